Context: an optimization exercise on an open-source flow, tuned for small area. The choices shown serve that exercise and are no tape-out recipe. The RTL was checked by simulation tests, not by an equivalence proof against the original design. Runs are listed by start time; runs that overlapped did not see each other's results, and the first one shown may already differ from the original design. The series may have gaps, and a smaller design here may also do less where the tests do not look. No activity file was given, so power comes from the tool's default toggle rates.

===== design/flow/config.mk =====
export PLATFORM = sky130hd
export DESIGN_NAME = bt_bridge
export DESIGN_NICKNAME = bt_bridge
export VERILOG_FILES = /design/flow/design.v
export SDC_FILE = /design/flow/constraint.sdc
export NUM_CORES = 4
export LEC_CHECK = 0
export CAP_MARGIN = 20
export CORE_MARGIN = 2
export CORE_UTILIZATION = 40
export SLEW_MARGIN = 20

===== design/flow/run.sh =====
#!/bin/bash
# synth_recipe.tcl (not shown) runs the flow's synth.tcl, then flattens the netlist and writes it again
# the make line also repeats each setting of config.mk as NAME=value (left out here)
make -C /OpenROAD-flow-scripts/flow DESIGN_CONFIG=/design/flow/config.mk WORK_HOME=/design/flow/orfs CLKGATE_MAP_FILE= SYNTH_SCRIPT=/design/flow/synth_recipe.tcl finish

===== design/flow/constraint.sdc =====
create_clock -name core_clock -period 10.0 [get_ports {clk}]
set_input_delay 2.0000 -clock core_clock [delete_from_list [all_inputs] [get_ports {clk}]]
set_output_delay 2.0000 -clock core_clock [all_outputs]
set_load 0.01 [all_outputs]

===== design/flow/design.v =====
module bt_i2c_engine (
    input  wire       clk,
    input  wire       rst,
    input  wire       arm,         
    input  wire       arm_rd,      
    input  wire [6:0] arm_addr,
    input  wire [4:0] arm_len,     
    output wire       can_arm,
    output wire       busy,
    output reg        err,         
    output wire [4:0] buf_idx,     
    input  wire [7:0] buf_rdata,   
    output reg        buf_we,      
    output reg  [4:0] buf_widx,
    output reg  [7:0] buf_wdata,
    output reg        cmd_valid,
    output reg  [1:0] cmd_op,
    output reg  [7:0] cmd_data,
    input  wire       ev_valid,
    input  wire [1:0] ev_type,
    input  wire [7:0] ev_data,
    output wire       ev_ready,
    input  wire       stop_done
);
    localparam CMD_START = 2'd0, CMD_TX = 2'd1, CMD_STOP = 2'd2;
    localparam EV_TXE = 2'd0, EV_RXF = 2'd1, EV_NACK = 2'd2;
    localparam S_IDLE = 2'd0, S_ADDR = 2'd1, S_XFER = 2'd2, S_COMPL = 2'd3;
    reg [1:0] state;
    reg       dir_rd;
    reg [4:0] len;
    reg [4:0] idx;
    reg       stopreq;        
    reg       stop_pending;   
    assign can_arm  = (state == S_IDLE) && !stop_pending && !cmd_valid;
    assign busy     = (state != S_IDLE);
    assign ev_ready = !cmd_valid;
    assign buf_idx  = idx;
    wire ev = ev_valid && ev_ready;
    always @(posedge clk) begin
        cmd_valid <= 1'b0;
        buf_we    <= 1'b0;
        if (rst) begin
            state        <= S_IDLE;
            dir_rd       <= 1'b0;
            len          <= 5'd0;
            idx          <= 5'd0;
            err          <= 1'b0;
            stopreq      <= 1'b0;
            stop_pending <= 1'b0;
            cmd_op       <= 2'd0;
            cmd_data     <= 8'd0;
        end else begin
            if (stop_done)
                stop_pending <= 1'b0;
            if (arm && can_arm) begin
                state     <= S_ADDR;
                dir_rd    <= arm_rd;
                len       <= arm_len;
                idx       <= 5'd0;
                err       <= 1'b0;
                stopreq   <= 1'b0;
                cmd_valid <= 1'b1;
                cmd_op    <= CMD_START;
                cmd_data  <= {arm_addr, arm_rd};
            end else if (ev && state != S_IDLE) begin
                case (ev_type)
                    EV_TXE: begin
                        if (state == S_ADDR) begin
                            if (!dir_rd) begin
                                cmd_valid <= 1'b1;
                                cmd_op    <= CMD_TX;
                                cmd_data  <= buf_rdata;
                                idx       <= idx + 5'd1;
                                state     <= (len == 5'd1) ? S_COMPL : S_XFER;
                            end else if (len == 5'd1) begin
                                cmd_valid    <= 1'b1;
                                cmd_op       <= CMD_STOP;
                                stopreq      <= 1'b1;
                                stop_pending <= 1'b1;
                                state        <= S_COMPL;
                            end else begin
                                state <= S_XFER;
                            end
                        end else if (!dir_rd && state == S_XFER) begin
                            cmd_valid <= 1'b1;
                            cmd_op    <= CMD_TX;
                            cmd_data  <= buf_rdata;
                            idx       <= idx + 5'd1;
                            if (idx + 5'd1 == len)
                                state <= S_COMPL;
                        end else if (!dir_rd && state == S_COMPL) begin
                            cmd_valid    <= 1'b1;
                            cmd_op       <= CMD_STOP;
                            stopreq      <= 1'b1;
                            stop_pending <= 1'b1;
                            state        <= S_IDLE;
                        end
                    end
                    EV_RXF: begin
                        if (dir_rd && state != S_ADDR) begin
                            buf_we    <= 1'b1;
                            buf_widx  <= idx;
                            buf_wdata <= ev_data;
                            idx       <= idx + 5'd1;
                            if (state == S_COMPL) begin
                                state <= S_IDLE;
                            end else if (len - idx == 5'd2) begin
                                cmd_valid    <= 1'b1;
                                cmd_op       <= CMD_STOP;
                                stopreq      <= 1'b1;
                                stop_pending <= 1'b1;
                                state        <= S_COMPL;
                            end
                        end
                    end
                    EV_NACK: begin
                        err <= 1'b1;
                        if (!stopreq) begin
                            cmd_valid    <= 1'b1;
                            cmd_op       <= CMD_STOP;
                            stopreq      <= 1'b1;
                            stop_pending <= 1'b1;
                        end
                        state <= S_IDLE;
                    end
                    default: ;
                endcase
            end
        end
    end
endmodule
module bt_bridge (
    input  wire       clk,
    input  wire       rst,
    input  wire       in_valid,
    input  wire [7:0] in_data,
    input  wire       in_last,
    output wire       in_ready,
    output wire       out_valid,
    output wire [7:0] out_data,
    output wire       out_last,
    input  wire       out_ready,
    input  wire       link_open,
    input  wire       link_close,
    input  wire       tick,
    input  wire [7:0] pins,
    output wire       cmd_valid,
    output wire [1:0] cmd_op,
    output wire [7:0] cmd_data,
    input  wire       ev_valid,
    input  wire [1:0] ev_type,
    input  wire [7:0] ev_data,
    output wire       ev_ready,
    input  wire       stop_done,
    output wire       idle
);
    localparam MAX_FRAME = 31;
    localparam [3:0] PIN_MASK = 4'hF;
    localparam S_RX      = 3'd0;   
    localparam S_DECODE  = 3'd1;   
    localparam S_SEL     = 3'd2;   
    localparam S_RD      = 3'd3;   
    localparam S_WR      = 3'd4;   
    localparam S_WAIT    = 3'd5;   
    localparam S_SEND    = 3'd6;   
    localparam K_GPIO = 2'd0, K_WRITE = 2'd1, K_READ = 2'd2;
    reg  [2:0] state;
    reg  [2:0] after_wait;
    reg  [7:0] rx_buf [0:MAX_FRAME-1];
    reg  [7:0] rd_buf [0:MAX_FRAME-1];
    reg  [4:0] rx_cnt;            
    reg  [7:0] ownseq;
    reg        link_up;
    reg  [3:0] gpio_last;
    reg  [1:0] kind;
    reg  [2:0] resp_op;
    reg  [7:0] resp_corr;
    reg  [7:0] resp_b0;           
    reg  [7:0] resp_b1;           
    reg  [5:0] resp_len;          
    reg  [4:0] out_idx;           
    reg        wr_err;            
    reg  [4:0] rlen;
    wire [7:0] hdr0   = rx_buf[0];
    wire [2:0] f_op   = hdr0[7:5];
    wire [4:0] f_len  = hdr0[4:0];
    wire [7:0] f_p0   = rx_buf[3];
    wire [6:0] f_addr = f_p0[6:0];
    wire [4:0] sel_len  = f_len - 5'd5;    
    wire [4:0] data_len = f_len - 5'd4;    
    reg        eng_arm;
    reg        eng_arm_rd;
    reg  [4:0] eng_arm_len;
    wire       eng_can_arm, eng_busy, eng_err;
    wire [4:0] eng_idx;
    wire       eng_we;
    wire [4:0] eng_widx;
    wire [7:0] eng_wdata;
    wire [4:0] eng_base = (kind == K_READ) ? 5'd5 : 5'd4;
    wire [7:0] eng_rdata = rx_buf[eng_base + eng_idx];
    bt_i2c_engine u_eng (
        .clk(clk), .rst(rst),
        .arm(eng_arm), .arm_rd(eng_arm_rd), .arm_addr(f_addr), .arm_len(eng_arm_len),
        .can_arm(eng_can_arm), .busy(eng_busy), .err(eng_err),
        .buf_idx(eng_idx), .buf_rdata(eng_rdata),
        .buf_we(eng_we), .buf_widx(eng_widx), .buf_wdata(eng_wdata),
        .cmd_valid(cmd_valid), .cmd_op(cmd_op), .cmd_data(cmd_data),
        .ev_valid(ev_valid), .ev_type(ev_type), .ev_data(ev_data), .ev_ready(ev_ready),
        .stop_done(stop_done)
    );
    always @(posedge clk)
        if (eng_we)
            rd_buf[eng_widx] <= eng_wdata;
    wire [5:0] pj = {1'b0, out_idx} - 6'd3;     
    reg  [7:0] tx_byte;
    always @(*) begin
        if (out_idx == 5'd0)
            tx_byte = {resp_op, resp_len[4:0] + 5'd3};
        else if (out_idx == 5'd1)
            tx_byte = ownseq;
        else if (out_idx == 5'd2)
            tx_byte = resp_corr;
        else if (pj == 6'd0)
            tx_byte = resp_b0;
        else if (pj == 6'd1)
            tx_byte = resp_b1;
        else if (kind == K_WRITE)
            tx_byte = rx_buf[out_idx - 5'd1];              
        else if (pj < {1'b0, sel_len} + 6'd2)
            tx_byte = rx_buf[out_idx];                     
        else
            tx_byte = rd_buf[pj[4:0] - 5'd2 - sel_len];    
    end
    wire [4:0] frame_last = resp_len[4:0] + 5'd2;
    assign in_ready  = (state == S_RX);
    assign idle      = (state == S_RX) && (rx_cnt == 5'd0);
    wire   send_ok   = (resp_len <= 6'd28) && link_up;
    assign out_valid = (state == S_SEND) && send_ok;
    assign out_data  = tx_byte;
    assign out_last  = (out_idx == frame_last);
    wire [3:0] pin_s = pins[3:0] & PIN_MASK;
    always @(posedge clk) begin
        eng_arm <= 1'b0;
        if (state == S_RX && in_valid && rx_cnt != MAX_FRAME[4:0])
            rx_buf[rx_cnt] <= in_data;
        if (rst) begin
            state     <= S_RX;
            after_wait<= S_RX;
            rx_cnt    <= 5'd0;
            ownseq    <= 8'd0;
            link_up   <= 1'b0;
            gpio_last <= 4'h0;
            kind      <= K_GPIO;
            resp_op   <= 3'd0;
            resp_corr <= 8'd0;
            resp_b0   <= 8'd0;
            resp_b1   <= 8'd0;
            resp_len  <= 6'd0;
            out_idx   <= 5'd0;
            wr_err    <= 1'b0;
            rlen      <= 5'd0;
            eng_arm_rd  <= 1'b0;
            eng_arm_len <= 5'd0;
        end else begin
            if (link_open)
                link_up <= 1'b1;
            if (link_close)
                link_up <= 1'b0;
            case (state)
            S_RX: begin
                if (in_valid) begin
                    if (rx_cnt != MAX_FRAME[4:0])
                        rx_cnt <= rx_cnt + 5'd1;
                    if (in_last)
                        state <= S_DECODE;
                end else if (tick && rx_cnt == 5'd0 && pin_s != gpio_last) begin
                    gpio_last <= pin_s;
                    kind      <= K_GPIO;
                    resp_op   <= 3'd1;
                    resp_corr <= 8'hFF;
                    resp_b0   <= 8'h02;
                    resp_b1   <= {4'h0, ~pin_s & PIN_MASK};
                    resp_len  <= 6'd2;
                    out_idx   <= 5'd0;
                    state     <= S_SEND;
                end
            end
            S_DECODE: begin
                rx_cnt    <= 5'd0;
                state     <= S_RX;            
                resp_corr <= rx_buf[1];
                resp_op   <= f_op;
                out_idx   <= 5'd0;
                wr_err    <= 1'b0;
                if (rx_cnt >= 5'd3 && f_len >= 5'd4 && f_len <= rx_cnt) begin
                    if (f_op == 3'd1) begin
                        kind     <= K_GPIO;
                        resp_b0  <= {3'b000, f_p0[4:0]};
                        resp_b1  <= (f_p0[4:0] == 5'd2) ? {4'h0, ~pin_s & PIN_MASK} : 8'h40;
                        resp_len <= 6'd2;
                        state    <= S_SEND;
                    end else if (f_op == 3'd0 && !f_p0[7]) begin
                        kind     <= K_WRITE;
                        resp_b0  <= {1'b0, f_addr};
                        state    <= S_WR;
                    end else if (f_op == 3'd0 && f_len >= 5'd5) begin
                        kind     <= K_READ;
                        resp_b0  <= {1'b1, f_addr};
                        rlen     <= rx_buf[4][4:0];
                        state    <= S_SEL;
                    end
                end
            end
            S_WR: begin
                if (data_len == 5'd0) begin
                    resp_b1  <= 8'h00;
                    resp_len <= 6'd2;
                    state    <= S_SEND;
                end else if (eng_can_arm) begin
                    eng_arm     <= 1'b1;
                    eng_arm_rd  <= 1'b0;
                    eng_arm_len <= data_len;
                    after_wait  <= S_WR;
                    state       <= S_WAIT;
                end
            end
            S_SEL: begin
                if (sel_len == 5'd0) begin
                    state <= S_RD;
                end else if (eng_can_arm) begin
                    eng_arm     <= 1'b1;
                    eng_arm_rd  <= 1'b0;
                    eng_arm_len <= sel_len;
                    after_wait  <= S_SEL;
                    state       <= S_WAIT;
                end
            end
            S_RD: begin
                if (rlen == 5'd0) begin
                    resp_b1  <= {1'b0, wr_err, 6'd0};
                    resp_len <= {1'b0, sel_len} + 6'd2;
                    state    <= S_SEND;
                end else if (eng_can_arm) begin
                    eng_arm     <= 1'b1;
                    eng_arm_rd  <= 1'b1;
                    eng_arm_len <= rlen;
                    after_wait  <= S_RD;
                    state       <= S_WAIT;
                end
            end
            S_WAIT: begin
                if (!eng_arm && !eng_busy) begin
                    case (after_wait)
                    S_WR: begin
                        resp_b1  <= {1'b0, eng_err, 6'd0};
                        resp_len <= {1'b0, data_len} + 6'd1 + 6'd1;
                        state    <= S_SEND;
                    end
                    S_SEL: begin
                        wr_err <= eng_err;
                        state  <= S_RD;
                    end
                    default: begin  
                        resp_b1  <= eng_err ? {2'b01, 6'd0} : {1'b0, wr_err, 1'b0, rlen};
                        resp_len <= {1'b0, sel_len} + 6'd2 + (eng_err ? 6'd0 : {1'b0, rlen});
                        state    <= S_SEND;
                    end
                    endcase
                end
            end
            S_SEND: begin
                if (!send_ok) begin
                    state <= S_RX;
                end else if (out_ready) begin
                    out_idx <= out_idx + 5'd1;
                    if (out_last) begin
                        ownseq <= (ownseq == 8'd254) ? 8'd0 : ownseq + 8'd1;
                        state  <= S_RX;
                    end
                end
            end
            default: state <= S_RX;
            endcase
        end
    end
endmodule

==> results of run 1 <==
## state kept, by name, indices dropped and copies added (netlist names), 3 cells and up, named ones only
signal           count
resp_op              3
u_eng.cmd_data       8
rx_cnt               5
u_eng.len            5
ownseq               8
after_wait           3
u_eng.buf_widx       5
resp_b0              7
gpio_last            4
state                3
out_idx              5
resp_len             6
u_eng.idx            5
rlen                 5
eng_arm_len          5
u_eng.buf_wdata      8
rd_buf             248
resp_corr            8
resp_b1              6
rx_buf             256
## cells in the mapped netlist, types with 36 or more instances
| library cell | number |
|---|---|
| clkbuf_1 | 53 |
| nor3_1 | 43 |
| nand2_1 | 128 |
| o21ai_0 | 67 |
| a21oi_1 | 79 |
| nor2_1 | 179 |
| mux2i_1 | 76 |
| buf_2 | 45 |
| mux4_2 | 284 |
| dfxtp_1 | 107 |
| ha_1 | 57 |
| edfxtp_1 | 517 |
| inv_1 | 49 |
| xnor2_1 | 36 |
## cell type report
| class | instances | area share [%] |
|---|---|---|
| clock inverter | 42 | 1.64 |
| tap | 1040 | 3.65 |
| inverter | 51 | 0.538 |
| timing repair buffer | 105 | 2.55 |
| sequential | 624 | 49.6 |
| multi-input combinational | 1283 | 36.8 |
| clock buffer | 85 | 5.16 |
## power by group
part	internal (mW)	total, mW	leakage (nW)	switching, mW
logic	1.15	2.64	4.62	1.48
registers	2.88	2.98	5.52	0.106
clock network	1.59	2.69	1.17	1.10
## through the flow
step	hold slack (ns)	utilization (%)	area [um^2]	std cells
after global placement	0.449	42.7	33200	3100
after CTS	0.464	45.9	35600	3227
after global routing	0.482	45.9	35600	3230
final	0.458	45.9	35600	3230
after floorplan	0.406	-	31500	2084
after detailed placement	0.448	42.7	33200	3100
## worst max-delay path, delay by kind of cell (launching register included)
family                     cells  cell delay, ns
adders and majority gates      4            1.95
buffers and inverters          4            1.43
AOI/OAI and AO/OA              2            0.92
muxes                          4            0.74
DFF                            1            0.64
## worst max path at each step
stage / start / endpoint / slack, ns / cells after the start
global placement: out_idx[1] / out_data[6] / 2.34 / 13
finish: rx_buf[0][1] / out_data[6] / 1.69 / 14
detailed placement: out_idx[1] / out_data[7] / 2.32 / 13
floorplan: out_idx[0] / out_data[7] / 3.21 / 19
CTS: out_idx[1] / out_data[7] / 1.64 / 13
global route: rx_buf[0][0] / out_data[7] / 1.38 / 15
## cells by family after synthesis
| kind of cell | count (synthesis) | synth area share (%) |
|---|---|---|
| and+or+nand+nor | 505 | 7.63 |
| xor gates and xnor gates | 61 | 1.79 |
| AOI/OAI and AO/OA | 287 | 6.09 |
| muxes | 370 | 23.3 |
| DFF | 624 | 56.2 |
| buffers and inverters | 177 | 2.57 |
| adders and majority gates | 60 | 2.43 |
## routing by layer
metal	vias up	part of all wire, %	GRT usage (%)
met2	1055	47	34.8
met5	-	0.014	0
li1	8423	-	-
met3	191	8.9	4.41
met1	10300	40	30.0
met4	2	3.6	7.97
==> flow_metrics.py, run 1 <==
metrics = {
    "placed_design": {
        "numPortBuffers": 55,
        "dp_hpwl_um": 59400,
        "gp_congestion": 0.910,
        "post-place-ws_ns": 2.32,
    },
    "global_routing": {
        "gr-total-overflow": 0,
        "antenna_found_initial": 3,
        "grt_max_degree": 56,
        "grt_pass1_wl_um": 132000,
        "grt_pass1_vias": 19700,
        "grt.total_usage_pct": 21.9,
    },
    "setup_path": {
        "cp_slowest_cell": "fa_2",
        "rr_startpoint": "kind[1]",
        "cp-end-kind": "output pin",
        "startpoint_type": "flop",
        "r2r_slack_ns": 5.56,
        "worstSetupPathType": "reg2out",
        "rr_endpoint": "u_eng.cmd_data[0]",
        "worstPathArrival_ns": 6.31,
        "cp_slowest_stage_delay_ns": 0.99,
        "reg2regPathDepth": 9,
        "cpMostUsedCell": "mux2i_1",
        "worstPathRequired_ns": 8.00,
        "path_cells": "inv_1, ha_1, inv_1, ha_1, ha_2, fa_2, buf_4, mux4_2, mux2i_1, mux2i_1, mux2i_1, o211a_1, o31ai_1, clkdlybuf4s50_1",
        "worst-path-max-fanout": 26,
    },
    "cells_and_area": {
        "diodes": 0,
        "drive_above_1_share_pct": 23.1,
        "syn2layout_area_growth_pct": 13.2,
        "register_area_um2": 17700,
        "nets": 2230,
        "layout_common_cells": "517 x edfxtp_1, 284 x mux4_2, 173 x nor2_1, 128 x nand2_1, 104 x dfxtp_1",
        "multi_input_area_um2": 13100,
        "fillCellCount": 6729,
        "mostFrequentLayoutCell": "edfxtp_1",
    },
    "drt": {
        "num_vias": 20000,
        "wl_um": 89800,
        "drcViolationCount": 0,
        "wire_per_inst_um": 27.8,
        "first_pass_iters": 5,
        "antenna_left": 0,
        "via_per_inst": 6.18,
        "drt_iter0_drc": 2269,
    },
    "outcome": {
        "status": "complete, no violations",
    },
    "power_and_ir_drop": {
        "powerDensity_nw_per_um2": 233,
        "p_leak_nw": 11.3,
        "irDropWorstVdd_mv": 0.190,
        "power_mw": 8.31,
    },
    "sta": {
        "tightest_slew_ns": 1.14,
        "period_share_pct": 83.1,
        "setup_viol": 0,
        "tns_ns": 0,
        "max-slew-margin-rel_pct": 24.0,
        "min_period_ns": 8.31,
        "finClkSkew_ns": 0.0300,
        "rsz0062_at_grt": "false",
        "fmax_ghz": 0.120,
        "finalWorstSetupSlack_ns": 1.69,
        "finalHoldViolations": 0,
        "slew_viol_final": 0,
    },
    "clock_tree": {
        "clock_latency_ns": 0.63,
        "clock-sinks": 624,
        "holdBufCountCts": 0,
        "cts_resized": 0,
        "cts_buffers": 70,
        "cts_max_path_buffers": 3,
        "htreeDepth": 3,
        "path_clk_slew_ns": 0.06,
        "post_cts_buffers": 0,
        "cts_tree": "built",
        "cts_root_buf": "clkbuf_16",
    },
    "synthesis": {
        "synthArstFlopShare_pct": 0,
        "yosys_warnings": 2,
        "synth_top_area_cell": "edfxtp_1",
        "synthesis.nets": 2179,
        "synth.avg_cell_area_um2": 15.1,
        "ys_ff_latch": 624,
        "synth.distinct_cells": 86,
        "seq_area_frac_synth_pct": 56.2,
        "yosys_most_used_dff": "edfxtp_1",
        "syn-cell-area_um2": 31500,
        "synth_cells": 2084,
        "ys_top_cells_by_area": "edfxtp_1 49%, mux4_2 20%, dfxtp_1 6.8%",
        "synth_top_area_share_pct": 49.4,
        "synth_edf_count": 517,
    },
    "die": {
        "ios": 60,
        "initial_utilization_pct": 40.5,
        "die_x_um": 284,
        "die-area_um2": 80900,
        "core_area_um2": 77600,
        "rows": 102,
        "die_h_um": 284,
    },
    "worst_hold_path": {
        "hold_start": "eng_arm_len[1]",
        "min_to": "u_eng.len[1]",
        "hold_path.class": "reg2reg",
        "hold-path-cell-count": 2,
    },
    "flow_run": {
        "cap_viol_max_count": 0,
    },
}
==> run 2: changes to the inputs <==
==> design/flow/design.v (replaced) <==
module bt_bridge (
    input  wire       clk,
    input  wire       rst,
    input  wire       in_valid,
    input  wire [7:0] in_data,
    input  wire       in_last,
    output wire       in_ready,
    output wire       out_valid,
    output wire [7:0] out_data,
    output wire       out_last,
    input  wire       out_ready,
    input  wire       link_open,
    input  wire       link_close,
    input  wire       tick,
    input  wire [7:0] pins,
    output wire       cmd_valid,
    output wire [1:0] cmd_op,
    output wire [7:0] cmd_data,
    input  wire       ev_valid,
    input  wire [1:0] ev_type,
    input  wire [7:0] ev_data,
    output wire       ev_ready,
    input  wire       stop_done,
    output wire       idle
);
    localparam N = 28;
    localparam [3:0] S_IDLE = 4'd0, S_RX = 4'd1, S_DEC = 4'd2, S_TST = 4'd3,
                     S_TW = 4'd4, S_TRA = 4'd5, S_TRD = 4'd6, S_SKIP = 4'd7,
                     S_RESP = 4'd8, S_SEND = 4'd9;
    reg [8*N-1:0] ring;
    reg [4:0] ph, ptr, cnt, L, rlen;
    reg [3:0] state;
    reg       gp, bad, rd, ef, tk, rph, stop_pend, link_up, ov;
    reg [3:0] gpio_last;
    reg [7:0] ownseq, obuf;
    wire [7:0] r0 = ring[7:0];
    wire hit = (ph == ptr);
    wire cnt_eq_L = (cnt == L);
    wire [4:0] ph_n  = (ph == N-1)  ? 5'd0 : ph + 5'd1;
    wire [4:0] ptr_n = (ptr == N-1) ? 5'd0 : ptr + 5'd1;
    wire [4:0] cnt_n = cnt + 5'd1;
    wire [5:0] lresp = gp ? 6'd5 : ({1'b0, L} + {1'b0, rlen} + {5'd0, ~rd});
    wire st_in = !cnt_eq_L && (cnt != 5'd2) && !(cnt == 5'd4 && rd);
    wire in_idle = (state == S_IDLE);
    wire in_rx   = (state == S_RX);
    wire in_tw   = (state == S_TW);
    wire in_tra  = (state == S_TRA);
    wire in_trd  = (state == S_TRD);
    wire in_tst  = (state == S_TST);
    assign in_ready = in_idle || (in_rx && (!st_in || hit));
    assign idle     = in_idle;
    wire ev_wait = in_tw || in_tra || in_trd;
    assign ev_ready = ev_wait && hit;
    wire ev   = ev_valid && ev_ready;
    wire nack = ev_type[1];
    wire rxf  = ev_type[0];
    wire tst_skip  = rph ? (cnt == 5'd31) : cnt_eq_L;
    wire start_fire = in_tst && !tst_skip && !stop_pend && (ph == 5'd1);
    wire tx_fire    = in_tw && ev && !nack && !cnt_eq_L;
    wire stop_fire  = ev && ((in_tw && (nack || cnt_eq_L)) ||
                             (in_tra && (nack || cnt == 5'd30)) ||
                             (in_trd && (nack ? (cnt != 5'd30) : (cnt == 5'd29))));
    assign cmd_valid = (start_fire || tx_fire || stop_fire) && !rst;
    assign cmd_op    = {stop_fire, tx_fire};
    assign cmd_data  = in_tw ? r0 : {r0[6:0], rph};
    wire we_in = in_rx && in_valid && st_in && hit;
    wire fit   = !lresp[5];
    wire we_ev = in_trd && ev && rxf && fit;
    wire [7:0] tail = we_in ? in_data : we_ev ? ev_data : r0;
    wire need_ring = (cnt == 5'd3) || (cnt == 5'd4) || (cnt >= 5'd6);
    wire [7:0] status = {1'b0, ef, 1'b0,
                         gp ? (ef ? 5'd0 : {1'b0, ~pins[3:0]}) : rlen};
    reg  [7:0] src;
    always @(*) begin
        case (cnt)
        5'd1: src = {2'b00, gp, L};
        5'd2: src = ownseq;
        5'd3: src = r0 | {8{tk}};
        5'd4: src = {r0[7:5] & {3{~gp}}, r0[4:2] & {3{~tk}}, r0[1] | tk, r0[0] & ~tk};
        5'd5: src = status;
        default: src = r0;
        endcase
    end
    assign out_valid = ov && !rst;
    assign out_data  = obuf;
    assign out_last  = cnt_eq_L;
    always @(posedge clk) begin
        ring <= {tail, ring[8*N-1:8]};
        if (rst) begin
            state     <= S_IDLE;
            ph        <= 5'd0;
            link_up   <= 1'b0;
            ownseq    <= 8'd0;
            gpio_last <= 4'h0;
            stop_pend <= 1'b0;
            ov        <= 1'b0;
        end else begin
            ph <= ph_n;
            if (link_open)  link_up <= 1'b1;
            if (link_close) link_up <= 1'b0;
            if (stop_fire)  stop_pend <= 1'b1;
            else if (stop_done) stop_pend <= 1'b0;
            case (state)
            S_IDLE: begin
                if (in_valid) begin
                    L    <= in_data[4:0];
                    gp   <= (in_data[7:5] == 3'd1);
                    bad  <= in_data[7] | in_data[6];
                    tk   <= 1'b0;
                    cnt  <= 5'd1;
                    ptr  <= 5'd0;
                    rlen <= 5'd0;
                    state <= in_last ? S_DEC : S_RX;
                end else if (tick && pins[3:0] != gpio_last) begin
                    gpio_last <= pins[3:0];
                    gp <= 1'b1;
                    tk <= 1'b1;
                    ef <= 1'b0;
                    state <= S_RESP;
                end
            end
            S_RX: begin
                if (in_valid && in_ready) begin
                    if (!cnt_eq_L) cnt <= cnt_n;
                    if (st_in) ptr <= ptr_n;
                    if (!cnt_eq_L && cnt == 5'd3) begin
                        rd <= in_data[7];
                        ef <= (in_data[4:0] != 5'd2);
                    end
                    if (!cnt_eq_L && cnt == 5'd4 && rd)
                        rlen <= in_data[4:0];
                    if (in_last) state <= S_DEC;
                end
            end
            S_DEC: begin
                if (bad || !cnt_eq_L || L[4:2] == 3'd0 || (!gp && rd && L == 5'd4))
                    state <= S_IDLE;
                else if (gp)
                    state <= S_RESP;
                else begin
                    ef  <= 1'b0;
                    rph <= 1'b0;
                    cnt <= rd ? 5'd5 : 5'd4;
                    ptr <= 5'd2;
                    state <= S_TST;
                end
            end
            S_TST: begin
                if (tst_skip)
                    state <= rph ? S_RESP : S_SKIP;
                else if (start_fire)
                    state <= rph ? S_TRA : S_TW;
            end
            S_TW: begin
                if (ev) begin
                    if (nack) begin
                        ef <= 1'b1;
                        state <= S_SKIP;
                    end else if (cnt_eq_L) begin
                        state <= S_SKIP;
                    end else begin
                        cnt <= cnt_n;
                        ptr <= ptr_n;
                    end
                end
            end
            S_SKIP: begin
                if (!cnt_eq_L) begin
                    cnt <= cnt_n;
                    ptr <= ptr_n;
                end else if (rd && !rph) begin
                    rph <= 1'b1;
                    cnt <= ~rlen;
                    state <= S_TST;
                end else
                    state <= S_RESP;
            end
            S_TRA: begin
                if (ev) begin
                    if (nack) begin
                        ef   <= 1'b1;
                        rlen <= 5'd0;
                        state <= S_RESP;
                    end else
                        state <= S_TRD;
                end
            end
            S_TRD: begin
                if (ev) begin
                    if (nack) begin
                        ef   <= 1'b1;
                        rlen <= 5'd0;
                        state <= S_RESP;
                    end else begin
                        cnt <= cnt_n;
                        ptr <= ptr_n;
                        if (cnt == 5'd30) state <= S_RESP;
                    end
                end
            end
            S_RESP: begin
                L <= lresp[4:0];
                if (lresp[5] || !link_up)
                    state <= S_IDLE;
                else begin
                    cnt <= 5'd1;
                    ptr <= 5'd0;
                    state <= S_SEND;
                end
            end
            S_SEND: begin
                if (!ov) begin
                    if (!need_ring || hit) begin
                        obuf <= src;
                        ov   <= 1'b1;
                        if (need_ring) ptr <= ptr_n;
                    end
                end else if (out_ready) begin
                    ov  <= 1'b0;
                    cnt <= cnt_n;
                    if (cnt_eq_L) begin
                        ownseq <= (ownseq == 8'd254) ? 8'd0 : ownseq + 8'd1;
                        state  <= S_IDLE;
                    end
                end
            end
            default: state <= S_IDLE;
            endcase
        end
    end
endmodule
--- a/design/flow/config.mk
+++ b/design/flow/config.mk
@@ -8,4 +8,5 @@
 export CAP_MARGIN = 20
 export CORE_MARGIN = 2
 export CORE_UTILIZATION = 40
+export CTS_BUF_LIST = sky130_fd_sc_hd__clkbuf_2 sky130_fd_sc_hd__clkbuf_4 sky130_fd_sc_hd__clkbuf_8
 export SLEW_MARGIN = 20
==> flow_metrics.py, run 2 <==
metrics = {
    "outcome": {
        "status": "complete, no violations",
    },
    "power_and_ir_drop": {
        "switching_share_pct": 28.1,
        "powerDensity_nw_per_um2": 253,
        "p_switching_mw": 0.754,
        "irDropWorstVdd_mv": 0.142,
        "p_leak_nw": 4.10,
        "clkPwrFrac_pct": 35.7,
        "p_int_mw": 1.92,
        "combinationalPowerShare_pct": 15.8,
        "p_seq_share_pct": 48.5,
    },
    "clock_tree": {
        "cts_buffers": 43,
        "clock_latency_ns": 0.55,
        "post_cts_buffers": 0,
        "cts_tree": "built",
        "clock-sinks": 282,
        "path_clk_slew_ns": 0.06,
        "htreeDepth": 2,
        "cts_max_path_buffers": 3,
        "holdBufCountCts": 0,
        "cts_resized": 0,
        "cts_root_buf": "clkbuf_8",
    },
    "cells_and_area": {
        "final_area_um2": 10600,
        "layout_common_cells": "248 x dfxtp_1, 55 x clkdlybuf4s50_1, 52 x nand2_1, 51 x nor2_1, 51 x clkbuf_8",
        "top_register": "ring",
        "top_regs": "ring x224, obuf x8, ownseq x8",
        "register_area_um2": 5990,
        "multi_input_area_um2": 2680,
        "largest_reg_flops": 224,
        "final_core_util_pct": 48.5,
        "stdcell_count": 1137,
        "drive_above_1_share_pct": 12.0,
        "syn2layout_area_growth_pct": 19.3,
        "diodes": 0,
        "mostFrequentLayoutCell": "dfxtp_1",
        "fillCellCount": 1991,
        "nets": 876,
    },
    "sta": {
        "rsz0062_at_grt": "false",
        "period_share_pct": 60.4,
        "finClkSkew_ns": 0.0212,
        "slew_viol_final": 0,
        "max-slew-margin-rel_pct": 25.4,
        "finalHoldViolations": 0,
        "min_period_ns": 6.04,
        "tightest_slew_ns": 1.11,
        "fmax_ghz": 0.166,
        "tns_ns": 0,
        "setup_viol": 0,
    },
    "setup_path": {
        "startpoint_type": "input port",
        "worstPathArrival_ns": 4.04,
        "cp-end-kind": "output pin",
        "worstSetupPathType": "in2out",
        "worst-path-max-fanout": 12,
        "worstPathRequired_ns": 8.00,
    },
    "placed_design": {
        "gp_congestion": 0.942,
        "dpl_cell_area_um2": 9670,
        "numPortBuffers": 55,
        "dp.cells": 1059,
        "dp_hpwl_um": 12800,
    },
    "drt": {
        "drcViolationCount": 0,
        "via_per_inst": 5.00,
        "wl_um": 18600,
        "antenna_left": 0,
        "drt_iter0_drc": 461,
        "first_pass_iters": 4,
        "num_vias": 5683,
        "wire_per_inst_um": 16.4,
    },
    "die": {
        "initial_utilization_pct": 40.7,
        "die_x_um": 153,
        "ios": 60,
        "core_area_um2": 21800,
        "die_h_um": 153,
        "rows": 54,
        "die-area_um2": 23400,
    },
    "synthesis": {
        "yosysMostFrequentCell": "dfxtp_1",
        "yosys_warnings": 1,
        "synthArstFlopShare_pct": 0,
        "synth_commonest_cells": "248 x dfxtp_1, 52 x nand2_1, 51 x nor2_1, 34 x edfxtp_1",
        "synth_edf_count": 34,
        "synth_top_area_cell": "dfxtp_1",
        "synth_cells": 751,
        "seq_area_frac_synth_pct": 67.4,
        "yosys_most_used_dff": "dfxtp_1",
        "synth.avg_cell_area_um2": 11.8,
        "ys_ff_latch": 282,
        "synth_top_area_share_pct": 55.9,
        "synthesis.nets": 803,
        "ys_top_cells_by_area": "dfxtp_1 56%, edfxtp_1 11%, nand2_1 2.2%",
        "syn-cell-area_um2": 8880,
        "synth.distinct_cells": 76,
    },
    "global_routing": {
        "grt_max_degree": 26,
        "antenna_found_initial": 0,
        "grt_pass1_vias": 5337,
        "gr-total-overflow": 0,
        "grt.total_usage_pct": 15.7,
        "grt_pass1_wl_um": 29200,
    },
    "worst_hold_path": {
        "hold_path.class": "reg2reg",
    },
    "flow_run": {
        "cap_viol_max_count": 0,
    },
}
==> run 2: changes by cell type after synthesis, sizes merged, moves of 43 or more <==
cell	before	now
edfxtp	517	34
buf	72	12
a21oi	81	32
ha	57	14
mux2i	76	5
nor2	179	52
nand2	128	52
dfxtp	107	248
mux4	288	0
==> run 2: final cells by class <==
type | instances | area share (%)
multi-input cells | 413 | 25.3
flip-flops and latches | 282 | 56.5
clock buffers | 61 | 7.34
well taps | 280 | 3.31
inverters | 26 | 0.922
repair buffers | 58 | 5.41
clock inverters | 17 | 1.22
==> run 2: layer usage <==
layer | wire [um] | global-route usage (%) | vias to the layer above
met5 | 0 | 0 | -
met4 | 537 | 6.26 | 0
met3 | 1220 | 3.77 | 43
met2 | 7770 | 22.7 | 182
met1 | 9110 | 22.7 | 2651
li1 | - | - | 2807
==> run 2: path summary, 6_finish.rpt <==
path / from / to / slack (ns) / cells past startpoint
min: ring[24] / ring[16] / 0.31 / 0
max reg2reg: L[1] / cnt[0] / 6.51 / 7
max: ev_valid / cmd_valid / 3.96 / 5
min reg2reg: ring[24] / ring[16] / 0.31 / 0
==> run 2: metrics by stage <==
stage,power (mW),worst slack (ns),hold WS (ns)
floorplan,1.60,5.08,0.310
global placement,1.73,3.99,0.310
detailed placement,1.73,3.95,0.312
CTS,2.70,3.95,0.313
global route,2.81,3.88,0.326
finish,2.68,3.96,0.307
==> run 2: worst max-delay path, cell delays in order <==
cell	delay, ns
clkdlybuf4s50_1	0.53
and4_1	0.49
nand3_1	0.22
a31oi_1	0.23
clkdlybuf4s50_1	0.56
==> run 2: power groups by stage <==
stage	registers (mW)	logic, mW	clock network (mW)
6_report	1.30	0.423	0.956
5_1_grt	1.31	0.467	1.04
4_1_cts	1.30	0.414	0.984
3_5_place_dp	1.32	0.412	0
3_3_place_gp	1.32	0.410	0
2_1_floorplan	1.27	0.330	0
==> run 2: cells by family (layout without fill, tap and decap cells) <==
kind of cell             after synthesis  in the layout  synth area share (%)
multiplexers                          12             12                  1.45
AO/OA/AOI/OAI                        145            145                  10.9
flip-flops                           282            282                  67.4
adder cells (fa/ha/maj)               16             16                  2.42
XOR/XNOR                              27             27                  2.66
AND/OR/NAND/NOR                      213            213                  12.6
buffers and inverters                 56            162                  2.58
==> run 3: changes to the inputs <==
--- a/design/flow/config.mk
+++ b/design/flow/config.mk
@@ -8,5 +8,7 @@
 export CAP_MARGIN = 20
 export CORE_MARGIN = 2
 export CORE_UTILIZATION = 40
-export CTS_BUF_LIST = sky130_fd_sc_hd__clkbuf_2 sky130_fd_sc_hd__clkbuf_4 sky130_fd_sc_hd__clkbuf_8
+export CTS_BUF_LIST = sky130_fd_sc_hd__clkbuf_4
+export CTS_CLUSTER_DIAMETER = 40
+export CTS_CLUSTER_SIZE = 12
 export SLEW_MARGIN = 20
==> flow_metrics.py, run 3 <==
metrics = {
    "outcome": {
        "status": "complete, no violations",
    },
    "setup_path": {
        "crit_cells": 5,
        "cp_slowest_cell": "clkdlybuf4s50_1",
        "cp_top_family": "buffers and inverters",
        "r2r_slack_ns": 6.53,
        "worstPathArrival_ns": 4.03,
        "path_cells": "clkdlybuf4s50_1, and4_1, nand3_1, a31oi_1, clkdlybuf4s50_1",
        "cp_slowest_stage_delay_ns": 0.55,
        "cp-end-kind": "output pin",
        "path_buf_inv": 2,
        "worst-path-max-fanout": 12,
        "reg2regPathDepth": 6,
        "startpoint_type": "input port",
        "worstPathRequired_ns": 8.00,
        "worstSetupPathType": "in2out",
        "cpMostUsedCell": "clkdlybuf4s50_1",
    },
    "die": {
        "core_area_um2": 21800,
        "die-area_um2": 23400,
        "die_x_um": 153,
        "die_h_um": 153,
        "rows": 54,
        "ios": 60,
        "initial_utilization_pct": 40.7,
    },
    "global_routing": {
        "gr-total-overflow": 0,
        "use_met3_pct": 3.60,
        "gr-usage-met1_pct": 22.8,
        "busiest_layer": "met1",
        "antenna_found_initial": 1,
        "grt_pass1_wl_um": 28800,
        "grtUsageMet2_pct": 22.2,
        "grt.total_usage_pct": 15.5,
        "grt_max_degree": 26,
        "grt_pass1_vias": 5263,
    },
    "synthesis": {
        "ys_top_cells_by_area": "dfxtp_1 56%, edfxtp_1 11%, nand2_1 2.2%",
        "synth_top_area_cell": "dfxtp_1",
        "synth_cells": 751,
        "synth_edf_count": 34,
        "syn-cell-area_um2": 8880,
        "synthesis.nets": 803,
        "yosysMostFrequentCell": "dfxtp_1",
        "yosys_warnings": 1,
        "synth.avg_cell_area_um2": 11.8,
        "synth_top_area_share_pct": 55.9,
        "seq_area_frac_synth_pct": 67.4,
        "ys_ff_latch": 282,
        "synth.distinct_cells": 76,
        "synth_commonest_cells": "248 x dfxtp_1, 52 x nand2_1, 51 x nor2_1, 34 x edfxtp_1",
        "yosys_most_used_dff": "dfxtp_1",
        "synthArstFlopShare_pct": 0,
    },
    "cells_and_area": {
        "nets": 867,
        "layout_common_cells": "248 x dfxtp_1, 55 x clkdlybuf4s50_1, 52 x nand2_1, 51 x nor2_1, 38 x clkbuf_4",
        "top_regs": "ring x224, obuf x8, ownseq x8",
        "stdcell_count": 1111,
        "fillCellCount": 2028,
        "mostFrequentLayoutCell": "dfxtp_1",
        "drive_above_1_share_pct": 9.40,
        "top_register": "ring",
        "multi_input_area_um2": 2680,
        "register_area_um2": 5990,
        "syn2layout_area_growth_pct": 14.0,
        "largest_reg_flops": 224,
    },
    "clock_tree": {
        "cts_buffers": 34,
        "clock-sinks": 282,
        "holdBufCountCts": 0,
        "clock_latency_ns": 0.64,
        "post_cts_buffers": 0,
        "cts_tree": "built",
        "cts_max_path_buffers": 3,
        "cts_resized": 0,
        "cts_root_buf": "clkbuf_4",
        "htreeDepth": 2,
        "path_clk_slew_ns": 0.11,
    },
    "power_and_ir_drop": {
        "p_int_mw": 1.64,
        "p_seq_share_pct": 55.6,
        "combinationalPowerShare_pct": 18.1,
        "irDropWorstVdd_mv": 0.104,
        "powerDensity_nw_per_um2": 231,
        "p_leak_nw": 3.87,
        "switching_share_pct": 29.9,
        "p_switching_mw": 0.697,
        "clkPwrFrac_pct": 26.3,
    },
    "worst_hold_path": {
        "hold_path.class": "reg2reg",
        "hold-path-cell-count": 0,
    },
    "drt": {
        "antenna_left": 0,
        "drt_iter0_drc": 498,
        "first_pass_iters": 5,
        "drcViolationCount": 0,
        "num_vias": 5649,
        "via_per_inst": 5.08,
        "wl_um": 18300,
        "wire_per_inst_um": 16.4,
    },
    "sta": {
        "finClkSkew_ns": 0.0488,
        "tns_ns": 0,
        "finalHoldViolations": 0,
        "fmax_ghz": 0.166,
        "period_share_pct": 60.3,
        "max-slew-margin-rel_pct": 25.5,
        "tightest_slew_ns": 1.11,
        "rsz0062_at_grt": "false",
        "setup_viol": 0,
        "slew_viol_final": 0,
        "timing.hold.ws_ns": 0.321,
        "min_period_ns": 6.03,
    },
    "placed_design": {
        "dp_hpwl_um": 12800,
        "numPortBuffers": 55,
        "gp_congestion": 0.942,
        "dp.cells": 1059,
    },
    "flow_run": {
        "cap_viol_max_count": 0,
    },
}
-- run 3: cell counts after synthesis --
Identical to the previous run, type by type.
-- run 3: power by group through the flow --
stage / sequential (mW) / combinational [mW] / clock [mW]
final: 1.30 / 0.422 / 0.615
after global routing: 1.31 / 0.467 / 0.689
after CTS: 1.30 / 0.414 / 0.642
after detailed placement: 1.32 / 0.412 / 0
after global placement: 1.32 / 0.410 / 0
after floorplan: 1.27 / 0.330 / 0
-- run 3: path summary, 6_finish.rpt --
kind,start,to
worst max-delay path,ev_valid,cmd_valid
worst min-delay path,ring[71],ring[63]
worst max register to register,cnt[2],cnt[4]
worst min register to register,ring[71],ring[63]
-- run 3: cell type report --
cell class | count | area share (%)
flip-flops and latches | 282 | 59.2
multi-input cells | 413 | 26.4
repair buffers | 58 | 5.66
well taps | 280 | 3.46
clock buffers | 38 | 2.82
clock inverters | 13 | 1.46
inverters | 26 | 0.965
diodes | 1 | 0.0247
-- run 3: metal layers --
layer	routed length (um)	share of wire (%)
met1	8850	48
met2	7630	42
met3	1300	7.1
met4	493	2.7
met5	0	0
-- run 3: cells by family (layout without fill, tap and decap cells) --
family	Yosys count	in the layout	share of synthesized area, %
AOI/OAI and AO/OA	145	145	10.9
xor gates and xnor gates	27	27	2.66
adders and majority gates	16	16	2.42
buffers and inverters	56	135	2.58
DFF	282	282	67.4
muxes	12	12	1.45
other	0	1	0
and+or+nand+nor	213	213	12.6
-- run 3: worst register-to-register path: stages (launching register included) --
cell,delay [ns]
edfxtp_1,0.80
xnor2_1,0.21
and3_1,0.26
nand2_1,0.30
a31oi_1,0.39
nor3_1,0.16
nor4_1,0.99
-- run 3: through the flow --
step	worst slack, ns	util (%)	instance area [um^2]	total power, mW
2_1_floorplan	5.08	-	8880	1.60
3_3_place_gp	3.99	44.3	9670	1.73
3_5_place_dp	3.95	44.3	9670	1.73
4_1_cts	3.95	46.3	10100	2.35
5_1_grt	3.88	46.4	10100	2.46
6_report	3.97	46.4	10100	2.33
==> run 4: changes to the inputs <==
--- a/design/flow/config.mk
+++ b/design/flow/config.mk
@@ -9,6 +9,6 @@
 export CORE_MARGIN = 2
 export CORE_UTILIZATION = 40
 export CTS_BUF_LIST = sky130_fd_sc_hd__clkbuf_4
-export CTS_CLUSTER_DIAMETER = 40
-export CTS_CLUSTER_SIZE = 12
+export CTS_CLUSTER_DIAMETER = 30
+export CTS_CLUSTER_SIZE = 10
 export SLEW_MARGIN = 20
==> flow_metrics.py, run 4 <==
metrics = {
    "outcome": {
        "status": "complete, no violations",
    },
    "clock_tree": {
        "htreeDepth": 2,
        "clock_latency_ns": 0.63,
        "holdBufCountCts": 0,
        "cts_root_buf": "clkbuf_4",
        "cts_max_path_buffers": 3,
        "path_clk_slew_ns": 0.09,
        "post_cts_buffers": 0,
        "clock-sinks": 282,
        "cts_buffers": 45,
        "cts_resized": 0,
        "cts_tree": "built",
    },
    "placed_design": {
        "numPortBuffers": 55,
        "gp_congestion": 0.942,
        "post-place-ws_ns": 3.95,
        "dp.cells": 1059,
        "dp_hpwl_um": 12800,
    },
    "cells_and_area": {
        "largest_reg_flops": 224,
        "layout_common_cells": "248 x dfxtp_1, 55 x clkdlybuf4s50_1, 52 x nand2_1, 51 x nor2_1, 50 x clkbuf_4",
        "top_register": "ring",
        "fillCellCount": 2021,
        "mostFrequentLayoutCell": "dfxtp_1",
        "top_regs": "ring x224, obuf x8, ownseq x8",
        "drive_above_1_share_pct": 11.4,
        "nets": 878,
        "stdcell_count": 1134,
        "syn2layout_area_growth_pct": 17.1,
    },
    "sta": {
        "rsz0062_at_grt": "false",
        "tns_ns": 0,
        "setup_viol": 0,
        "finClkSkew_ns": 0.0357,
        "fmax_ghz": 0.166,
        "period_share_pct": 60.1,
        "finalHoldViolations": 0,
        "tightest_slew_ns": 1.11,
        "slew_viol_final": 0,
        "timing.hold.ws_ns": 0.306,
        "finalWorstSetupSlack_ns": 3.99,
        "min_period_ns": 6.01,
        "max-slew-margin-rel_pct": 25.1,
    },
    "global_routing": {
        "antenna_found_initial": 1,
        "grt_max_degree": 26,
        "gr-usage-met1_pct": 22.5,
        "grt_pass1_wl_um": 29100,
        "busiest_layer": "met2",
        "gr-total-overflow": 0,
        "grt.total_usage_pct": 15.6,
        "grtUsageMet2_pct": 22.6,
        "use_met3_pct": 3.91,
        "grt_pass1_vias": 5363,
    },
    "drt": {
        "wire_per_inst_um": 16.2,
        "drcViolationCount": 0,
        "antenna_left": 0,
        "wl_um": 18400,
        "via_per_inst": 5.01,
        "num_vias": 5685,
        "first_pass_iters": 4,
        "drt_iter0_drc": 508,
    },
    "power_and_ir_drop": {
        "power_mw": 2.57,
        "irDropWorstVdd_mv": 0.139,
        "powerDensity_nw_per_um2": 247,
        "p_leak_nw": 4.01,
    },
    "synthesis": {
        "seq_area_frac_synth_pct": 67.4,
        "synthesis.nets": 803,
        "synth.avg_cell_area_um2": 11.8,
        "yosys_most_used_dff": "dfxtp_1",
        "synth_top_area_cell": "dfxtp_1",
        "synth_top_area_share_pct": 55.9,
        "synth_commonest_cells": "248 x dfxtp_1, 52 x nand2_1, 51 x nor2_1, 34 x edfxtp_1",
        "ys_top_cells_by_area": "dfxtp_1 56%, edfxtp_1 11%, nand2_1 2.2%",
        "synth.distinct_cells": 76,
        "synth_edf_count": 34,
        "yosysMostFrequentCell": "dfxtp_1",
        "synth_cells": 751,
        "syn-cell-area_um2": 8880,
        "ys_ff_latch": 282,
        "yosys_warnings": 1,
        "synthArstFlopShare_pct": 0,
    },
    "setup_path": {
        "cp_top_family": "buffers and inverters",
        "worstPathArrival_ns": 4.01,
        "path_buf_inv": 2,
        "worstPathRequired_ns": 8.00,
        "startpoint_type": "input port",
        "path_cells": "clkdlybuf4s50_1, and4_1, nand3_1, a31oi_1, clkdlybuf4s50_1",
        "cp_slowest_stage_delay_ns": 0.55,
        "cp-end-kind": "output pin",
        "cpMostUsedCell": "clkdlybuf4s50_1",
        "worst-path-max-fanout": 12,
        "worstSetupPathType": "in2out",
        "cp_slowest_cell": "clkdlybuf4s50_1",
    },
    "flow_run": {
        "cap_viol_max_count": 0,
    },
    "worst_hold_path": {
        "hold_path.class": "reg2reg",
    },
    "die": {
        "die_x_um": 153,
        "core_area_um2": 21800,
        "rows": 54,
        "die-area_um2": 23400,
        "ios": 60,
        "initial_utilization_pct": 40.7,
        "die_h_um": 153,
    },
}
-- run 4: worst register-to-register path: stages, from the launching register on --
cell	delay (ns)
edfxtp_1	0.52
ha_1	0.34
nor2b_1	0.12
o21ai_1	0.16
a21boi_1	0.16
o31ai_2	0.58
a21oi_1	0.25
nor4_1	0.98
-- run 4: metrics by stage --
step	util, %	cell area, um^2
after global placement	44.3	9670
final	47.6	10400
after floorplan	-	8880
after detailed placement	44.3	9670
after global routing	47.6	10400
after CTS	47.6	10400
-- run 4: power breakdown --
group	total [mW]	switching, mW	internal [mW]	leakage [nW]
Sequential	1.30	0.0789	1.22	2.32
Clock	0.849	0.391	0.458	0.394
Combinational	0.423	0.251	0.171	1.30
Total	2.57	0.722	1.85	4.01
-- run 4: cells by family after synthesis --
logic type	after synthesis	synth area share, %
multiplexers	12	1.45
buffers and inverters	56	2.58
XOR/XNOR	27	2.66
AO/OA/AOI/OAI	145	10.9
flip-flops	282	67.4
adder cells (fa/ha/maj)	16	2.42
AND/OR/NAND/NOR	213	12.6
-- run 4: area by class of cell --
cell class	count	area [um^2]	share of cell area, %
Sequential cell	282	5990	57.6
Tap cell	280	350	3.37
Inverter	26	97.6	0.939
Timing Repair Buffer	58	573	5.51
Clock inverter	24	333	3.20
Clock buffer	50	375	3.61
Antenna cell	1	2.50	0.0241
Multi-Input combinational cell	413	2680	25.7
-- run 4: final timing paths --
check,from,slack [ns],cells past startpoint,to
max,ev_valid,3.99,5,cmd_valid
min,ring[30],0.31,0,ring[22]
max reg2reg,L[1],6.51,7,cnt[0]
min reg2reg,ring[30],0.31,0,ring[22]
-- run 4: layer usage --
metal / up-vias / share of wire [%]
met5: - / 0
met4: 0 / 2.5
met3: 35 / 6.2
met2: 179 / 42
met1: 2653 / 49
li1: 2818 / -
==> run 5: changes to the inputs <==
--- a/design/flow/config.mk
+++ b/design/flow/config.mk
@@ -8,7 +8,7 @@
 export CAP_MARGIN = 20
 export CORE_MARGIN = 2
 export CORE_UTILIZATION = 40
-export CTS_BUF_LIST = sky130_fd_sc_hd__clkbuf_4
-export CTS_CLUSTER_DIAMETER = 30
-export CTS_CLUSTER_SIZE = 10
+export CTS_BUF_LIST = sky130_fd_sc_hd__clkbuf_8
+export CTS_CLUSTER_DIAMETER = 45
+export CTS_CLUSTER_SIZE = 18
 export SLEW_MARGIN = 20
==> flow_metrics.py, run 5 <==
metrics = {
    "outcome": {
        "status": "complete, no violations",
    },
    "global_routing": {
        "busiest_layer": "met1",
        "grt_pass1_wl_um": 28600,
        "gr-usage-met1_pct": 22.8,
        "grt_max_degree": 26,
        "use_met3_pct": 3.01,
        "antenna_found_initial": 0,
        "gr-total-overflow": 0,
        "grt.total_usage_pct": 15.3,
        "grt_pass1_vias": 5161,
        "grtUsageMet2_pct": 22.4,
    },
    "synthesis": {
        "synth.distinct_cells": 76,
        "synth_edf_count": 34,
        "synth_commonest_cells": "248 x dfxtp_1, 52 x nand2_1, 51 x nor2_1, 34 x edfxtp_1",
        "synthesis.nets": 803,
        "yosys_most_used_dff": "dfxtp_1",
        "ys_ff_latch": 282,
        "syn-cell-area_um2": 8880,
        "yosys_warnings": 1,
        "synth_top_area_share_pct": 55.9,
        "ys_top_cells_by_area": "dfxtp_1 56%, edfxtp_1 11%, nand2_1 2.2%",
        "synth_top_area_cell": "dfxtp_1",
        "synth.avg_cell_area_um2": 11.8,
        "synthArstFlopShare_pct": 0,
        "yosysMostFrequentCell": "dfxtp_1",
        "synth_cells": 751,
        "seq_area_frac_synth_pct": 67.4,
    },
    "cells_and_area": {
        "layout_common_cells": "248 x dfxtp_1, 55 x clkdlybuf4s50_1, 52 x nand2_1, 51 x nor2_1, 34 x edfxtp_1",
        "largest_reg_flops": 224,
        "nets": 860,
        "mostFrequentLayoutCell": "dfxtp_1",
        "drive_above_1_share_pct": 8.73,
        "top_register": "ring",
        "syn2layout_area_growth_pct": 16.5,
        "top_regs": "ring x224, obuf x8, ownseq x8",
        "diodes": 0,
    },
    "die": {
        "initial_utilization_pct": 40.7,
        "die_h_um": 153,
        "rows": 54,
        "core_area_um2": 21800,
        "ios": 60,
        "die-area_um2": 23400,
        "die_x_um": 153,
    },
    "drt": {
        "drcViolationCount": 0,
        "first_pass_iters": 5,
        "wire_per_inst_um": 16.6,
        "antenna_left": 0,
        "via_per_inst": 5.06,
        "drt_iter0_drc": 484,
        "num_vias": 5592,
        "wl_um": 18300,
    },
    "clock_tree": {
        "cts_root_buf": "clkbuf_8",
        "htreeDepth": 1,
        "clock-sinks": 282,
        "post_cts_buffers": 0,
        "path_clk_slew_ns": 0.09,
        "cts_buffers": 27,
        "cts_max_path_buffers": 3,
        "cts_tree": "built",
        "cts_resized": 0,
        "holdBufCountCts": 0,
        "clock_latency_ns": 0.58,
    },
    "sta": {
        "timing.hold.ws_ns": 0.319,
        "rsz0062_at_grt": "false",
        "finalHoldViolations": 0,
        "max-slew-margin-rel_pct": 24.6,
        "fmax_ghz": 0.165,
        "slew_viol_final": 0,
        "finClkSkew_ns": 0.0200,
        "setup_viol": 0,
        "tightest_slew_ns": 1.12,
        "tns_ns": 0,
        "period_share_pct": 60.4,
        "min_period_ns": 6.04,
    },
    "flow_run": {
        "cap_viol_max_count": 0,
    },
    "power_and_ir_drop": {
        "irDropWorstVdd_mv": 0.142,
        "powerDensity_nw_per_um2": 243,
        "p_leak_nw": 3.95,
    },
    "worst_hold_path": {
        "hold_path.class": "reg2reg",
    },
    "placed_design": {
        "numPortBuffers": 55,
        "dp_hpwl_um": 12800,
        "gp_congestion": 0.942,
    },
    "setup_path": {
        "worstPathRequired_ns": 8.00,
        "worst-path-max-fanout": 12,
        "startpoint_type": "input port",
        "worstPathArrival_ns": 4.04,
        "worstSetupPathType": "in2out",
        "cp-end-kind": "output pin",
    },
}
run 5: cell counts after synthesis:
Identical to the previous run, type by type.
run 5: logic make-up (layout without fill, tap and decap cells):
logic type               Yosys count  count (layout)  share of synthesized area [%]
AO/OA/AOI/OAI                    145             145                           10.9
XOR/XNOR                          27              27                           2.66
adder cells (fa/ha/maj)           16              16                           2.42
buffers and inverters             56             130                           2.58
flip-flops                       282             282                           67.4
multiplexers                      12              12                           1.45
AND/OR/NAND/NOR                  213             213                           12.6
run 5: final timing paths:
path                  from   endpoint  slack, ns  cells past startpoint
setup / recovery  ev_valid  cmd_valid       3.96                      5
hold / removal    ring[88]   ring[80]       0.32                      0
setup reg to reg      L[1]     cnt[1]       6.51                      7
hold reg to reg   ring[88]   ring[80]       0.32                      0
run 5: critical path, cell delays in order:
cell and delay, ns:
clkdlybuf4s50_1 0.54, and4_1 0.49, nand3_1 0.23, a31oi_1 0.23, clkdlybuf4s50_1 0.55
run 5: metal layers:
metal / routed length [um] / vias to the layer above
met2: 7640 / 177
met5: 0 / -
met1: 9040 / 2627
met4: 465 / 0
met3: 1170 / 34
li1: - / 2754
run 5: where the power goes:
part	internal [mW]	switching, mW
registers	1.22	0.0790
clock network	0.372	0.426
logic	0.171	0.252
run 5: through the flow:
step	instances	setup WS, ns	instance area, um^2	util (%)	power [mW]
4_1_cts	1105	3.95	10300	47.3	2.53
2_1_floorplan	751	5.08	8880	-	1.60
3_3_place_gp	1059	3.99	9670	44.3	1.73
5_1_grt	1105	3.88	10300	47.4	2.64
6_report	1105	3.96	10300	47.4	2.52
3_5_place_dp	1059	3.95	9670	44.3	1.73
run 5: final cells by class:
type | instances | area [um^2]
multi-input combinational | 413 | 2680
clock buffer | 28 | 385
fill | 1998 | 11500
tap | 280 | 350
clock inverter | 18 | 277
inverter | 26 | 97.6
timing repair buffer | 58 | 573
sequential | 282 | 5990
==> run 6: changes to the inputs <==
--- a/design/flow/config.mk
+++ b/design/flow/config.mk
@@ -8,7 +8,7 @@
 export CAP_MARGIN = 20
 export CORE_MARGIN = 2
 export CORE_UTILIZATION = 40
-export CTS_BUF_LIST = sky130_fd_sc_hd__clkbuf_8
-export CTS_CLUSTER_DIAMETER = 45
-export CTS_CLUSTER_SIZE = 18
+export CTS_BUF_LIST = sky130_fd_sc_hd__clkbuf_4
+export CTS_CLUSTER_DIAMETER = 35
+export CTS_CLUSTER_SIZE = 11
 export SLEW_MARGIN = 20
==> flow_metrics.py, run 6 <==
metrics = {
    "outcome": {
        "status": "complete, no violations",
    },
    "global_routing": {
        "antenna_found_initial": 1,
        "grt.total_usage_pct": 15.7,
        "gr-total-overflow": 0,
        "grt_pass1_vias": 5322,
        "grt_max_degree": 26,
        "grt_pass1_wl_um": 29100,
    },
    "synthesis": {
        "synth_commonest_cells": "248 x dfxtp_1, 52 x nand2_1, 51 x nor2_1, 34 x edfxtp_1",
        "synthArstFlopShare_pct": 0,
        "synth_cells": 751,
        "ys_ff_latch": 282,
        "yosysMostFrequentCell": "dfxtp_1",
        "syn-cell-area_um2": 8880,
        "yosys_most_used_dff": "dfxtp_1",
        "synthesis.nets": 803,
        "ys_top_cells_by_area": "dfxtp_1 56%, edfxtp_1 11%, nand2_1 2.2%",
        "synth_top_area_cell": "dfxtp_1",
        "seq_area_frac_synth_pct": 67.4,
        "synth_edf_count": 34,
        "synth.distinct_cells": 76,
        "synth_top_area_share_pct": 55.9,
        "synth.avg_cell_area_um2": 11.8,
        "yosys_warnings": 1,
    },
    "setup_path": {
        "worstPathArrival_ns": 4.03,
        "cp_slowest_stage_delay_ns": 0.55,
        "cp_top_family": "buffers and inverters",
        "cp_slowest_cell": "clkdlybuf4s50_1",
        "worstPathRequired_ns": 8.00,
        "cp-end-kind": "output pin",
        "cpMostUsedCell": "clkdlybuf4s50_1",
        "worstSetupPathType": "in2out",
        "path_buf_inv": 2,
        "worst-path-max-fanout": 12,
        "startpoint_type": "input port",
        "path_cells": "clkdlybuf4s50_1, and4_1, nand3_1, a31oi_1, clkdlybuf4s50_1",
    },
    "sta": {
        "slew_viol_final": 0,
        "period_share_pct": 60.3,
        "finalHoldViolations": 0,
        "rsz0062_at_grt": "false",
        "setup_viol": 0,
        "fmax_ghz": 0.166,
        "timing.hold.ws_ns": 0.308,
        "tns_ns": 0,
        "tightest_slew_ns": 1.11,
        "finClkSkew_ns": 0.0450,
        "finalWorstSetupSlack_ns": 3.97,
        "min_period_ns": 6.03,
        "max-slew-margin-rel_pct": 25.5,
    },
    "power_and_ir_drop": {
        "p_leak_nw": 3.91,
        "powerDensity_nw_per_um2": 234,
        "irDropWorstVdd_mv": 0.113,
    },
    "drt": {
        "via_per_inst": 5.02,
        "wl_um": 18400,
        "first_pass_iters": 5,
        "drcViolationCount": 0,
        "wire_per_inst_um": 16.4,
        "drt_iter0_drc": 472,
        "antenna_left": 0,
        "num_vias": 5643,
    },
    "clock_tree": {
        "clock-sinks": 282,
        "cts_max_path_buffers": 3,
        "holdBufCountCts": 0,
        "cts_root_buf": "clkbuf_4",
        "htreeDepth": 2,
        "cts_tree": "built",
        "path_clk_slew_ns": 0.10,
        "cts_resized": 0,
        "post_cts_buffers": 0,
        "clock_latency_ns": 0.65,
        "cts_buffers": 39,
    },
    "cells_and_area": {
        "nets": 872,
        "register_area_um2": 5990,
        "mostFrequentLayoutCell": "dfxtp_1",
        "top_regs": "ring x224, obuf x8, ownseq x8",
        "layout_common_cells": "248 x dfxtp_1, 55 x clkdlybuf4s50_1, 52 x nand2_1, 51 x nor2_1, 45 x clkbuf_4",
        "largest_reg_flops": 224,
        "multi_input_area_um2": 2680,
        "fillCellCount": 2030,
        "top_register": "ring",
        "drive_above_1_share_pct": 10.3,
        "syn2layout_area_growth_pct": 14.8,
    },
    "worst_hold_path": {
        "hold_path.class": "reg2reg",
    },
    "die": {
        "die_x_um": 153,
        "rows": 54,
        "die-area_um2": 23400,
        "ios": 60,
        "die_h_um": 153,
        "core_area_um2": 21800,
        "initial_utilization_pct": 40.7,
    },
    "placed_design": {
        "post-place-ws_ns": 3.95,
        "dp_hpwl_um": 12800,
        "numPortBuffers": 55,
        "gp_congestion": 0.942,
    },
    "flow_run": {
        "cap_viol_max_count": 0,
    },
}
## run 6: worst reg2reg max path, stage by stage, from the launching register on
cell	delay [ns]
edfxtp_1	0.52
ha_1	0.31
nor2b_1	0.12
o21ai_1	0.16
a21boi_1	0.16
o31ai_2	0.59
a21oi_1	0.24
nor4_1	0.97
## run 6: kinds of logic (layout without fill, tap and decap cells)
family	after synthesis	after routing	synth area share, %
compound gates	145	145	10.9
xor+xnor	27	27	2.66
fa+ha+maj	16	16	2.42
buf+inv	56	148	2.58
flops	282	282	67.4
mux	12	12	1.45
other cells	0	1	0
simple gates	213	213	12.6
## run 6: per-layer routing
metal  up-vias  part of all wire [%]  track usage [%]
li1       2800                     -                -
met1      2631                    48             22.7
met2       175                    42             22.6
met3        37                   6.6             3.74
met4         0                   2.7             6.17
met5         -                     0                0
## run 6: per-stage QoR
stage	power, mW	utilization (%)	instances	instance area (um^2)
floorplan	1.60	-	751	8880
global placement	1.73	44.3	1059	9670
detailed placement	1.73	44.3	1059	9670
CTS	2.41	46.6	1123	10200
global route	2.51	46.7	1124	10200
finish	2.38	46.7	1124	10200
## run 6: power by group
group | internal, mW | switching, mW
clock network | 0.281 | 0.384
logic | 0.171 | 0.251
registers | 1.22 | 0.0794
total | 1.67 | 0.715
## run 6: area by class of cell
cell class / instances / area share [%]
diodes: 1 / 0.0245
clock buffers: 45 / 3.31
clock inverters: 19 / 1.68
inverters: 26 / 0.957
multi-input cells: 413 / 26.2
flip-flops and latches: 282 / 58.7
well taps: 280 / 3.44
repair buffers: 58 / 5.62
## run 6: final timing paths
| check | start | endpoint | slack, ns | cells after the start |
|---|---|---|---|---|
| worst max-delay path | ev_valid | cmd_valid | 3.97 | 5 |
| worst min register to register | ring[88] | ring[80] | 0.31 | 0 |
| worst min-delay path | ring[88] | ring[80] | 0.31 | 0 |
| worst max register to register | rlen[1] | cnt[4] | 6.51 | 7 |
==> run 7: changes to the inputs <==
--- a/design/flow/design.v
+++ b/design/flow/design.v
@@ -24,48 +24,47 @@
     output wire       idle
 );
     localparam N = 28;
-    localparam [3:0] S_IDLE = 4'd0, S_RX = 4'd1, S_DEC = 4'd2, S_TST = 4'd3,
-                     S_TW = 4'd4, S_TRA = 4'd5, S_TRD = 4'd6, S_SKIP = 4'd7,
-                     S_RESP = 4'd8, S_SEND = 4'd9;
+    localparam [3:0] S_IDLE = 4'd0, S_RX = 4'd1, S_DEC = 4'd2, S_TSTW = 4'd3,
+                     S_TSTR = 4'd4, S_TW = 4'd5, S_TRA = 4'd6, S_TRD = 4'd7,
+                     S_SKIP = 4'd8, S_RESP = 4'd9, S_SEND = 4'd10;
     reg [8*N-1:0] ring;
-    reg [4:0] ph, ptr, cnt, L, rlen;
+    reg [4:0] ph, ptr, cnt, rlen;
+    reg [5:0] L;                  
     reg [3:0] state;
-    reg       gp, bad, rd, ef, tk, rph, stop_pend, link_up, ov;
+    reg       gp, rd, ef, tk, stop_pend, link_up, ov;
     reg [3:0] gpio_last;
     reg [7:0] ownseq, obuf;
     wire [7:0] r0 = ring[7:0];
     wire hit = (ph == ptr);
-    wire cnt_eq_L = (cnt == L);
+    wire cnt_eq_L = (cnt == L[4:0]);
     wire [4:0] ph_n  = (ph == N-1)  ? 5'd0 : ph + 5'd1;
     wire [4:0] ptr_n = (ptr == N-1) ? 5'd0 : ptr + 5'd1;
     wire [4:0] cnt_n = cnt + 5'd1;
-    wire [5:0] lresp = gp ? 6'd5 : ({1'b0, L} + {1'b0, rlen} + {5'd0, ~rd});
+    wire [5:0] L_n   = L + 6'd1;
     wire st_in = !cnt_eq_L && (cnt != 5'd2) && !(cnt == 5'd4 && rd);
     wire in_idle = (state == S_IDLE);
     wire in_rx   = (state == S_RX);
     wire in_tw   = (state == S_TW);
     wire in_tra  = (state == S_TRA);
     wire in_trd  = (state == S_TRD);
-    wire in_tst  = (state == S_TST);
+    wire in_tstr = (state == S_TSTR);
+    wire in_tst  = (state == S_TSTW) || in_tstr;
     assign in_ready = in_idle || (in_rx && (!st_in || hit));
     assign idle     = in_idle;
-    wire ev_wait = in_tw || in_tra || in_trd;
-    assign ev_ready = ev_wait && hit;
+    assign ev_ready = (in_tw || in_tra || in_trd) && hit;
     wire ev   = ev_valid && ev_ready;
     wire nack = ev_type[1];
-    wire rxf  = ev_type[0];
-    wire tst_skip  = rph ? (cnt == 5'd31) : cnt_eq_L;
+    wire tst_skip   = in_tstr ? (cnt == 5'd31) : cnt_eq_L;
     wire start_fire = in_tst && !tst_skip && !stop_pend && (ph == 5'd1);
     wire tx_fire    = in_tw && ev && !nack && !cnt_eq_L;
     wire stop_fire  = ev && ((in_tw && (nack || cnt_eq_L)) ||
                              (in_tra && (nack || cnt == 5'd30)) ||
-                             (in_trd && (nack ? (cnt != 5'd30) : (cnt == 5'd29))));
+                             (in_trd && cnt == 5'd29));
     assign cmd_valid = (start_fire || tx_fire || stop_fire) && !rst;
     assign cmd_op    = {stop_fire, tx_fire};
-    assign cmd_data  = in_tw ? r0 : {r0[6:0], rph};
+    assign cmd_data  = in_tw ? r0 : {r0[6:0], in_tstr};
     wire we_in = in_rx && in_valid && st_in && hit;
-    wire fit   = !lresp[5];
-    wire we_ev = in_trd && ev && rxf && fit;
+    wire we_ev = in_trd && ev;
     wire [7:0] tail = we_in ? in_data : we_ev ? ev_data : r0;
     wire need_ring = (cnt == 5'd3) || (cnt == 5'd4) || (cnt >= 5'd6);
     wire [7:0] status = {1'b0, ef, 1'b0,
@@ -73,7 +72,7 @@
     reg  [7:0] src;
     always @(*) begin
         case (cnt)
-        5'd1: src = {2'b00, gp, L};
+        5'd1: src = {2'b00, gp, L[4:0]};
         5'd2: src = ownseq;
         5'd3: src = r0 | {8{tk}};
         5'd4: src = {r0[7:5] & {3{~gp}}, r0[4:2] & {3{~tk}}, r0[1] | tk, r0[0] & ~tk};
@@ -103,9 +102,8 @@
             case (state)
             S_IDLE: begin
                 if (in_valid) begin
-                    L    <= in_data[4:0];
+                    L    <= {1'b0, in_data[4:0] & {5{~(in_data[7] | in_data[6])}}};
                     gp   <= (in_data[7:5] == 3'd1);
-                    bad  <= in_data[7] | in_data[6];
                     tk   <= 1'b0;
                     cnt  <= 5'd1;
                     ptr  <= 5'd0;
@@ -133,23 +131,22 @@
                 end
             end
             S_DEC: begin
-                if (bad || !cnt_eq_L || L[4:2] == 3'd0 || (!gp && rd && L == 5'd4))
+                if (!cnt_eq_L || L[4:2] == 3'd0 || (!gp && rd && L[4:0] == 5'd4))
                     state <= S_IDLE;
                 else if (gp)
                     state <= S_RESP;
                 else begin
                     ef  <= 1'b0;
-                    rph <= 1'b0;
                     cnt <= rd ? 5'd5 : 5'd4;
                     ptr <= 5'd2;
-                    state <= S_TST;
-                end
-            end
-            S_TST: begin
+                    state <= S_TSTW;
+                end
+            end
+            S_TSTW, S_TSTR: begin
                 if (tst_skip)
-                    state <= rph ? S_RESP : S_SKIP;
+                    state <= in_tstr ? S_RESP : S_SKIP;
                 else if (start_fire)
-                    state <= rph ? S_TRA : S_TW;
+                    state <= in_tstr ? S_TRA : S_TW;
             end
             S_TW: begin
                 if (ev) begin
@@ -168,10 +165,9 @@
                 if (!cnt_eq_L) begin
                     cnt <= cnt_n;
                     ptr <= ptr_n;
-                end else if (rd && !rph) begin
-                    rph <= 1'b1;
+                end else if (rd) begin
                     cnt <= ~rlen;
-                    state <= S_TST;
+                    state <= S_TSTR;
                 end else
                     state <= S_RESP;
             end
@@ -187,20 +183,18 @@
             end
             S_TRD: begin
                 if (ev) begin
-                    if (nack) begin
-                        ef   <= 1'b1;
-                        rlen <= 5'd0;
-                        state <= S_RESP;
-                    end else begin
-                        cnt <= cnt_n;
-                        ptr <= ptr_n;
-                        if (cnt == 5'd30) state <= S_RESP;
-                    end
+                    cnt <= cnt_n;
+                    ptr <= ptr_n;
+                    L   <= L_n;
+                    if (cnt == 5'd30) state <= S_RESP;
                 end
             end
             S_RESP: begin
-                L <= lresp[4:0];
-                if (lresp[5] || !link_up)
+                if (gp)
+                    L <= 6'd5;
+                else if (!rd)
+                    L <= L_n;
+                if ((!gp && (L[5] || (!rd && L[4:0] == 5'd31))) || !link_up)
                     state <= S_IDLE;
                 else begin
                     cnt <= 5'd1;
==> design/flow/flow/run.sh (new file) <==
#!/bin/bash
# Own layout flow: the standard synthesis, then the combinational logic of
# its netlist re-mapped by an area-oriented ABC script (every register instance
# kept as the standard synthesis made it, same name and cell), then the standard flow's
# standard layout steps, with small (buf_1) port buffers and a lean clock tree.
set -euo pipefail
W=$PWD
R=$W/orfs/results/$FLOW_PLATFORM/bt_bridge/base
LIB=$FLOW_HOME/platforms/$FLOW_PLATFORM/lib/sky130_fd_sc_hd__tt_025C_1v80.lib

# 1. standard synthesis
bash standard.sh synth > $W/run_synth_std.log 2>&1
cp $R/1_2_yosys.v $W/std_synth.v

# 2. re-map the combinational logic
SEQ=$(grep -oE 'sky130_fd_sc_hd__[a-z0-9]*(df|dl)[a-z0-9]*_[0-9]+' $W/std_synth.v | sort -u | tr '\n' ' ')
DU=$(grep -oE 'cell *\( *"?sky130_fd_sc_hd__(lpflow|probe)[a-z0-9_]*' $LIB | sed -E 's/cell *\( *"?//' | sort -u | sed 's/^/-dont_use /' | tr '\n' ' ')
cat > $W/resyn.ys <<EOT
read_liberty -ignore_miss_func $LIB
read_verilog $W/std_synth.v
hierarchy -top $FLOW_TOP
setattr -mod -set keep_hierarchy 1 $SEQ
flatten
opt_clean -purge
stat
abc -liberty $LIB $DU -script $W/flow/resyn.abc
opt_clean -purge
select $FLOW_TOP
stat -liberty $LIB
write_verilog -noattr -nohex -nodec -selected $W/resyn.v
EOT
yosys -s $W/resyn.ys > $W/run_resyn.log 2>&1
n0=$(grep -cE '^\s*sky130_fd_sc_hd__[a-z0-9]*(df|dl)' $W/std_synth.v)
n1=$(grep -cE '^\s*sky130_fd_sc_hd__[a-z0-9]*(df|dl)' $W/resyn.v)
echo "registers: standard $n0, re-mapped $n1" >> $W/run_resyn.log
if [[ "$n0" == "$n1" ]]; then
  cp $W/resyn.v $R/1_2_yosys.v
  rm -f $R/1_synth.odb $R/1_synth.sdc
  bash standard.sh synth > $W/run_synth_odb.log 2>&1
fi

# 3. standard layout, with buf_1 port buffers and a clock tree of small
#    buffers without dummy loads
export BUFFER_PORTS_ARGS="-buffer_cell sky130_fd_sc_hd__buf_1"
export CTS_ARGS="$(cat $W/flow/cts_args)"
bash standard.sh > $W/run_layout.log 2>&1
==> design/flow/flow/cts_args (new file) <==
-sink_clustering_enable -repair_clock_nets -buf_list sky130_fd_sc_hd__clkbuf_8 -sink_clustering_size 20 -sink_clustering_max_diameter 50 -dont_use_dummy_load
==> design/flow/flow/resyn.abc (new file) <==
strash
&get -n
&deepsyn -T 30
&dch -f
&nf -R 1000
&put
==> design/flow/standard.sh (new file) <==
#!/bin/bash
# synth_recipe.tcl (not shown) runs the flow's synth.tcl, then flattens the netlist and writes it again
# the make line also repeats each setting of config.mk as NAME=value (left out here)
make -C /OpenROAD-flow-scripts/flow DESIGN_CONFIG=/design/flow/config.mk WORK_HOME=/design/flow/orfs CLKGATE_MAP_FILE= SYNTH_SCRIPT=/design/flow/synth_recipe.tcl "${@:-finish}"
--- a/design/flow/config.mk
+++ b/design/flow/config.mk
@@ -8,7 +8,4 @@
 export CAP_MARGIN = 20
 export CORE_MARGIN = 2
 export CORE_UTILIZATION = 40
-export CTS_BUF_LIST = sky130_fd_sc_hd__clkbuf_4
-export CTS_CLUSTER_DIAMETER = 35
-export CTS_CLUSTER_SIZE = 11
 export SLEW_MARGIN = 20
removed: design/flow/run.sh
==> flow_metrics.py, run 7 <==
metrics = {
    "die": {
        "die_h_um": 145,
        "rows": 51,
        "initial_utilization_pct": 40.9,
        "die-area_um2": 21100,
        "die_x_um": 145,
        "core_area_um2": 19500,
        "ios": 60,
    },
    "global_routing": {
        "gr-total-overflow": 0,
        "grt_pass1_wl_um": 26300,
        "antenna_found_initial": 0,
        "grt_max_degree": 23,
        "grt.total_usage_pct": 15.7,
        "grt_pass1_vias": 4872,
    },
    "placed_design": {
        "numPortBuffers": 54,
        "dpl_cell_area_um2": 8550,
        "gp_congestion": 0.888,
        "dp_hpwl_um": 12000,
    },
    "clock_tree": {
        "cts_tree": "built",
        "post_cts_buffers": 0,
        "clock_latency_ns": 0.54,
        "clock-sinks": 281,
        "cts_buffers": 24,
        "path_clk_slew_ns": 0.11,
        "cts_resized": 0,
        "cts_root_buf": "clkbuf_8",
        "cts_max_path_buffers": 3,
        "holdBufCountCts": 0,
        "htreeDepth": 1,
    },
    "setup_path": {
        "worst-path-max-fanout": 6,
        "rr_startpoint": "cnt[2]",
        "r2r_slack_ns": 5.89,
        "rr_endpoint": "ptr[4]",
        "worstPathRequired_ns": 8.00,
        "worstPathArrival_ns": 3.10,
        "cp-end-kind": "output pin",
        "reg2regPathDepth": 7,
        "worstSetupPathType": "in2out",
        "startpoint_type": "input port",
    },
    "drt": {
        "wire_per_inst_um": 17.0,
        "wl_met3_um": 1050,
        "via_per_inst": 5.09,
        "drcViolationCount": 0,
        "wl_um": 16800,
        "met2WireLength_um": 7380,
        "antenna_left": 0,
        "num_vias": 5025,
        "first_pass_iters": 5,
        "wl_met1_um": 7870,
        "drt_iter0_drc": 450,
        "routed.top_layer": "met4",
    },
    "cells_and_area": {
        "layout_common_cells": "248 x dfxtp_1, 79 x nor2_1, 54 x buf_1, 45 x nand2_1, 33 x edfxtp_1",
        "final_core_util_pct": 45.5,
        "diodes": 0,
        "nets": 761,
        "drive_above_1_share_pct": 4.01,
        "top_regs": "ring x224, obuf x8, ownseq x8",
        "syn2layout_area_growth_pct": 11.4,
        "mostFrequentLayoutCell": "dfxtp_1",
        "largest_reg_flops": 224,
        "top_register": "ring",
        "final_area_um2": 8890,
    },
    "power_and_ir_drop": {
        "powerDensity_nw_per_um2": 244,
        "irDropWorstVdd_mv": 0.129,
        "p_leak_nw": 3.36,
    },
    "worst_hold_path": {
        "hold_start": "ring[62]",
        "min_to": "ring[54]",
        "hold-path-cell-count": 0,
        "hold_path.class": "reg2reg",
    },
    "sta": {
        "finClkSkew_ns": 0.0720,
        "rsz0062_at_grt": "false",
        "setup_viol": 0,
        "min_period_ns": 5.10,
        "finalHoldViolations": 0,
        "max-slew-margin-rel_pct": 27.2,
        "slew_viol_final": 0,
        "period_share_pct": 51.0,
        "fmax_ghz": 0.196,
        "tns_ns": 0,
        "tightest_slew_ns": 1.08,
    },
    "synthesis": {
        "synth.avg_cell_area_um2": 12.4,
        "synthesis.nets": 677,
        "syn-cell-area_um2": 7980,
        "synth_cells": 641,
        "yosys_warnings": 1,
    },
    "flow_run": {
        "cap_viol_max_count": 0,
    },
    "outcome": {
        "status": "complete, no violations",
    },
}
==> run 7: cell types whose count changed in the layout (fill, tap and decap cells not counted), moves of 24 or more <==
cell             delta
clkbuf_4           -45
buf_1              +54
clkdlybuf4s50_1    -55
nor2_1             +28
inv_1              -24
clkbuf_8           +24
==> run 7: how the worst max path moves through the flow <==
stage                           from         to  cells after the start
after global routing      ev_type[1]  cmd_valid                      6
after global placement    ev_type[1]  cmd_valid                      6
after floorplan           ev_type[1]  cmd_valid                      4
after detailed placement  ev_type[1]  cmd_valid                      6
final                     ev_type[1]  cmd_valid                      6
after CTS                 ev_type[1]  cmd_valid                      6
==> run 7: power breakdown <==
part / total, mW / switching (mW) / internal, mW
Combinational: 0.339 / 0.211 / 0.128
Clock: 0.526 / 0.313 / 0.214
Sequential: 1.30 / 0.0871 / 1.21
==> run 7: worst max-delay path, stage by stage <==
cell and delay, ns:
buf_1 0.17, o211ai_1 0.22, o31ai_1 0.12, o21ai_0 0.32, a31oi_1 0.13, buf_1 0.14
==> run 7: metal layers <==
layer	vias up	track usage [%]
li1	2427	-
met1	2379	22.0
met2	185	23.8
met3	34	3.46
met4	0	5.88
met5	-	0
==> run 7: cell type report <==
cell class	count	area, um^2
clock buffer	24	330
fill	1823	10600
multi-input combinational	350	2000
sequential	281	5960
tap	265	332
timing repair buffer	58	233
inverter	10	37.5
==> run 7: metrics by stage <==
| stage | hold slack [ns] | power [mW] | worst slack, ns | std cells |
|---|---|---|---|---|
| 2_1_floorplan | 0.310 | 1.53 | 5.33 | 641 |
| 3_3_place_gp | 0.310 | 1.65 | 4.91 | 964 |
| 3_5_place_dp | 0.312 | 1.65 | 4.91 | 964 |
| 4_1_cts | 0.275 | 2.18 | 4.89 | 988 |
| 5_1_grt | 0.276 | 2.27 | 4.82 | 988 |
| 6_report | 0.269 | 2.16 | 4.90 | 988 |
==> run 8: changes to the inputs <==
==> design/flow/flow/cts_args (replaced) <==
-sink_clustering_enable -repair_clock_nets -buf_list sky130_fd_sc_hd__clkbuf_2 -sink_clustering_size 7 -sink_clustering_max_diameter 30 -dont_use_dummy_load
==> flow_metrics.py, run 8 <==
metrics = {
    "outcome": {
        "status": "complete, no violations",
    },
    "clock_tree": {
        "clock-sinks": 281,
        "post_cts_buffers": 0,
        "cts_resized": 0,
        "cts_tree": "built",
        "cts_buffers": 52,
        "path_clk_slew_ns": 0.11,
        "cts_max_path_buffers": 3,
        "clock_latency_ns": 0.79,
        "holdBufCountCts": 0,
        "htreeDepth": 2,
        "cts_root_buf": "clkbuf_2",
    },
    "setup_path": {
        "path_cells": "or3_1, nor2_1, nor3b_1, and3_1, nor2b_1, nor2_1, buf_1",
        "cp_slowest_stage_delay_ns": 0.58,
        "worstPathArrival_ns": 3.20,
        "startpoint_type": "flop",
        "worstSetupPathType": "reg2out",
        "cp-end-kind": "output pin",
        "path_buf_inv": 1,
        "worstPathRequired_ns": 8.00,
        "cpMostUsedCell": "nor2_1",
        "cp_slowest_cell": "edfxtp_1",
        "cp_top_family": "simple AND/OR/NAND/NOR gates",
        "worst-path-max-fanout": 12,
    },
    "placed_design": {
        "dpl_cell_area_um2": 8550,
        "numPortBuffers": 54,
        "dp.cells": 964,
        "gp_congestion": 0.888,
        "dp_hpwl_um": 12000,
    },
    "power_and_ir_drop": {
        "p_leak_nw": 3.41,
        "irDropWorstVdd_mv": 0.105,
        "powerDensity_nw_per_um2": 239,
    },
    "drt": {
        "wl_um": 17200,
        "wire_per_inst_um": 16.9,
        "drcViolationCount": 0,
        "drt_iter0_drc": 403,
        "num_vias": 5201,
        "first_pass_iters": 7,
        "antenna_left": 0,
        "via_per_inst": 5.11,
    },
    "sta": {
        "max-slew-margin-rel_pct": 23.0,
        "fmax_ghz": 0.192,
        "slew_viol_final": 0,
        "tns_ns": 0,
        "finClkSkew_ns": 0.147,
        "min_period_ns": 5.20,
        "rsz0062_at_grt": "false",
        "tightest_slew_ns": 1.15,
        "finalHoldViolations": 0,
        "period_share_pct": 52.0,
        "setup_viol": 0,
    },
    "cells_and_area": {
        "final_area_um2": 8820,
        "multi_input_area_um2": 2000,
        "syn2layout_area_growth_pct": 10.6,
        "drive_above_1_share_pct": 7.59,
        "top_register": "ring",
        "nets": 789,
        "layout_common_cells": "248 x dfxtp_1, 79 x nor2_1, 54 x buf_1, 52 x clkbuf_2, 45 x nand2_1",
        "register_area_um2": 5960,
        "final_core_util_pct": 45.2,
        "fillCellCount": 1845,
        "stdcell_count": 1017,
        "mostFrequentLayoutCell": "dfxtp_1",
        "largest_reg_flops": 224,
        "top_regs": "ring x224, obuf x8, ownseq x8",
    },
    "flow_run": {
        "cap_viol_max_count": 0,
    },
    "die": {
        "die_x_um": 145,
        "core_area_um2": 19500,
        "die-area_um2": 21100,
        "die_h_um": 145,
        "initial_utilization_pct": 40.9,
        "rows": 51,
        "ios": 60,
    },
    "global_routing": {
        "grt_pass1_vias": 5142,
        "grt.total_usage_pct": 16.4,
        "grt_max_degree": 23,
        "gr-total-overflow": 0,
        "grt_pass1_wl_um": 27300,
        "antenna_found_initial": 1,
    },
    "synthesis": {
        "synth.avg_cell_area_um2": 12.4,
        "yosys_warnings": 1,
        "syn-cell-area_um2": 7980,
        "synth_cells": 641,
        "synthesis.nets": 677,
    },
    "worst_hold_path": {
        "hold_path.class": "reg2reg",
    },
}
==> run 8: metal layers <==
metal | track usage [%] | vias up | part of all wire, %
met5 | 0 | - | 0
met3 | 4.81 | 47 | 6.3
met2 | 24.4 | 184 | 44
met1 | 22.0 | 2471 | 47
met4 | 7.50 | 0 | 3.2
li1 | - | 2499 | -
==> run 8: area by class of cell <==
cell class              instances  share of cell area, %
multi-input cells             350                   22.7
inverters                      10                  0.426
well taps                     265                   3.76
repair buffers                 58                   2.64
diodes                          1                 0.0284
clock buffers                  52                   2.95
flip-flops and latches        281                   67.5
==> run 8: metrics by stage <==
stage | total power [mW] | worst slack [ns] | hold WS (ns)
after floorplan | 1.53 | 5.33 | 0.310
after global placement | 1.65 | 4.91 | 0.310
after detailed placement | 1.65 | 4.91 | 0.312
after CTS | 2.13 | 4.77 | 0.215
after global routing | 2.24 | 4.61 | 0.177
final | 2.11 | 4.80 | 0.233
==> run 8: final timing paths <==
check,startpoint,slack [ns],to,cells after the start
min,ring[210],0.23,ring[202],0
max,cnt[2],4.80,in_ready,7
min reg2reg,ring[210],0.23,ring[202],0
max reg2reg,cnt[2],5.77,ptr[1],7
==> run 8: power by group <==
| part | switching, mW | total [mW] | internal, mW |
|---|---|---|---|
| Clock | 0.338 | 0.473 | 0.135 |
| Combinational | 0.211 | 0.339 | 0.128 |
| Sequential | 0.0872 | 1.30 | 1.21 |
==> run 9: changes to the inputs <==
==> design/flow/flow/cts_args (replaced) <==
-sink_clustering_enable -repair_clock_nets -buf_list sky130_fd_sc_hd__clkbuf_4 -sink_clustering_size 12 -sink_clustering_max_diameter 40 -dont_use_dummy_load
--- a/design/flow/config.mk
+++ b/design/flow/config.mk
@@ -7,5 +7,6 @@
 export LEC_CHECK = 0
 export CAP_MARGIN = 20
 export CORE_MARGIN = 2
-export CORE_UTILIZATION = 40
+export CORE_UTILIZATION = 65
+export PLACE_DENSITY = 0.75
 export SLEW_MARGIN = 20
==> flow_metrics.py, run 9 <==
metrics = {
    "die": {
        "initial_utilization_pct": 66.4,
        "die-area_um2": 13200,
        "die_h_um": 115,
        "die_x_um": 115,
        "rows": 40,
        "core_area_um2": 12000,
        "ios": 60,
    },
    "drt": {
        "drt_iter0_drc": 418,
        "wl_um": 16500,
        "wire_per_inst_um": 18.9,
        "via_per_inst": 5.85,
        "drcViolationCount": 0,
        "num_vias": 5119,
        "antenna_left": 0,
        "first_pass_iters": 5,
    },
    "setup_path": {
        "rr_endpoint": "ptr[1]",
        "cp_slowest_stage_delay_ns": 0.34,
        "reg2regPathDepth": 7,
        "cp_slowest_cell": "o21ai_0",
        "cpMostUsedCell": "buf_1",
        "path_buf_inv": 2,
        "worstSetupPathType": "in2out",
        "cp_top_family": "compound AO/OA/AOI/OAI gates",
        "worstPathRequired_ns": 8.00,
        "rr_startpoint": "cnt[2]",
        "worstPathArrival_ns": 3.13,
        "startpoint_type": "input port",
        "worst-path-max-fanout": 6,
        "r2r_slack_ns": 5.99,
        "path_cells": "buf_1, o211ai_1, o31ai_1, o21ai_0, a31oi_1, buf_1",
        "cp-end-kind": "output pin",
    },
    "cells_and_area": {
        "drive_above_1_share_pct": 4.67,
        "nets": 766,
        "final_area_um2": 8620,
        "largest_reg_flops": 224,
        "syn2layout_area_growth_pct": 8.03,
        "top_register": "ring",
        "diodes": 0,
        "mostFrequentLayoutCell": "dfxtp_1",
        "top_regs": "ring x224, obuf x8, ownseq x8",
        "stdcell_count": 875,
        "final_core_util_pct": 71.8,
        "fillCellCount": 816,
        "layout_common_cells": "248 x dfxtp_1, 79 x nor2_1, 54 x buf_1, 45 x nand2_1, 33 x edfxtp_1",
    },
    "clock_tree": {
        "post_cts_buffers": 0,
        "clock_latency_ns": 0.61,
        "cts_buffers": 29,
        "cts_tree": "built",
        "path_clk_slew_ns": 0.11,
        "holdBufCountCts": 0,
        "cts_root_buf": "clkbuf_4",
        "clock-sinks": 281,
        "cts_resized": 0,
        "cts_max_path_buffers": 3,
        "htreeDepth": 1,
    },
    "power_and_ir_drop": {
        "p_seq_share_pct": 62.8,
        "irDropWorstVdd_mv": 0.180,
        "switching_share_pct": 28.7,
        "powerDensity_nw_per_um2": 240,
        "power_mw": 2.07,
        "clkPwrFrac_pct": 21.0,
        "p_int_mw": 1.47,
        "p_switching_mw": 0.592,
        "combinationalPowerShare_pct": 16.2,
        "p_leak_nw": 3.32,
    },
    "sta": {
        "max-slew-margin-rel_pct": 29.5,
        "finClkSkew_ns": 0.0382,
        "tightest_slew_ns": 1.05,
        "period_share_pct": 51.3,
        "slew_viol_final": 0,
        "setup_viol": 0,
        "rsz0062_at_grt": "false",
        "min_period_ns": 5.13,
        "finalWorstSetupSlack_ns": 4.87,
        "timing.hold.ws_ns": 0.325,
        "finalHoldViolations": 0,
        "tns_ns": 0,
        "fmax_ghz": 0.195,
    },
    "placed_design": {
        "dpl_cell_area_um2": 8400,
        "post-place-ws_ns": 4.94,
        "dp_hpwl_um": 11900,
        "dp.cells": 846,
        "numPortBuffers": 54,
        "gp_congestion": 0.933,
    },
    "synthesis": {
        "synthesis.nets": 677,
        "yosys_warnings": 1,
        "syn-cell-area_um2": 7980,
        "synth.avg_cell_area_um2": 12.4,
        "synth_cells": 641,
    },
    "global_routing": {
        "antenna_found_initial": 0,
        "grt_pass1_vias": 5016,
        "grt_max_degree": 23,
        "grt.total_usage_pct": 25.8,
        "gr-total-overflow": 0,
        "grt_pass1_wl_um": 26100,
    },
    "worst_hold_path": {
        "hold_start": "ring[52]",
        "hold-path-cell-count": 0,
        "hold_path.class": "reg2reg",
        "min_to": "ring[44]",
    },
    "flow_run": {
        "cap_viol_max_count": 0,
    },
    "outcome": {
        "status": "complete, no violations",
    },
}
-- run 9: cell type report --
cell class	instances	area, um^2	share of cell area, %
multi-input combinational	350	1990	23.1
inverter	10	37.5	0.435
timing repair buffer	58	233	2.70
sequential	281	5960	69.1
tap	147	184	2.13
clock buffer	29	218	2.53
-- run 9: worst max-delay path by stage --
stage | endpoint | cells after the start | slack, ns | startpoint
floorplan | cmd_valid | 4 | 5.33 | ev_type[1]
global placement | cmd_valid | 6 | 4.97 | ev_type[1]
detailed placement | cmd_valid | 6 | 4.94 | ev_type[1]
CTS | cmd_valid | 6 | 4.93 | ev_type[1]
global route | in_ready | 7 | 4.75 | cnt[2]
finish | cmd_valid | 6 | 4.87 | ev_type[1]
-- run 9: metal layers --
metal,share of wire (%),up-vias,routed length (um),GRT usage (%)
met5,0,-,0,0
met4,1.7,0,289,7.31
met3,7.3,23,1210,4.96
met2,47,223,7800,42.6
met1,44,2430,7240,35.4
li1,-,2443,-,-
-- run 9: power groups by stage --
| stage | registers (mW) | clock network [mW] | logic (mW) |
|---|---|---|---|
| floorplan | 1.29 | 0 | 0.236 |
| global placement | 1.32 | 0 | 0.319 |
| detailed placement | 1.32 | 0 | 0.327 |
| CTS | 1.29 | 0.447 | 0.329 |
| global route | 1.31 | 0.490 | 0.370 |
| finish | 1.30 | 0.434 | 0.334 |
==> run 10: changes to the inputs <==
--- a/design/flow/config.mk
+++ b/design/flow/config.mk
@@ -7,6 +7,6 @@
 export LEC_CHECK = 0
 export CAP_MARGIN = 20
 export CORE_MARGIN = 2
-export CORE_UTILIZATION = 65
-export PLACE_DENSITY = 0.75
+export CORE_UTILIZATION = 55
+export PLACE_DENSITY = 0.7
 export SLEW_MARGIN = 20
==> flow_metrics.py, run 10 <==
metrics = {
    "outcome": {
        "status": "complete, no violations",
    },
    "drt": {
        "num_vias": 5066,
        "wire_per_inst_um": 17.8,
        "wl_um": 16400,
        "via_per_inst": 5.51,
        "first_pass_iters": 4,
        "antenna_left": 0,
        "drcViolationCount": 0,
        "drt_iter0_drc": 296,
    },
    "sta": {
        "slew_viol_final": 0,
        "tns_ns": 0,
        "period_share_pct": 51.0,
        "min_period_ns": 5.10,
        "fmax_ghz": 0.196,
        "max-slew-margin-rel_pct": 31.8,
        "finClkSkew_ns": 0.0861,
        "tightest_slew_ns": 1.01,
        "setup_viol": 0,
        "rsz0062_at_grt": "false",
        "finalHoldViolations": 0,
    },
    "placed_design": {
        "gp_congestion": 0.860,
        "numPortBuffers": 54,
        "dp_hpwl_um": 11500,
        "dp.cells": 883,
        "dpl_cell_area_um2": 8450,
    },
    "setup_path": {
        "cp_top_family": "compound AO/OA/AOI/OAI gates",
        "worstPathArrival_ns": 3.10,
        "worstSetupPathType": "in2out",
        "reg2regPathDepth": 8,
        "r2r_slack_ns": 6.14,
        "startpoint_type": "input port",
        "cp_slowest_cell": "o21ai_0",
        "rr_startpoint": "cnt[2]",
        "rr_endpoint": "cnt[3]",
        "path_buf_inv": 2,
        "cp_slowest_stage_delay_ns": 0.33,
        "crit_path_start": "ev_type[1]",
        "cp-end-kind": "output pin",
        "cpMostUsedCell": "buf_1",
        "path_cells": "buf_1, o211ai_1, o31ai_1, o21ai_0, a31oi_1, buf_1",
        "worstPathRequired_ns": 8.00,
        "worst-path-max-fanout": 6,
    },
    "clock_tree": {
        "cts_tree": "built",
        "holdBufCountCts": 0,
        "post_cts_buffers": 0,
        "path_clk_slew_ns": 0.11,
        "htreeDepth": 2,
        "cts_root_buf": "clkbuf_4",
        "clock_latency_ns": 0.65,
        "cts_max_path_buffers": 3,
        "clock-sinks": 281,
        "cts_buffers": 36,
        "cts_resized": 0,
    },
    "cells_and_area": {
        "mostFrequentLayoutCell": "dfxtp_1",
        "nets": 773,
        "syn2layout_area_growth_pct": 9.38,
        "top_regs": "ring x224, obuf x8, ownseq x8",
        "top_register": "ring",
        "drive_above_1_share_pct": 5.71,
        "final_area_um2": 8730,
        "stdcell_count": 920,
        "largest_reg_flops": 224,
        "layout_common_cells": "248 x dfxtp_1, 79 x nor2_1, 54 x buf_1, 45 x nand2_1, 36 x clkbuf_4",
    },
    "power_and_ir_drop": {
        "power_mw": 2.11,
        "irDropWorstVdd_mv": 0.181,
        "p_leak_nw": 3.36,
        "powerDensity_nw_per_um2": 242,
    },
    "die": {
        "die_h_um": 124,
        "die-area_um2": 15500,
        "rows": 44,
        "core_area_um2": 14400,
        "ios": 60,
        "initial_utilization_pct": 55.5,
        "die_x_um": 124,
    },
    "global_routing": {
        "grt_max_degree": 23,
        "grt_pass1_vias": 5110,
        "antenna_found_initial": 1,
        "grt_pass1_wl_um": 26700,
        "grt.total_usage_pct": 21.8,
        "gr-total-overflow": 0,
    },
    "flow_run": {
        "cap_viol_max_count": 0,
    },
    "synthesis": {
        "yosys_warnings": 1,
        "synth_cells": 641,
        "syn-cell-area_um2": 7980,
        "synthesis.nets": 677,
        "synth.avg_cell_area_um2": 12.4,
    },
    "worst_hold_path": {
        "hold_start": "ring[70]",
        "hold-path-cell-count": 0,
        "min_to": "ring[62]",
        "hold_path.class": "reg2reg",
    },
}
-- run 10: worst reg2reg max path, stage by stage, from the launching register on --
cell and delay, ns:
edfxtp_1 0.56, or3_1 0.58, nor2_1 0.52, nor3b_1 0.18
and3_1 0.25, nor2b_1 0.15, or4_1 0.57, a2111oi_0 0.53
buf_4 0.24
-- run 10: cell type report --
class	instances	area, um^2
sequential	281	5960
fill	1197	5640
multi-input combinational	350	2000
clock buffer	36	270
timing repair buffer	58	233
tap	184	230
inverter	10	37.5
antenna	1	2.50
-- run 10: report_power, final --
part	total (mW)	internal, mW	switching [mW]
clock network	0.480	0.166	0.314
registers	1.30	1.21	0.0855
logic	0.337	0.129	0.208
total	2.11	1.51	0.608
-- run 10: layer usage --
| layer | global-route usage (%) | share of wire [%] |
|---|---|---|
| met1 | 29.4 | 45 |
| met5 | 0 | 0 |
| met4 | 8.53 | 2.9 |
| met2 | 33.3 | 45 |
| met3 | 6.36 | 7.0 |
-- run 10: worst max-delay path by stage --
| stage | endpoint | slack [ns] | depth (start not counted) |
|---|---|---|---|
| floorplan | cmd_valid | 5.33 | 4 |
| global placement | cmd_valid | 4.92 | 6 |
| detailed placement | cmd_valid | 4.90 | 6 |
| CTS | cmd_valid | 4.90 | 6 |
| global route | in_ready | 4.79 | 7 |
| finish | cmd_valid | 4.90 | 6 |
-- run 10: per-stage QoR --
stage	hold WS, ns	setup slack [ns]	util (%)
final	0.291	4.90	60.7
after CTS	0.300	4.90	60.7
after floorplan	0.310	5.33	-
after global placement	0.311	4.92	58.8
after global routing	0.300	4.79	60.7
after detailed placement	0.312	4.90	58.8
==> run 11: changes to the inputs <==
==> design/flow/flow/cts_args (replaced) <==
-sink_clustering_enable -repair_clock_nets -buf_list sky130_fd_sc_hd__clkbuf_4 -sink_clustering_size 11 -sink_clustering_max_diameter 30 -dont_use_dummy_load
--- a/design/flow/config.mk
+++ b/design/flow/config.mk
@@ -7,6 +7,6 @@
 export LEC_CHECK = 0
 export CAP_MARGIN = 20
 export CORE_MARGIN = 2
-export CORE_UTILIZATION = 55
-export PLACE_DENSITY = 0.7
+export CORE_UTILIZATION = 65
+export PLACE_DENSITY = 0.75
 export SLEW_MARGIN = 20
==> flow_metrics.py, run 11 <==
metrics = {
    "drt": {
        "num_vias": 5161,
        "drcViolationCount": 0,
        "wl_um": 16800,
        "drt_iter0_drc": 448,
        "wire_per_inst_um": 18.9,
        "antenna_left": 0,
        "first_pass_iters": 7,
        "via_per_inst": 5.82,
    },
    "clock_tree": {
        "cts_tree": "built",
        "holdBufCountCts": 0,
        "path_clk_slew_ns": 0.10,
        "htreeDepth": 2,
        "cts_buffers": 40,
        "cts_resized": 0,
        "clock_latency_ns": 0.60,
        "cts_max_path_buffers": 3,
        "post_cts_buffers": 0,
        "cts_root_buf": "clkbuf_4",
        "clock-sinks": 281,
    },
    "synthesis": {
        "synth_cells": 641,
        "syn-cell-area_um2": 7980,
        "synthesis.nets": 677,
        "synth.avg_cell_area_um2": 12.4,
        "yosys_warnings": 1,
    },
    "global_routing": {
        "grt_max_degree": 23,
        "grt.total_usage_pct": 26.5,
        "use_met3_pct": 5.32,
        "grt_pass1_wl_um": 26400,
        "grtUsageMet2_pct": 42.8,
        "antenna_found_initial": 1,
        "busiest_layer": "met2",
        "gr-usage-met1_pct": 35.6,
        "gr-total-overflow": 0,
        "grt_pass1_vias": 5109,
    },
    "die": {
        "die_h_um": 115,
        "die_x_um": 115,
        "core_area_um2": 12000,
        "ios": 60,
        "die-area_um2": 13200,
        "initial_utilization_pct": 66.4,
        "rows": 40,
    },
    "cells_and_area": {
        "top_register": "ring",
        "syn2layout_area_growth_pct": 9.10,
        "top_regs": "ring x224, obuf x8, ownseq x8",
        "nets": 777,
        "layout_common_cells": "248 x dfxtp_1, 79 x nor2_1, 54 x buf_1, 45 x nand2_1, 40 x clkbuf_4",
        "largest_reg_flops": 224,
        "drive_above_1_share_pct": 6.09,
        "mostFrequentLayoutCell": "dfxtp_1",
    },
    "placed_design": {
        "gp_congestion": 0.933,
        "dp_hpwl_um": 11900,
        "numPortBuffers": 54,
    },
    "setup_path": {
        "reg2regPathDepth": 7,
        "cp_slowest_stage_delay_ns": 0.33,
        "worstPathRequired_ns": 8.00,
        "worstSetupPathType": "in2out",
        "cp-end-kind": "output pin",
        "worstPathArrival_ns": 3.09,
        "path_cells": "buf_1, o211ai_1, o31ai_1, o21ai_0, a31oi_1, buf_1",
        "cpMostUsedCell": "buf_1",
        "cp_slowest_cell": "o21ai_0",
        "worst-path-max-fanout": 6,
        "startpoint_type": "input port",
    },
    "sta": {
        "tns_ns": 0,
        "min_period_ns": 5.09,
        "tightest_slew_ns": 1.07,
        "period_share_pct": 50.9,
        "max-slew-margin-rel_pct": 27.8,
        "fmax_ghz": 0.197,
        "finalHoldViolations": 0,
        "slew_viol_final": 0,
        "rsz0062_at_grt": "false",
        "setup_viol": 0,
        "timing.hold.ws_ns": 0.281,
        "finClkSkew_ns": 0.0920,
    },
    "worst_hold_path": {
        "hold_path.class": "reg2reg",
        "hold-path-cell-count": 0,
    },
    "power_and_ir_drop": {
        "p_int_mw": 1.52,
        "irDropWorstVdd_mv": 0.147,
        "p_seq_share_pct": 60.8,
        "clkPwrFrac_pct": 23.5,
        "p_switching_mw": 0.609,
        "combinationalPowerShare_pct": 15.7,
        "p_leak_nw": 3.37,
        "switching_share_pct": 28.6,
        "powerDensity_nw_per_um2": 245,
    },
    "outcome": {
        "status": "complete, no violations",
    },
    "flow_run": {
        "cap_viol_max_count": 0,
    },
}
[run 11: final cells by class]
class	count	area [um^2]
sequential	281	5960
fill	816	3310
multi-input combinational	350	1990
clock buffer	40	300
timing repair buffer	58	233
tap	147	184
inverter	10	37.5
antenna	1	2.50
[run 11: stage by stage]
stage	setup WS (ns)	cell area, um^2	utilization, %	cells	power, mW
finish	4.91	8700	72.5	887	2.13
global placement	4.97	8400	69.9	846	1.64
CTS	4.93	8700	72.4	886	2.14
floorplan	5.33	7980	-	641	1.53
global route	4.78	8700	72.5	887	2.24
detailed placement	4.94	8400	69.9	846	1.65
[run 11: power by group through the flow]
stage / registers (mW) / clock network, mW / logic [mW]
finish: 1.30 / 0.501 / 0.335
floorplan: 1.29 / 0 / 0.236
global placement: 1.32 / 0 / 0.319
CTS: 1.29 / 0.518 / 0.329
global route: 1.31 / 0.558 / 0.371
detailed placement: 1.32 / 0 / 0.327
[run 11: routing by layer]
| metal | up-vias | share of wire, % |
|---|---|---|
| met2 | 221 | 47 |
| met1 | 2435 | 44 |
| met5 | - | 0 |
| li1 | 2471 | - |
| met4 | 0 | 1.9 |
| met3 | 34 | 7.0 |
[run 11: worst paths after layout]
kind | from | endpoint | slack (ns)
max reg2reg | cnt[2] | ptr[1] | 6.01
min reg2reg | ring[15] | ring[7] | 0.28
max | ev_type[1] | cmd_valid | 4.91
min | ring[15] | ring[7] | 0.28
[run 11: critical path: cells and delay by family]
| family | cells | cell delay (ns) |
|---|---|---|
| buf+inv | 2 | 0.29 |
| compound gates | 4 | 0.80 |

[afterwards: timing with drivers on the ports]
How much do the figures lean on ideal ports? The routed layouts below were timed once more, with nothing changed but the port constraints. Step 1 sets driving cells, clkbuf_16 on the clock port and buf_2 on the other inputs (assumed; they add their load-dependent delay and slew). Step 2 adds t to the input delays and takes it off the output delays; t is the mean of the earliest and latest rising clock arrival at the registers after step 1. Input paths then give back, and output paths get back, about the clock's delay inside the block. Slacks: ideal ports / drivers / drivers and shift; pairs: ideal ports / drivers.
run | t, ns | slack for setup (ns) | cell pins on the clock port's net
run 1 | 0.684 | 1.688 / 1.614 / 2.298 | 1
run 2 | 0.575 | 3.961 / 3.938 / 3.938 | 1
run 3 | 0.649 | 3.974 / 3.951 / 3.951 | 1
run 4 | 0.651 | 3.987 / 3.964 / 3.964 | 1
run 5 | 0.605 | 3.955 / 3.933 / 3.933 | 1
run 6 | 0.663 | 3.972 / 3.949 / 3.949 | 1
run 7 | 0.539 | 4.897 / 4.877 / 4.877 | 1
run 8 | 0.758 | 4.800 / 4.761 / 4.876 | 1
run 9 | 0.625 | 4.874 / 4.855 / 4.855 | 1
run 10 | 0.639 | 4.900 / 4.880 / 4.880 | 1
run 11 | 0.597 | 4.914 / 4.895 / 4.895 | 1
After both steps every run listed still meets setup and hold.
